Background: an optimization exercise with open tools, aiming at a short achievable clock period and few clock cycles. Do not read the settings as production practice.
Function was checked by simulation only, so behaviour that the tests miss may differ from the original.
The runs stand in the order in which they began. Some may have run side by side, so a run need not build on the results above it, and the first need not be the original design.
The series may have gaps, and a smaller design here may also do less where the tests do not look.
No activity file was given, so power comes from the tool's default toggle rates.

### flow/design.v
module sicxe_core (
    input  wire        clk,
    input  wire        rst,           
    input  wire [15:0] entry_pc,      
    output wire        mem_valid,
    output wire        mem_we,
    output wire [15:0] mem_addr,
    output wire [7:0]  mem_wdata,
    input  wire        mem_ready,
    input  wire [7:0]  mem_rdata,
    output wire        dev_valid,
    output wire [1:0]  dev_op,        
    output wire [7:0]  dev_id,
    output wire [7:0]  dev_wdata,
    input  wire        dev_ready,
    input  wire        dev_flag,      
    input  wire [7:0]  dev_rdata,
    output wire        halted,
    output wire        faulted,
    output wire [2:0]  fault_code,
    output wire [1:0]  cc,
    input  wire [3:0]  dbg_sel,
    output reg  [31:0] dbg_data
);
    localparam [3:0] ST_F0    = 4'd0,    
                     ST_F1    = 4'd1,    
                     ST_F2    = 4'd2,    
                     ST_F3    = 4'd3,    
                     ST_ADDR  = 4'd4,    
                     ST_IND   = 4'd5,    
                     ST_TA    = 4'd6,    
                     ST_OPR   = 4'd7,    
                     ST_DEV   = 4'd8,    
                     ST_STORE = 4'd9,    
                     ST_EXEC  = 4'd10,   
                     ST_HALT  = 4'd11,
                     ST_FAULT = 4'd12;
    localparam [1:0] CC_LT = 2'd0, CC_EQ = 2'd1, CC_GT = 2'd2;
    localparam [2:0] F_INVOP = 3'd1, F_MEM = 3'd2, F_REG = 3'd3,
                     F_DEV   = 3'd4, F_UNDEF = 3'd5;
    localparam [5:0] OP_LDA  = 6'h00, OP_STA  = 6'h03, OP_STX  = 6'h04,
                     OP_STL  = 6'h05, OP_COMP = 6'h0A, OP_JEQ  = 6'h0C,
                     OP_JLT  = 6'h0E, OP_J    = 6'h0F, OP_JSUB = 6'h12,
                     OP_RSUB = 6'h13, OP_LDCH = 6'h14, OP_STCH = 6'h15,
                     OP_LDT  = 6'h1D, OP_COMPR= 6'h28, OP_CLEAR= 6'h2D,
                     OP_TIXR = 6'h2E, OP_RD   = 6'h36, OP_WD   = 6'h37,
                     OP_TD   = 6'h38;
    reg [31:0] r_a, r_x, r_l, r_b, r_s, r_t, r_f, r_pc, r_sw;
    reg [1:0]  r_cc;
    reg [3:0]  state;
    reg [2:0]  r_fault;
    reg [7:0]  b0, b1, b2, b3;
    reg [31:0] ta;         
    reg [31:0] opv;        
    reg [1:0]  cnt;        
    reg [1:0]  len;        
    wire [5:0] op   = b0[7:2];
    wire       f_n  = b0[1];
    wire       f_i  = b0[0];
    wire       f_x  = b1[7];
    wire       f_b  = b1[6];
    wire       f_p  = b1[5];
    wire       f_e  = b1[4];
    wire [3:0] r1   = b1[7:4];
    wire [3:0] r2   = b1[3:0];
    function legal_op(input [5:0] o);
        case (o)
            OP_LDA, OP_STA, OP_STX, OP_STL, OP_COMP, OP_JEQ, OP_JLT, OP_J,
            OP_JSUB, OP_RSUB, OP_LDCH, OP_STCH, OP_LDT, OP_COMPR, OP_CLEAR,
            OP_TIXR, OP_RD, OP_WD, OP_TD: legal_op = 1'b1;
            default: legal_op = 1'b0;
        endcase
    endfunction
    function is_fmt2(input [5:0] o);
        is_fmt2 = (o == OP_COMPR) || (o == OP_CLEAR) || (o == OP_TIXR);
    endfunction
    function [31:0] reg_read(input [3:0] idx);
        case (idx)
            4'd0: reg_read = r_a;
            4'd1: reg_read = r_x;
            4'd2: reg_read = r_l;
            4'd3: reg_read = r_b;
            4'd4: reg_read = r_s;
            4'd5: reg_read = r_t;
            4'd6: reg_read = r_f;
            4'd7: reg_read = r_pc;
            4'd8: reg_read = r_sw;
            default: reg_read = 32'd0;
        endcase
    endfunction
    function [1:0] compare(input [31:0] a, input [31:0] b);
        if ($signed(a) < $signed(b))
            compare = CC_LT;
        else if (a == b)
            compare = CC_EQ;
        else
            compare = CC_GT;
    endfunction
    wire needs_addr = (op == OP_STA) || (op == OP_STL) || (op == OP_STX) ||
                      (op == OP_STCH) || (op == OP_J) || (op == OP_JEQ) ||
                      (op == OP_JLT) || (op == OP_JSUB) || (op == OP_TD) ||
                      (op == OP_RD) || (op == OP_WD);
    wire is_word_load = (op == OP_LDA) || (op == OP_LDT) || (op == OP_COMP);
    wire is_byte_read = (op == OP_LDCH) || (op == OP_TD) || (op == OP_RD) ||
                        (op == OP_WD);
    wire is_word_store = (op == OP_STA) || (op == OP_STL) || (op == OP_STX);
    wire is_dev       = (op == OP_TD) || (op == OP_RD) || (op == OP_WD);
    wire        fmt2   = is_fmt2(op);
    wire [2:0]  ilen   = fmt2 ? 3'd2 : (f_e ? 3'd4 : 3'd3);
    wire [31:0] next_pc = r_pc + {29'd0, ilen};
    wire [11:0] raw12 = {b1[3:0], b2};
    wire [19:0] raw20 = {b1[3:0], b2, b3};
    wire [31:0] raw   = f_e ? {12'd0, raw20} : {20'd0, raw12};
    wire [31:0] disp  = f_e ? {12'd0, raw20} :
                        (raw12 > 12'h800) ? {20'hFFFFF, raw12} : {20'd0, raw12};
    wire [31:0] base0 = (f_b | f_p) ? disp + next_pc : raw;
    wire [31:0] base  = f_x ? base0 + r_x : base0;
    wire        pat_imm = ~f_n & f_i;
    wire        pat_ind = f_n & ~f_i;
    function in_range(input [31:0] a, input [1:0] nm1);
        in_range = (a[31:16] == 16'd0) && ({1'b0, a[15:0]} + {15'd0, nm1} <= 17'hFFFF);
    endfunction
    reg [23:0] store_data;
    always @(*) begin
        case (op)
            OP_STL:  store_data = r_l[23:0];
            OP_STX:  store_data = r_x[23:0];
            OP_STCH: store_data = {16'd0, r_a[7:0]};
            default: store_data = r_a[23:0];
        endcase
    end
    reg [15:0] addr_mux;
    reg [7:0]  wdata_mux;
    always @(*) begin
        case (state)
            ST_F0:   addr_mux = r_pc[15:0];
            ST_F1:   addr_mux = r_pc[15:0] + 16'd1;
            ST_F2:   addr_mux = r_pc[15:0] + 16'd2;
            ST_F3:   addr_mux = r_pc[15:0] + 16'd3;
            default: addr_mux = ta[15:0] + {14'd0, cnt};
        endcase
        case (len - cnt)
            2'd2:    wdata_mux = store_data[23:16];
            2'd1:    wdata_mux = store_data[15:8];
            default: wdata_mux = store_data[7:0];
        endcase
    end
    assign mem_valid = (state == ST_F0) || (state == ST_F1) || (state == ST_F2) ||
                       (state == ST_F3) || (state == ST_IND) || (state == ST_OPR) ||
                       (state == ST_STORE);
    assign mem_we    = (state == ST_STORE);
    assign mem_addr  = addr_mux;
    assign mem_wdata = wdata_mux;
    assign dev_valid = (state == ST_DEV);
    assign dev_op    = (op == OP_TD) ? 2'd0 : (op == OP_RD) ? 2'd1 : 2'd2;
    assign dev_id    = opv[7:0];
    assign dev_wdata = r_a[7:0];
    assign halted     = (state == ST_HALT);
    assign faulted    = (state == ST_FAULT);
    assign fault_code = r_fault;
    assign cc         = r_cc;
    always @(*) dbg_data = reg_read(dbg_sel);
    reg [31:0] new_pc;
    always @(*) begin
        case (op)
            OP_J, OP_JSUB: new_pc = ta;
            OP_JEQ:        new_pc = (r_cc == CC_EQ) ? ta : next_pc;
            OP_JLT:        new_pc = (r_cc == CC_LT) ? ta : next_pc;
            OP_RSUB:       new_pc = r_l;
            default:       new_pc = next_pc;
        endcase
    end
    wire [31:0] x_inc = r_x + 32'd1;
    always @(posedge clk) begin
        if (rst) begin
            r_a   <= 32'd0; r_x <= 32'd0; r_l  <= 32'd0; r_b <= 32'd0;
            r_s   <= 32'd0; r_t <= 32'd0; r_f  <= 32'd0; r_sw <= 32'd0;
            r_pc  <= {16'd0, entry_pc};
            r_cc  <= CC_EQ;
            state <= ST_F0;
            r_fault <= 3'd0;
            b0 <= 8'd0; b1 <= 8'd0; b2 <= 8'd0; b3 <= 8'd0;
            ta <= 32'd0; opv <= 32'd0; cnt <= 2'd0; len <= 2'd0;
        end else begin
            case (state)
                ST_F0: begin
                    if (mem_ready) begin
                        b0 <= mem_rdata;
                        if (!legal_op(mem_rdata[7:2])) begin
                            r_fault <= F_INVOP;
                            state   <= ST_FAULT;
                        end else if (r_pc[15:0] == 16'hFFFF) begin
                            r_fault <= F_MEM;
                            state   <= ST_FAULT;
                        end else begin
                            state <= ST_F1;
                        end
                    end
                end
                ST_F1: begin
                    if (mem_ready) begin
                        b1 <= mem_rdata;
                        if (fmt2) begin
                            state <= ST_EXEC;
                        end else if (!in_range(r_pc + 32'd2, mem_rdata[4] ? 2'd1 : 2'd0)) begin
                            r_fault <= F_MEM;
                            state   <= ST_FAULT;
                        end else begin
                            state <= ST_F2;
                        end
                    end
                end
                ST_F2: begin
                    if (mem_ready) begin
                        b2 <= mem_rdata;
                        b3 <= 8'd0;
                        state <= f_e ? ST_F3 : ST_ADDR;
                    end
                end
                ST_F3: begin
                    if (mem_ready) begin
                        b3 <= mem_rdata;
                        state <= ST_ADDR;
                    end
                end
                ST_ADDR: begin
                    if (op == OP_RSUB) begin
                        state <= ST_EXEC;
                    end else if (pat_imm) begin
                        if (needs_addr) begin
                            r_fault <= F_UNDEF;
                            state   <= ST_FAULT;
                        end else begin
                            opv   <= raw;
                            state <= ST_EXEC;
                        end
                    end else if (pat_ind) begin
                        if (!in_range(base, 2'd2)) begin
                            r_fault <= F_MEM;
                            state   <= ST_FAULT;
                        end else begin
                            ta    <= base;
                            cnt   <= 2'd0;
                            len   <= 2'd2;
                            opv   <= 32'd0;
                            state <= ST_IND;
                        end
                    end else begin
                        ta    <= base;
                        state <= ST_TA;
                    end
                end
                ST_IND: begin
                    if (mem_ready) begin
                        opv <= {opv[23:0], mem_rdata};
                        cnt <= cnt + 2'd1;
                        if (cnt == len) begin
                            ta    <= {8'd0, opv[15:0], mem_rdata};
                            state <= ST_TA;
                        end
                    end
                end
                ST_TA: begin
                    cnt <= 2'd0;
                    opv <= 32'd0;
                    if (is_word_load || is_word_store) begin
                        len <= 2'd2;
                        if (!in_range(ta, 2'd2)) begin
                            r_fault <= F_MEM;
                            state   <= ST_FAULT;
                        end else begin
                            state <= is_word_load ? ST_OPR : ST_STORE;
                        end
                    end else if (is_byte_read || op == OP_STCH) begin
                        len <= 2'd0;
                        if (!in_range(ta, 2'd0)) begin
                            r_fault <= F_MEM;
                            state   <= ST_FAULT;
                        end else begin
                            state <= (op == OP_STCH) ? ST_STORE : ST_OPR;
                        end
                    end else begin
                        state <= ST_EXEC;    
                    end
                end
                ST_OPR: begin
                    if (mem_ready) begin
                        opv <= {opv[23:0], mem_rdata};
                        cnt <= cnt + 2'd1;
                        if (cnt == len)
                            state <= is_dev ? ST_DEV : ST_EXEC;
                    end
                end
                ST_DEV: begin
                    if (dev_ready) begin
                        if (op == OP_TD) begin
                            r_cc  <= dev_flag ? CC_LT : CC_EQ;
                            state <= ST_EXEC;
                        end else if (dev_flag) begin
                            r_fault <= F_DEV;
                            state   <= ST_FAULT;
                        end else begin
                            opv   <= {24'd0, dev_rdata};
                            state <= ST_EXEC;
                        end
                    end
                end
                ST_STORE: begin
                    if (mem_ready) begin
                        cnt <= cnt + 2'd1;
                        if (cnt == len)
                            state <= ST_EXEC;
                    end
                end
                ST_EXEC: begin
                    if (fmt2 && (r1 > 4'd8 || (op == OP_COMPR && r2 > 4'd8))) begin
                        r_fault <= F_REG;
                        state   <= ST_FAULT;
                    end else begin
                        case (op)
                            OP_LDA:   r_a <= opv;
                            OP_LDT:   r_t <= opv;
                            OP_LDCH,
                            OP_RD:    r_a[7:0] <= opv[7:0];
                            OP_COMP:  r_cc <= compare(r_a, opv);
                            OP_COMPR: r_cc <= compare(reg_read(r1), reg_read(r2));
                            OP_JSUB:  r_l <= next_pc;
                            OP_TIXR: begin
                                r_x  <= x_inc;
                                r_cc <= compare(x_inc, (r1 == 4'd1) ? x_inc : reg_read(r1));
                            end
                            OP_CLEAR: begin
                                case (r1)
                                    4'd0: r_a  <= 32'd0;
                                    4'd1: r_x  <= 32'd0;
                                    4'd2: r_l  <= 32'd0;
                                    4'd3: r_b  <= 32'd0;
                                    4'd4: r_s  <= 32'd0;
                                    4'd5: r_t  <= 32'd0;
                                    4'd6: r_f  <= 32'd0;
                                    4'd8: r_sw <= 32'd0;
                                    default: ;   
                                endcase
                            end
                            default: ;
                        endcase
                        r_pc <= new_pc;
                        if (new_pc == 32'd0) begin
                            state <= ST_HALT;
                        end else if (new_pc[31:16] != 16'd0) begin
                            r_fault <= F_MEM;
                            state   <= ST_FAULT;
                        end else begin
                            state <= ST_F0;
                        end
                    end
                end
                default: ;    
            endcase
        end
    end
endmodule
### flow/run.sh
#!/bin/bash
# synth_recipe.tcl (not shown) runs the flow's synth.tcl, then flattens the netlist and writes it again
# the make line also repeats each setting of config.mk as NAME=value (left out here)
make -C /OpenROAD-flow-scripts/flow DESIGN_CONFIG=/design/flow/config.mk WORK_HOME=/design/flow/orfs CLKGATE_MAP_FILE= SYNTH_SCRIPT=/design/flow/synth_recipe.tcl finish
### flow/config.mk
export PLATFORM = sky130hd
export DESIGN_NAME = sicxe_core
export DESIGN_NICKNAME = sicxe_core
export VERILOG_FILES = /design/flow/design.v
export SDC_FILE = /design/flow/constraint.sdc
export NUM_CORES = 4
export LEC_CHECK = 0
export CAP_MARGIN = 20
export CORE_MARGIN = 2
export CORE_UTILIZATION = 30
export PLACE_DENSITY = 0.5
export SLEW_MARGIN = 20
### flow/constraint.sdc
create_clock -name core_clock -period 12.0 [get_ports {clk}]
set_input_delay 2.4000 -clock core_clock [delete_from_list [all_inputs] [get_ports {clk}]]
set_output_delay 2.4000 -clock core_clock [all_outputs]
set_load 0.01 [all_outputs]
==> summary.json, run 1 <==
{
  "run_status": {
    "status": "complete, no violations"
  },
  "setup_path": {
    "worst-r2r-cell-count": 35,
    "worst_setup_path_start_kind": "flip-flop",
    "crit-reg2reg-launch": "b0[3]",
    "r2r-end": "opv[23]",
    "crit_path_top_cell_by_count": "sky130_fd_sc_hd__ha_1",
    "endpoint_kind": "flip-flop",
    "timing_worst_setup_path_type": "flip-flop to flip-flop",
    "critical_path_arrival_ns": 11.37,
    "timing.critical_path.required_ns": 12.50,
    "setup.worst_path.end": "opv[23]",
    "cpPeakStageDelay_ns": 0.85,
    "worstPathMaxFanout": 23,
    "critPathLaunch": "b0[3]",
    "cp_slowest_cell": "sky130_fd_sc_hd__a2111oi_0",
    "setup.reg_to_reg.worst_slack_ns": 1.13
  },
  "detailed_routing": {
    "count_of_antenna_violating_nets_left_after_detailed_routing": 0,
    "drt_iter0_drc": 3957,
    "drc": 0,
    "finalWirelength_mm": 126,
    "detail_route.vias_per_cell": 6.12,
    "routed-via-count": 28214,
    "wl_per_cell_um": 27.3,
    "drt-pass1-iter-count": 10
  },
  "power_and_ir_drop": {
    "power.static_leakage_uw": 0.0115,
    "power_density_nw_per_um2": 150,
    "irDropWorstVdd_mv": 0.122,
    "total_power_uw": 4390
  },
  "yosys": {
    "ys_top_cells_by_area": "sky130_fd_sc_hd__dfxtp_1, sky130_fd_sc_hd__ha_1, sky130_fd_sc_hd__a21oi_1",
    "portion_of_netlist_area_occupied_by_mux_cells_pct": 5.23,
    "synth_compound_area_share_pct": 29.8,
    "top_count_cell_post_synth": "sky130_fd_sc_hd__nand2_1",
    "postSynthNetCount": 3747,
    "yosys.area.top_type_share_pct": 19.5,
    "cells_after_synthesis": 3521,
    "synth_simple_gate_area_share_pct": 22.6,
    "synth_enable_flop_cells": 16,
    "synth_adder_area_share_pct": 9.09,
    "dominant_combinational_cell_family_by_area_after_synthesis": "compound AO/OA/AOI/OAI gates",
    "ys.flop_type": "sky130_fd_sc_hd__dfxtp_1",
    "synthDistinctLibCells": 89,
    "ys_async_sr_fraction_pct": 0,
    "avgSynthCellArea_sq_um": 7.35,
    "synth_top_area_cell": "sky130_fd_sc_hd__dfxtp_1",
    "yosys_register_bits": 268,
    "seq_total_area_yosys_pct": 21.4,
    "warnings_synthesis": 1,
    "yosys.area_share.xor_xnor_pct": 4.98,
    "cell_area_after_synthesis_sq_um": 25900,
    "post_synth_most_frequent_cells": "sky130_fd_sc_hd__nand2_1, sky130_fd_sc_hd__nor2_1, sky130_fd_sc_hd__a21oi_1, sky130_fd_sc_hd__clkbuf_1, sky130_fd_sc_hd__dfxtp_1"
  },
  "clocking": {
    "holdBufCountCts": 0,
    "cts_made_buffers": 36,
    "clkLatencyLatePin_ns": 0.60,
    "cts_setup_buffers": 0,
    "clockRootBuffer": "sky130_fd_sc_hd__clkbuf_16",
    "worst_setup_hold_path_clk_slew_ns": 0.06,
    "cts_max_level": 2,
    "post_cts_resize_count": 0,
    "cts_tree": "done",
    "ctsLongestPathBuffers": 3,
    "cts_num_sinks": 268
  },
  "floorplan": {
    "floorplan.die.height_um": 298,
    "rows": 107,
    "floorplan.initialDensity_pct": 30.3,
    "fp.dieArea_sq_um": 88600,
    "die_wd_um": 298,
    "core_area_sq_um": 85300,
    "top_level_ports": 125
  },
  "sta": {
    "timing.max_slew.rel_slack_pct": 20.6,
    "clock_skew_ns": 0.0685,
    "grt_setup_unrepaired": "no",
    "timing.final.crit_share_pct": 90.6,
    "maxClockFrequency_ghz": 0.0920,
    "finalWorstSetupSlack_ns": 1.13,
    "slew_at_the_pin_closest_to_its_max_slew_limit_ns": 1.19,
    "timing.final.max_slew_violations": 0,
    "setup-violations-final": 0,
    "layout_min_cycle_time_ns": 10.87,
    "timing_hold_violations_final": 0,
    "fin_tns_setup_ns": 0
  },
  "finish": {
    "post_route_cells_drive_above_1_share_pct": 7.21,
    "area.sequential_sq_um": 5530,
    "fin_nets": 3665,
    "fill_cells": 9259,
    "finalNonFillerCells": 4612,
    "areaGrowthSynthToFinish_pct": 13.2,
    "finish.instance_area_sq_um": 29300,
    "multi_input_gate_area_in_the_final_layout_sq_um": 18700
  },
  "worst_hold_path": {
    "min-delay-path-class": "flip-flop to flip-flop"
  },
  "grt": {
    "pin_count_of_the_biggest_net_entering_global_routing": 193,
    "groute.usage.overall_pct": 27.2,
    "antenna_found_initial": 3,
    "grt_pass1_wl_mm": 183,
    "gr-total-overflow": 0,
    "first_global_vias": 26509
  },
  "placed_design": {
    "dp.cells": 4545,
    "dp.final_hpwl_mm": 94.1,
    "pre_cts_slack_ns": 1.39,
    "postPlaceCellArea_sq_um": 28000,
    "portBuffers": 124,
    "routability_driven_placement_congestion_ratio": 0.976
  },
  "run": {
    "max_cap_viol_count": 0
  }
}
-- per-stage QoR --
stage / utilization, % / hold WS [ns]
after floorplan: - / 0.428
after global placement: 32.8 / 0.437
after detailed placement: 32.8 / 0.442
after CTS: 34.3 / 0.450
after global routing: 34.3 / 0.480
final: 34.3 / 0.451
-- cells in the final DEF, fill, tap and decap left out, drive strengths merged, types with 36 or more instances in the layout --
master / n
nand2: 380
inv: 125
a21o: 83
nand4: 61
a221oi: 36
clkdlybuf4s50: 123
clkbuf: 46
and3: 41
nand2b: 36
xnor2: 71
o21ai: 168
a22oi: 124
xor2: 76
dfxtp: 252
nor3: 81
a21oi: 287
buf: 76
nor2: 331
nand3: 154
mux2i: 97
a222oi: 108
a211oi: 55
ha: 180
-- worst max-delay path: cells and delay by family (launching register included) --
| family | cells | cell delay [ns] |
|---|---|---|
| muxes | 1 | 0.22 |
| xor gates and xnor gates | 3 | 0.64 |
| and+or+nand+nor | 14 | 3.58 |
| adders and majority gates | 3 | 1.16 |
| DFF | 1 | 0.82 |
| buffers and inverters | 3 | 0.60 |
| AOI/OAI and AO/OA | 11 | 3.73 |
-- where the power goes --
| part | internal, uW | switching, uW |
|---|---|---|
| clock | 724 | 500 |
| sequential | 982 | 223 |
| combinational | 673 | 1280 |
| total | 2380 | 2010 |
-- layout make-up --
cell class                      instances  share of cell area [%]
Sequential cell                       268                    18.9
Antenna cell                            1                 0.00855
Multi-Input combinational cell       2809                    63.9
Clock inverter                         20                   0.961
Tap cell                             1144                    4.89
Inverter                              125                    1.60
Clock buffer                           46                    3.52
Timing Repair Buffer                  199                    6.22
-- routing by layer --
metal	part of all wire (%)	vias up	GRT usage [%]	routed length, um
li1	-	12908	-	-
met1	40	13399	34.7	50400
met2	44	1569	43.2	55500
met3	8.6	336	4.51	10900
met4	7.2	2	16.2	9020
met5	0.0095	-	0	12
-- worst min path at each step --
stage / end / from / cells after the start
2_1_floorplan: b3[0] / b3[0] / 2
3_3_place_gp: b3[1] / b3[1] / 2
3_5_place_dp: b3[3] / b3[3] / 2
4_1_cts: b3[3] / b3[3] / 2
5_1_grt: b3[6] / b3[6] / 2
6_report: b3[0] / b3[0] / 2
-- cell families after synthesis --
family | after synthesis
mux | 131
xor+xnor | 147
simple gates | 1251
fa+ha+maj | 185
compound gates | 1095
buf+inv | 444
flops | 268
-- flip-flops by register name, summed over array words and instances, names as in the netlist --
register  flops
b0            8
b1            8
b2            8
b3            8
cnt           2
len           1
opv          32
r_a          32
r_cc          2
r_fault       3
r_l          32
r_pc         32
r_t          32
r_x          32
state         4
ta           32
Testbench counts, summed over its fixed seeds: cycles 530,050.
==> run 2: changes to the inputs <==
==> flow/design.v (replaced) <==
module sicxe_core (
    input  wire        clk,
    input  wire        rst,           
    input  wire [15:0] entry_pc,      
    output wire        mem_valid,
    output wire        mem_we,
    output wire [15:0] mem_addr,
    output wire [7:0]  mem_wdata,
    input  wire        mem_ready,
    input  wire [7:0]  mem_rdata,
    output wire        dev_valid,
    output wire [1:0]  dev_op,        
    output wire [7:0]  dev_id,
    output wire [7:0]  dev_wdata,
    input  wire        dev_ready,
    input  wire        dev_flag,      
    input  wire [7:0]  dev_rdata,
    output wire        halted,
    output wire        faulted,
    output wire [2:0]  fault_code,
    output wire [1:0]  cc,
    input  wire [3:0]  dbg_sel,
    output reg  [31:0] dbg_data
);
    localparam CL2 = 5;               
    localparam NC  = 1 << CL2;
    localparam TW  = 16 - CL2;        
    localparam [5:0] PF_AHEAD = 6'd8;
    localparam DL2 = 5;               
    localparam ND  = 1 << DL2;
    localparam TD  = 16 - DL2;
    localparam [1:0] CC_LT = 2'd0, CC_EQ = 2'd1, CC_GT = 2'd2;
    localparam [2:0] F_INVOP = 3'd1, F_MEM = 3'd2, F_REG = 3'd3,
                     F_DEV   = 3'd4, F_UNDEF = 3'd5;
    localparam [5:0] OP_LDA  = 6'h00, OP_STA  = 6'h03, OP_STX  = 6'h04,
                     OP_STL  = 6'h05, OP_COMP = 6'h0A, OP_JEQ  = 6'h0C,
                     OP_JLT  = 6'h0E, OP_J    = 6'h0F, OP_JSUB = 6'h12,
                     OP_RSUB = 6'h13, OP_LDCH = 6'h14, OP_STCH = 6'h15,
                     OP_LDT  = 6'h1D, OP_COMPR= 6'h28, OP_CLEAR= 6'h2D,
                     OP_TIXR = 6'h2E, OP_RD   = 6'h36, OP_WD   = 6'h37,
                     OP_TD   = 6'h38;
    localparam [1:0] P_EXE = 2'd0, P_IND = 2'd1, P_ACC = 2'd2, P_DEV = 2'd3;
    reg [23:0] r_a, r_t;
    reg [31:0] r_x;
    reg [16:0] r_l;
    reg [31:0] r_pc;          
    reg [1:0]  r_cc;
    reg        r_halt, r_flt;
    reg [2:0]  r_fault;
    wire       run = ~r_halt & ~r_flt;
    function [1:0] cmp32(input [31:0] a, input [31:0] b);
        if ($signed(a) < $signed(b))
            cmp32 = CC_LT;
        else if (a == b)
            cmp32 = CC_EQ;
        else
            cmp32 = CC_GT;
    endfunction
    function [1:0] cmp8(input [7:0] a, input [7:0] b);
        if (a < b)
            cmp8 = CC_LT;
        else if (a == b)
            cmp8 = CC_EQ;
        else
            cmp8 = CC_GT;
    endfunction
    function legal_op(input [5:0] o);
        case (o)
            OP_LDA, OP_STA, OP_STX, OP_STL, OP_COMP, OP_JEQ, OP_JLT, OP_J,
            OP_JSUB, OP_RSUB, OP_LDCH, OP_STCH, OP_LDT, OP_COMPR, OP_CLEAR,
            OP_TIXR, OP_RD, OP_WD, OP_TD: legal_op = 1'b1;
            default: legal_op = 1'b0;
        endcase
    endfunction
    reg [NC-1:0]    c_v;
    reg [TW-1:0]    c_tag [0:NC-1];
    reg [7:0]       c_d   [0:NC-1];
    reg [ND-1:0]    dc_v;
    reg [TD-1:0]    dc_tag [0:ND-1];
    reg [7:0]       dc_d   [0:ND-1];
    reg [31:0] qa;
    reg [31:0] qp2, qp3, qp4;    
    reg [2:0]  qs0, qs1, qs2, qs3;   
    reg [3:0]  qv;
    reg [7:0]  ring [0:7];
    reg [15:0] fla;
    reg [15:0] pf;
    reg [5:0]  po;
    reg        pf_busy;       
    reg [15:0] pfb_addr;
    reg        pfb_match;     
    reg        e_valid;
    reg [1:0]  e_phase;
    reg [1:0]  e_cnt;
    reg [31:0] e_pc;
    reg [16:0] e_next;
    reg [31:0] e_ta;          
    reg [15:0] eaddr;         
    reg [2:0]  e_fault;       
    reg        e_pred;        
    reg [3:0]  e_r1, e_r2;
    reg [15:0] e_opv;         
    reg [1:0]  e_cmp;         
    reg [7:0]  e_id;          
    reg e_lda, e_ldt, e_ldch, e_comp, e_sta, e_stl, e_stx, e_stch;
    reg e_jeq, e_jlt, e_j, e_jsub, e_rsub, e_td, e_rd, e_wd;
    reg e_compr, e_clear, e_tixr, e_imm, e_wx;
    wire e_word  = e_lda | e_ldt | e_comp | e_sta | e_stl | e_stx;
    wire e_store = e_sta | e_stl | e_stx | e_stch;
    wire e_dev   = e_td | e_rd | e_wd;
    wire e_jump  = e_j | e_jsub | e_jeq | e_jlt;
    wire e_last  = e_word ? (e_cnt == 2'd2) : 1'b1;
    wire e_hi0    = (e_ta[31:16] == 16'd0);
    wire e_wok    = e_hi0 & (e_ta[15:1] != 15'h7FFF);
    wire e_ok     = (e_word | (e_phase == P_IND)) ? e_wok : e_hi0;
    wire [15:0] ea1 = eaddr + 16'd1;
    wire [15:0] ea2 = eaddr + 16'd2;
    wire dh0 = dc_v[eaddr[DL2-1:0]] && (dc_tag[eaddr[DL2-1:0]] == eaddr[15:DL2]);
    wire dh1 = dc_v[ea1[DL2-1:0]]   && (dc_tag[ea1[DL2-1:0]]   == ea1[15:DL2]);
    wire dh2 = dc_v[ea2[DL2-1:0]]   && (dc_tag[ea2[DL2-1:0]]   == ea2[15:DL2]);
    wire [7:0] dd0 = dc_d[eaddr[DL2-1:0]];
    wire [7:0] dd1 = dc_d[ea1[DL2-1:0]];
    wire [7:0] dd2 = dc_d[ea2[DL2-1:0]];
    wire e_rdp  = (e_phase == P_IND) | ((e_phase == P_ACC) & ~e_store);
    wire e_wrd  = (e_phase == P_IND) | e_word;
    wire e_dhit = run & e_valid & e_ok & e_rdp & (e_cnt == 2'd0) & dh0 & (~e_wrd | (dh1 & dh2));
    wire e_bus = run & e_valid & ((e_phase == P_IND) | (e_phase == P_ACC)) & e_ok & ~e_dhit;
    wire        pf_want  = run & (qa[31:16] == 16'd0) & ~po[5] & (po < PF_AHEAD);
    wire        pf_issue = ~pf_busy & ~e_bus & pf_want;
    wire        pf_req   = pf_busy | pf_issue;
    wire [15:0] pc_addr  = pf_busy ? pfb_addr : pf;
    wire        pf_done  = pf_req & mem_ready;
    wire        e_gnt    = e_bus & ~pf_busy;
    wire        e_xfer   = e_gnt & mem_ready;
    reg [23:0] sdata;
    always @(*) begin
        if (e_stl)      sdata = {7'd0, r_l};
        else if (e_stx) sdata = r_x[23:0];
        else            sdata = r_a;
    end
    wire [7:0] wbyte = e_stch ? r_a[7:0] :
                       (e_cnt == 2'd0) ? sdata[23:16] :
                       (e_cnt == 2'd1) ? sdata[15:8] : sdata[7:0];
    assign mem_valid = pf_req | e_bus;
    assign mem_we    = e_gnt & e_store & (e_phase == P_ACC);
    assign mem_addr  = pf_busy ? pfb_addr : (e_bus ? eaddr : pf);
    assign mem_wdata = wbyte;
    wire st_xfer = e_xfer & e_store & (e_phase == P_ACC);
    assign dev_valid = run & e_valid & (e_phase == P_DEV);
    assign dev_op    = e_td ? 2'd0 : e_rd ? 2'd1 : 2'd2;
    assign dev_id    = e_id;
    assign dev_wdata = r_a[7:0];
    assign halted     = r_halt;
    assign faulted    = r_flt;
    assign fault_code = r_fault;
    assign cc         = r_cc;
    always @(*) begin
        case (dbg_sel)
            4'd0: dbg_data = {8'd0, r_a};
            4'd1: dbg_data = r_x;
            4'd2: dbg_data = {15'd0, r_l};
            4'd5: dbg_data = {8'd0, r_t};
            4'd7: dbg_data = r_pc;
            default: dbg_data = 32'd0;
        endcase
    end
    wire [TW-1:0] fla_hi  = fla[15:CL2];
    wire [TW-1:0] fla_hi1 = fla[15:CL2] + 1'b1;
    reg  [3:0]    f_hit;
    reg  [7:0]    f_byte [0:3];
    reg  [CL2:0]  f_i;
    integer       k;
    always @(*) begin
        for (k = 0; k < 4; k = k + 1) begin
            f_i       = {1'b0, fla[CL2-1:0]} + k[CL2:0];
            f_hit[k]  = c_v[f_i[CL2-1:0]] &&
                        (c_tag[f_i[CL2-1:0]] == (f_i[CL2] ? fla_hi1 : fla_hi));
            f_byte[k] = c_d[f_i[CL2-1:0]];
        end
        if (pf_done && po == 6'd0 && (!pf_busy || pfb_match)) begin
            f_hit[0]  = 1'b1;
            f_byte[0] = mem_rdata;
        end
    end
    reg [2:0] nfill;
    always @(*) begin
        if (!f_hit[0] || qv > 4'd7)                    nfill = 3'd0;
        else if (!f_hit[1] || qv > 4'd6)               nfill = 3'd1;
        else if (!f_hit[2] || qv > 4'd5)               nfill = 3'd2;
        else if (!f_hit[3] || qv > 4'd4)               nfill = 3'd3;
        else                                           nfill = 3'd4;
    end
    wire [7:0] b0 = ring[qs0];
    wire [7:0] b1 = ring[qs1];
    wire [7:0] b2 = ring[qs2];
    wire [7:0] b3 = ring[qs3];
    wire [5:0] op   = b0[7:2];
    wire       f_n  = b0[1];
    wire       f_i0 = b0[0];
    wire       f_x  = b1[7];
    wire       f_bp = b1[6] | b1[5];
    wire       f_e  = b1[4];
    wire [3:0] r1   = b1[7:4];
    wire [3:0] r2   = b1[3:0];
    wire d_lda  = op == OP_LDA,  d_ldt  = op == OP_LDT,  d_ldch = op == OP_LDCH;
    wire d_comp = op == OP_COMP, d_sta  = op == OP_STA,  d_stl  = op == OP_STL;
    wire d_stx  = op == OP_STX,  d_stch = op == OP_STCH, d_jeq  = op == OP_JEQ;
    wire d_jlt  = op == OP_JLT,  d_j    = op == OP_J,    d_jsub = op == OP_JSUB;
    wire d_rsub = op == OP_RSUB, d_td   = op == OP_TD,   d_rd   = op == OP_RD;
    wire d_wd   = op == OP_WD,   d_compr= op == OP_COMPR, d_clear = op == OP_CLEAR;
    wire d_tixr = op == OP_TIXR;
    wire d_fmt2 = d_compr | d_clear | d_tixr;
    wire d_legal = legal_op(op);
    wire d_imm  = ~f_n & f_i0;
    wire d_ind  = f_n & ~f_i0;
    wire d_needs_addr = d_sta | d_stl | d_stx | d_stch | d_j | d_jeq | d_jlt |
                        d_jsub | d_td | d_rd | d_wd;
    wire d_jump = d_j | d_jsub | d_jeq | d_jlt;
    wire d_uses_x = ~d_fmt2 & ~d_rsub & ~d_imm & f_x;
    reg        h_done;        
    reg [2:0]  h_fault;
    reg [2:0]  h_len;
    always @(*) begin
        h_done  = 1'b0;
        h_fault = 3'd0;
        h_len   = d_fmt2 ? 3'd2 : (f_e ? 3'd4 : 3'd3);
        if (qa[31:16] != 16'd0) begin
            h_done = 1'b1; h_fault = F_MEM;
        end else if (qv == 4'd0) begin
            h_done = 1'b0;
        end else if (!d_legal) begin
            h_done = 1'b1; h_fault = F_INVOP;
        end else if (qa[15:0] == 16'hFFFF) begin
            h_done = 1'b1; h_fault = F_MEM;
        end else if (qv == 4'd1) begin
            h_done = 1'b0;
        end else if (d_fmt2) begin
            h_done = 1'b1;
        end else if (qa[15:0] > (f_e ? 16'hFFFB : 16'hFFFC)) begin
            h_done = 1'b1; h_fault = F_MEM;
        end else begin
            h_done = (qv >= {1'b0, h_len});
        end
        if (h_fault != 3'd0) h_len = 3'd0;
    end
    reg [2:0] d_fault;
    always @(*) begin
        d_fault = h_fault;
        if (d_fault == 3'd0) begin
            if (d_fmt2) begin
                if (r1 > 4'd8 || (d_compr && r2 > 4'd8)) d_fault = F_REG;
            end else if (!d_rsub && d_imm && d_needs_addr) begin
                d_fault = F_UNDEF;
            end
        end
    end
    wire [31:0] d_next  = (h_len == 3'd2) ? qp2 : (h_len == 3'd3) ? qp3 :
                          (h_len == 3'd4) ? qp4 : qa;
    wire [11:0] raw12   = {b1[3:0], b2};
    wire [19:0] raw20   = {b1[3:0], b2, b3};
    wire [31:0] d_raw   = f_e ? {12'd0, raw20} : {20'd0, raw12};
    wire        d_neg   = ~f_e & f_bp & raw12[11] & (raw12[10:0] != 11'd0);
    wire [31:0] d_off   = d_neg ? {20'hFFFFF, raw12} : d_raw;
    wire [31:0] d_ba    = f_bp ? d_next : 32'd0;
    wire [31:0] d_bx    = f_x ? r_x : 32'd0;
    wire [31:0] d_bs    = d_ba ^ d_off ^ d_bx;
    wire [31:0] d_bc    = (d_ba & d_off) | (d_ba & d_bx) | (d_off & d_bx);
    wire [31:0] d_base  = d_bs + {d_bc[30:0], 1'b0};
    wire d_pred = ~d_imm & ~d_ind &
                  (d_j | d_jsub | (d_jlt & (f_bp ? d_neg : (d_raw[15:0] < qa[15:0]))));
    wire [31:0] x_inc = r_x + 32'd1;
    function [31:0] reg_read(input [3:0] idx);
        case (idx)
            4'd0: reg_read = {8'd0, r_a};
            4'd1: reg_read = r_x;
            4'd2: reg_read = {15'd0, r_l};
            4'd5: reg_read = {8'd0, r_t};
            4'd7: reg_read = e_pc;
            default: reg_read = 32'd0;
        endcase
    endfunction
    wire [23:0] ptr   = e_dhit ? (e_wrd ? {dd0, dd1, dd2} : {16'd0, dd0}) : {e_opv, mem_rdata};
    wire [7:0]  rbyte = e_dhit ? dd0 : mem_rdata;
    wire [7:0]  a_byte = (e_cnt == 2'd0) ? r_a[23:16] : (e_cnt == 2'd1) ? r_a[15:8] : r_a[7:0];
    wire [1:0]  cmp_now = e_dhit ? cmp32({8'd0, r_a}, {8'd0, ptr}) :
                          (e_cmp == CC_EQ) ? cmp8(a_byte, mem_rdata) : e_cmp;
    wire        e_fin   = e_dhit | (e_xfer & ((e_phase == P_IND) ? (e_cnt == 2'd2) : e_last));
    wire        cond_ok = e_j | e_jsub | (e_jeq & (r_cc == CC_EQ)) | (e_jlt & (r_cc == CC_LT));
    reg        x_done;
    reg        x_ind_end;
    reg        x_redir;       
    reg [31:0] x_tgt;
    reg        x_halt;
    reg        x_flt;
    reg [2:0]  x_code;
    always @(*) begin
        x_done = 1'b0; x_ind_end = 1'b0; x_redir = 1'b0; x_tgt = e_ta;
        x_halt = 1'b0; x_flt = 1'b0; x_code = e_fault;
        if (run && e_valid) begin
            case (e_phase)
                P_EXE: begin
                    x_done = 1'b1;
                    if (e_fault != 3'd0) begin
                        x_flt = 1'b1;
                    end else if (e_jump) begin
                        if (cond_ok && e_ta == 32'd0) x_halt = 1'b1;
                        if (cond_ok != e_pred) begin
                            x_redir = 1'b1;
                            x_tgt   = cond_ok ? e_ta : {15'd0, e_next};
                        end
                    end else if (e_rsub) begin
                        if (r_l == 17'd0) x_halt = 1'b1;
                        x_redir = 1'b1;
                        x_tgt   = {15'd0, r_l};
                    end
                end
                P_IND: begin
                    if (!e_ok) begin
                        x_done = 1'b1; x_flt = 1'b1; x_code = F_MEM;
                    end else if (e_fin && e_jump) begin
                        x_ind_end = 1'b1;
                        if (cond_ok) begin
                            if (ptr == 24'd0) x_halt = 1'b1;
                            x_redir = 1'b1;
                            x_tgt   = {8'd0, ptr};
                        end
                    end
                end
                P_ACC: begin
                    if (!e_ok) begin
                        x_done = 1'b1; x_flt = 1'b1; x_code = F_MEM;
                    end else if ((e_store ? (e_xfer & e_last) : e_fin) && !e_dev) begin
                        x_done = 1'b1;
                    end
                end
                default: begin    
                    if (dev_ready) begin
                        x_done = 1'b1;
                        if (!e_td && dev_flag) begin
                            x_flt = 1'b1; x_code = F_DEV;
                        end
                    end
                end
            endcase
        end
    end
    wire x_hazard = e_valid & e_wx & d_uses_x;
    wire [11:0] qa_blk1 = qa[15:4] + 12'd1;
    wire st_hit   = st_xfer && ((eaddr[15:4] == qa[15:4]) || (eaddr[15:4] == qa_blk1));
    wire e_acc    = ~e_valid | x_done;
    wire d_go     = run & h_done & e_acc & ~x_redir & ~x_hazard & ~st_hit;
    wire        pf_inc  = pf_done & (~pf_busy | pfb_match);
    wire [15:0] fla_1   = fla + 16'd1;
    wire [15:0] fla_2   = fla + 16'd2;
    wire [15:0] fla_3   = fla + 16'd3;
    wire [15:0] fla_4   = fla + 16'd4;
    wire [15:0] fla_n   = (nfill == 3'd0) ? fla : (nfill == 3'd1) ? fla_1 :
                          (nfill == 3'd2) ? fla_2 : (nfill == 3'd3) ? fla_3 : fla_4;
    wire [31:0] d_next2 = d_next + 32'd2;
    wire [31:0] d_next3 = d_next + 32'd3;
    wire [31:0] d_next4 = d_next + 32'd4;
    wire [31:0] qa_2    = qa + 32'd2;
    wire [31:0] qa_3    = qa + 32'd3;
    wire [31:0] qa_4    = qa + 32'd4;
    wire [2:0]  qs_b    = d_go ? d_next[2:0] : qa[2:0];
    wire [5:0]  po_n    = po + {5'd0, pf_inc} - {3'd0, nfill};
    integer i;
    reg [2:0] slot;
    always @(posedge clk) begin
        if (rst) begin
            r_a <= 24'd0; r_t <= 24'd0; r_x <= 32'd0; r_l <= 17'd0;
            r_pc <= {16'd0, entry_pc};
            r_cc <= CC_EQ;
            r_halt <= 1'b0; r_flt <= 1'b0; r_fault <= 3'd0;
            c_v <= {NC{1'b0}};
            dc_v <= {ND{1'b0}};
            qa <= {16'd0, entry_pc}; qv <= 4'd0; fla <= entry_pc;
            pf <= entry_pc; po <= 6'd0; pf_busy <= 1'b0; pfb_addr <= 16'd0;
            pfb_match <= 1'b0;
            e_valid <= 1'b0; e_phase <= P_EXE; e_cnt <= 2'd0;
        end else begin
            if (pf_done) begin
                c_v[pc_addr[CL2-1:0]]   <= 1'b1;
                c_tag[pc_addr[CL2-1:0]] <= pc_addr[15:CL2];
                c_d[pc_addr[CL2-1:0]]   <= mem_rdata;
            end
            if (st_xfer && c_v[eaddr[CL2-1:0]] && c_tag[eaddr[CL2-1:0]] == eaddr[15:CL2])
                c_d[eaddr[CL2-1:0]] <= wbyte;
            if (e_xfer) begin
                dc_v[eaddr[DL2-1:0]]   <= 1'b1;
                dc_tag[eaddr[DL2-1:0]] <= eaddr[15:DL2];
                dc_d[eaddr[DL2-1:0]]   <= st_xfer ? wbyte : mem_rdata;
            end
            if (pf_issue && !mem_ready) begin
                pf_busy   <= 1'b1;
                pfb_addr  <= pf;
                pfb_match <= 1'b1;
            end else if (pf_busy && mem_ready) begin
                pf_busy <= 1'b0;
            end
            if (run && e_valid) begin
                case (e_phase)
                    P_EXE: begin
                        if (e_fault == 3'd0) begin
                            if (e_imm) begin
                                if (e_lda)  r_a <= e_ta[23:0];
                                if (e_ldt)  r_t <= e_ta[23:0];
                                if (e_ldch) r_a[7:0] <= e_ta[7:0];
                                if (e_comp) r_cc <= cmp32({8'd0, r_a}, e_ta);
                            end
                            if (e_compr) r_cc <= cmp32(reg_read(e_r1), reg_read(e_r2));
                            if (e_tixr) begin
                                r_x  <= x_inc;
                                r_cc <= cmp32(x_inc, (e_r1 == 4'd1) ? x_inc : reg_read(e_r1));
                            end
                            if (e_clear) begin
                                case (e_r1)
                                    4'd0: r_a <= 24'd0;
                                    4'd1: r_x <= 32'd0;
                                    4'd2: r_l <= 17'd0;
                                    4'd5: r_t <= 24'd0;
                                    default: ;
                                endcase
                            end
                            if (e_jsub) r_l <= e_next;
                        end
                    end
                    P_IND: begin
                        if (e_xfer) begin
                            e_opv <= {e_opv[7:0], mem_rdata};
                            eaddr <= eaddr + 16'd1;
                            e_cnt <= e_cnt + 2'd1;
                        end
                        if (e_fin) begin
                            if (e_jump) begin
                                if (e_jsub) r_l <= e_next;
                                e_valid <= 1'b0;
                            end else begin
                                e_ta    <= {8'd0, ptr};
                                eaddr   <= ptr[15:0];
                                e_phase <= P_ACC;
                                e_cnt   <= 2'd0;
                                e_cmp   <= CC_EQ;
                            end
                        end
                    end
                    P_ACC: begin
                        if (e_xfer) begin
                            e_opv <= {e_opv[7:0], mem_rdata};
                            e_cmp <= cmp_now;
                            eaddr <= eaddr + 16'd1;
                            e_cnt <= e_cnt + 2'd1;
                        end
                        if (e_fin && !e_store) begin
                            if (e_dev) begin
                                e_id    <= rbyte;
                                e_phase <= P_DEV;
                            end else begin
                                if (e_lda)  r_a <= ptr;
                                if (e_ldt)  r_t <= ptr;
                                if (e_ldch) r_a[7:0] <= rbyte;
                                if (e_comp) r_cc <= cmp_now;
                            end
                        end
                    end
                    default: begin    
                        if (dev_ready) begin
                            if (e_td) r_cc <= dev_flag ? CC_LT : CC_EQ;
                            else if (e_rd && !dev_flag) r_a[7:0] <= dev_rdata;
                        end
                    end
                endcase
            end
            if (x_halt) begin
                r_halt <= 1'b1;
                r_pc   <= 32'd0;
            end
            if (x_flt) begin
                r_flt   <= 1'b1;
                r_fault <= x_code;
                r_pc    <= e_pc;
            end
            if (x_done) e_valid <= 1'b0;
            if (e_acc) begin
                e_valid <= d_go;
                e_pc    <= qa;
                e_next  <= d_next[16:0];
                e_ta    <= d_imm ? d_raw : d_base;
                eaddr   <= d_base[15:0];
                e_fault <= d_fault;
                e_pred  <= d_pred;
                e_r1    <= r1;
                e_r2    <= r2;
                e_cnt   <= 2'd0;
                e_cmp   <= CC_EQ;
                e_imm   <= d_imm;
                e_wx    <= d_tixr | (d_clear & (r1 == 4'd1));
                e_lda   <= d_lda;  e_ldt  <= d_ldt;  e_ldch <= d_ldch; e_comp <= d_comp;
                e_sta   <= d_sta;  e_stl  <= d_stl;  e_stx  <= d_stx;  e_stch <= d_stch;
                e_jeq   <= d_jeq;  e_jlt  <= d_jlt;  e_j    <= d_j;    e_jsub <= d_jsub;
                e_rsub  <= d_rsub; e_td   <= d_td;   e_rd   <= d_rd;   e_wd   <= d_wd;
                e_compr <= d_compr; e_clear <= d_clear; e_tixr <= d_tixr;
                if (d_fault != 3'd0)
                    e_phase <= P_EXE;
                else if (d_ind && !d_fmt2 && !d_rsub)
                    e_phase <= P_IND;
                else if (!d_imm && !d_fmt2 && !d_jump && !d_rsub)
                    e_phase <= P_ACC;
                else
                    e_phase <= P_EXE;
            end
            qp2 <= d_go ? d_next2 : qa_2;
            qp3 <= d_go ? d_next3 : qa_3;
            qp4 <= d_go ? d_next4 : qa_4;
            qs0 <= qs_b;
            qs1 <= qs_b + 3'd1;
            qs2 <= qs_b + 3'd2;
            qs3 <= qs_b + 3'd3;
            if (x_redir) begin
                pfb_match <= 1'b0;
                qa  <= x_tgt;
                qv  <= 4'd0;
                fla <= x_tgt[15:0];
                pf  <= x_tgt[15:0];
                po  <= 6'd0;
            end else if (st_hit) begin
                qv  <= 4'd0;
                fla <= qa[15:0];
                po  <= po + {2'd0, qv};
            end else if (d_go && d_pred) begin
                pfb_match <= 1'b0;
                qa  <= d_base;
                qv  <= 4'd0;
                fla <= d_base[15:0];
                pf  <= d_base[15:0];
                po  <= 6'd0;
            end else begin
                for (i = 0; i < 8; i = i + 1) begin
                    slot = i[2:0] - fla[2:0];
                    if (slot < nfill)
                        ring[i] <= f_byte[slot[1:0]];
                end
                if (d_go) qa <= d_next;
                qv  <= qv + {1'b0, nfill} - (d_go ? {1'b0, h_len} : 4'd0);
                fla <= fla_n;
                if (po[5]) begin
                    pfb_match <= 1'b0;
                    pf <= fla;
                    po <= 6'd0 - {3'd0, nfill};
                end else begin
                    if (pf_inc) pf <= pf + 16'd1;
                    po <= po_n;
                end
            end
        end
    end
endmodule
--- a/flow/config.mk
+++ b/flow/config.mk
@@ -11,2 +11,3 @@
 export PLACE_DENSITY = 0.5
+export SETUP_SLACK_MARGIN = 5
 export SLEW_MARGIN = 20
==> summary.json, run 2 <==
{
  "finish": {
    "fin_nets": {"value": 10360, "change": "+180%"},
    "areaGrowthSynthToFinish_pct": 20.3,
    "layout_common_cells": "sky130_fd_sc_hd__edfxtp_1, sky130_fd_sc_hd__mux4_2, sky130_fd_sc_hd__nand2_1, sky130_fd_sc_hd__buf_4, sky130_fd_sc_hd__nor2_1",
    "most_common_library_cell_in_the_layout_ignoring_fill_and_taps": "sky130_fd_sc_hd__edfxtp_1",
    "fill_cells": {"value": 39450, "change": "+330%"},
    "post_route_cells_drive_above_1_share": {"value": 33.3, "unit": "%", "change": "+26 points"}
  },
  "yosys": {
    "cell_area_after_synthesis": {"value": 125000, "unit": "sq um", "change": "+380%"},
    "seq_total_area_yosys": {"value": 42.3, "unit": "%", "change": "+21 points"},
    "synthDistinctLibCells": {"value": 127, "change": "+43%"},
    "cells_after_synthesis": {"value": 9621, "change": "+170%"},
    "top_count_cell_post_synth": "sky130_fd_sc_hd__edfxtp_1",
    "synth_enable_flop_cells": {"value": 1598, "change": "+1,582"},
    "synth_top_area_cell": "sky130_fd_sc_hd__edfxtp_1",
    "yosys.area.top_type_share": {"value": 38.4, "unit": "%", "change": "+19 points"},
    "warnings_synthesis": {"value": 3, "change": "+2"},
    "postSynthNetCount": {"value": 9952, "change": "+170%"},
    "post_synth_most_frequent_cells": "sky130_fd_sc_hd__edfxtp_1, sky130_fd_sc_hd__mux4_2, sky130_fd_sc_hd__nand2_1, sky130_fd_sc_hd__nor2_1, sky130_fd_sc_hd__a21oi_1",
    "yosys_register_bits": {"value": 1841, "change": "+590%"},
    "avgSynthCellArea": {"value": 13.0, "unit": "sq um", "change": "+77%"},
    "ys.flop_type": "sky130_fd_sc_hd__edfxtp_1",
    "ys_async_sr_fraction": {"value": 0, "unit": "%", "change": "unchanged"},
    "ys_top_cells_by_area": "sky130_fd_sc_hd__edfxtp_1, sky130_fd_sc_hd__mux4_2, sky130_fd_sc_hd__dfxtp_1"
  },
  "detailed_routing": {
    "finalWirelength": {"value": 581, "unit": "mm", "change": "+360%"},
    "detail_route.vias_per_cell": {"value": 6.36, "change": "+3.9%"},
    "drt-pass1-iter-count": {"value": 12, "change": "+2"},
    "routed-via-count": {"value": 99957, "change": "+250%"},
    "wl_per_cell": {"value": 37.0, "unit": "um", "change": "+36%"},
    "drc": {"value": 0, "change": "unchanged"},
    "count_of_antenna_violating_nets_left_after_detailed_routing": {"value": 0, "change": "unchanged"},
    "drt_iter0_drc": {"value": 14601, "change": "+270%"}
  },
  "sta": {
    "grt_setup_unrepaired": "yes",
    "clock_skew": {"value": 0.107, "unit": "ns", "change": "+0.0386 ns"},
    "slew_at_the_pin_closest_to_its_max_slew_limit": {"value": 1.26, "unit": "ns", "change": "+0.0684 ns"},
    "timing.final.crit_share": {"value": 66.9, "unit": "%", "change": "-24 points"},
    "finalWorstSetupSlack": {"value": 3.98, "unit": "ns", "change": "+2.85 ns"},
    "timing.max_slew.rel_slack": {"value": 15.3, "unit": "%", "change": "-5.3 points"},
    "timing.final.max_slew_violations": {"value": 0, "change": "unchanged"},
    "setup-violations-final": {"value": 0, "change": "unchanged"},
    "timing_hold_violations_final": {"value": 0, "change": "unchanged"},
    "fin_tns_setup": {"value": 0, "unit": "ns", "change": "unchanged"},
    "layout_min_cycle_time": {"value": 8.02, "unit": "ns", "change": "-2.85 ns"},
    "maxClockFrequency": {"value": 0.125, "unit": "GHz", "change": "+36%"}
  },
  "floorplan": {
    "die_wd": {"value": 649, "unit": "um", "change": "+120%"},
    "top_level_ports": {"value": 125, "change": "unchanged"},
    "rows": {"value": 236, "change": "+120%"},
    "floorplan.die.height": {"value": 649, "unit": "um", "change": "+120%"},
    "fp.dieArea": {"value": 422000, "unit": "sq um", "change": "+380%"},
    "floorplan.initialDensity": {"value": 30.2, "unit": "%", "change": "-0.17 points"},
    "core_area": {"value": 414000, "unit": "sq um", "change": "+390%"}
  },
  "clocking": {
    "cts_max_level": {"value": 4, "change": "+2"},
    "worst_setup_hold_path_clk_slew": {"value": 0.06, "unit": "ns", "change": "about the same"},
    "ctsLongestPathBuffers": {"value": 4, "change": "+1"},
    "holdBufCountCts": {"value": 0, "change": "unchanged"},
    "cts_num_sinks": {"value": 1841, "change": "+590%"},
    "cts_made_buffers": {"value": 217, "change": "+500%"},
    "clockRootBuffer": "sky130_fd_sc_hd__clkbuf_16",
    "cts_tree": "done",
    "clkLatencyLatePin": {"value": 1.00, "unit": "ns", "change": "+0.40 ns"}
  },
  "grt": {
    "pin_count_of_the_biggest_net_entering_global_routing": {"value": 151, "change": "-22%"},
    "antenna_found_initial": {"value": 39, "change": "+36"},
    "first_global_vias": {"value": 95535, "change": "+260%"},
    "gr-total-overflow": {"value": 0, "change": "unchanged"},
    "groute.usage.overall": {"value": 26.4, "unit": "%", "change": "-0.84 points"},
    "grt_pass1_wl": {"value": 790, "unit": "mm", "change": "+330%"}
  },
  "run_status": {
    "status": "complete, no violations"
  },
  "setup_path": {
    "timing.critical_path.required": {"value": 9.60, "unit": "ns", "change": "-2.90 ns"},
    "worst-r2r-cell-count": {"value": 34, "change": "-2.9%"},
    "timing_worst_setup_path_type": "flip-flop to primary output",
    "endpoint_kind": "primary output",
    "setup.reg_to_reg.worst_slack": {"value": 4.38, "unit": "ns", "change": "+3.25 ns"},
    "critical_path_arrival": {"value": 5.62, "unit": "ns", "change": "-5.75 ns"},
    "worstPathMaxFanout": {"value": 20, "change": "-13%"},
    "worst_setup_path_start_kind": "flip-flop"
  },
  "worst_hold_path": {
    "hold_path_cells": {"value": 0, "change": "-2"},
    "min-delay-path-class": "flip-flop to flip-flop"
  },
  "placed_design": {
    "pre_cts_slack": {"value": 2.21, "unit": "ns", "change": "+0.821 ns"},
    "dp.final_hpwl": {"value": 385, "unit": "mm", "change": "+310%"},
    "routability_driven_placement_congestion_ratio": {"value": 0.982, "change": "+0.65%"},
    "portBuffers": {"value": 124, "change": "unchanged"}
  },
  "run": {
    "max_cap_viol_count": {"value": 0, "change": "unchanged"}
  }
}
## run 2: changes by cell type in the layout (fill, tap and decap cells not counted), sizes merged, moves of 175 or more
cell / previous run / this run
nand2: 380 / 868
nor2: 331 / 674
xnor2: 71 / 246
edfxtp: 16 / 1598
clkbuf: 46 / 280
mux2i: 97 / 399
o21ai: 168 / 355
mux4: 0 / 1420
buf: 76 / 828
## run 2: layout make-up
class	count	area (sq um)	area share, %
Sequential cell	1841	52900	35.2
Timing Repair Buffer	967	10400	6.95
Clock buffer	266	5710	3.80
Inverter	239	981	0.653
Multi-Input combinational cell	6763	71700	47.7
Antenna cell	35	87.6	0.0583
Clock inverter	137	1660	1.11
Tap cell	5474	6850	4.56
## run 2: worst max-delay path: stages, from the launching register on
cell and delay [ns]:
sky130_fd_sc_hd__edfxtp_1 0.41, sky130_fd_sc_hd__clkbuf_16 0.20, sky130_fd_sc_hd__buf_4 0.15, sky130_fd_sc_hd__buf_12 0.14
sky130_fd_sc_hd__buf_4 0.20, sky130_fd_sc_hd__a21bo_2 0.30, sky130_fd_sc_hd__nand2_8 0.21, sky130_fd_sc_hd__buf_12 0.26
sky130_fd_sc_hd__mux2i_1 0.13, sky130_fd_sc_hd__mux4_2 0.61, sky130_fd_sc_hd__xnor2_2 0.22, sky130_fd_sc_hd__nor4_4 0.34
sky130_fd_sc_hd__nand4_4 0.19, sky130_fd_sc_hd__a21oi_4 0.18, sky130_fd_sc_hd__buf_6 0.17, sky130_fd_sc_hd__nand2b_4 0.17
sky130_fd_sc_hd__buf_12 0.16, sky130_fd_sc_hd__nor2_4 0.04, sky130_fd_sc_hd__a21oi_2 0.14, sky130_fd_sc_hd__o21ai_4 0.11
sky130_fd_sc_hd__buf_6 0.17
## run 2: worst paths after layout
check | start | endpoint
min reg2reg | e_opv[6] | e_opv[14]
max reg2reg | qa[14] | qa[27]
min | e_opv[6] | e_opv[14]
max | eaddr[0] | mem_addr[1]
## run 2: per-layer routing
layer | GRT usage (%) | vias to the layer above | wire length (um)
li1 | - | 39560 | -
met1 | 34.0 | 51499 | 218000
met2 | 40.2 | 7328 | 256000
met3 | 6.61 | 1548 | 64700
met4 | 15.7 | 22 | 42600
met5 | 0 | - | 175
## run 2: metrics by stage
step           hold WS (ns)  cells  utilization (%)  cell area, sq um
2_1_floorplan         0.406   9621                -            125000
3_3_place_gp          0.432  14815             32.3            134000
3_5_place_dp          0.433  14819             32.3            134000
4_1_cts               0.447  15509             35.5            147000
5_1_grt               0.454  15689             36.3            150000
6_report              0.447  15722             36.3            150000
## run 2: kinds of logic (layout without fill, tap and decap cells)
| logic type | after synthesis | after routing | share of synthesized area, % |
|---|---|---|---|
| AO/OA/AOI/OAI | 1668 | 1668 | 9.02 |
| other | 0 | 35 | 0 |
| flip-flops | 1841 | 1841 | 42.3 |
| XOR/XNOR | 383 | 383 | 2.71 |
| buffers and inverters | 1021 | 1609 | 3.57 |
| multiplexers | 1943 | 1943 | 29.9 |
| adder cells (fa/ha/maj) | 290 | 290 | 3.13 |
| AND/OR/NAND/NOR | 2475 | 2479 | 9.31 |
## run 2: timing repair
item,4_1_cts,5_1_grt
endpoints found under the setup margin,2458,712
gates resized for setup,591,353
setup buffers,255,164
gates cloned,32,11
pin swaps,164,162
Testbench counts for the RTL of run 2, summed over its fixed seeds: cycles 186,079.
Power of run 2 is not shown: the default activity estimate is doubtful for this run.
==> run 3: changes to the inputs <==
--- a/flow/design.v
+++ b/flow/design.v
@@ -77,2 +77,11 @@
     reg [7:0]       c_d   [0:NC-1];
+    localparam NB = 2;
+    reg [NB-1:0] bt_v;
+    reg [15:0]   bt_pc  [0:NB-1];
+    reg [15:0]   bt_pm2 [0:NB-1];    
+    reg [31:0]   bt_tgt [0:NB-1];
+    reg          bt_rr;
+    reg          jt_hit;      
+    reg          jf_hit;      
+    reg [31:0]   jt;          
     reg [ND-1:0]    dc_v;
@@ -81,4 +90,4 @@
     reg [31:0] qa;
-    reg [31:0] qp2, qp3, qp4;    
-    reg [2:0]  qs0, qs1, qs2, qs3;   
+    reg [31:0] qp2, qp3, qp4, qp5, qp6;   
+    reg [2:0]  qs0, qs1, qs2, qs3, qs4, qs5;   
     reg [3:0]  qv;
@@ -107,2 +116,5 @@
     reg e_compr, e_clear, e_tixr, e_imm, e_wx;
+    reg e_fj;                 
+    reg        e_bused;       
+    reg [31:0] e_btgt;
     wire e_word  = e_lda | e_ldt | e_comp | e_sta | e_stl | e_stx;
@@ -125,4 +137,4 @@
     wire e_wrd  = (e_phase == P_IND) | e_word;
-    wire e_dhit = run & e_valid & e_ok & e_rdp & (e_cnt == 2'd0) & dh0 & (~e_wrd | (dh1 & dh2));
-    wire e_bus = run & e_valid & ((e_phase == P_IND) | (e_phase == P_ACC)) & e_ok & ~e_dhit;
+    wire e_dhit = e_xfer & e_rdp & (e_cnt == 2'd0) & dh0 & (~e_wrd | (dh1 & dh2));
+    wire e_bus = run & e_valid & ((e_phase == P_IND) | (e_phase == P_ACC)) & e_ok;
     wire        pf_want  = run & (qa[31:16] == 16'd0) & ~po[5] & (po < PF_AHEAD);
@@ -196,2 +208,4 @@
     wire [7:0] b3 = ring[qs3];
+    wire [7:0] b4 = ring[qs4];
+    wire [7:0] b5 = ring[qs5];
     wire [5:0] op   = b0[7:2];
@@ -288,2 +302,4 @@
     wire        cond_ok = e_j | e_jsub | (e_jeq & (r_cc == CC_EQ)) | (e_jlt & (r_cc == CC_LT));
+    wire [1:0]  tix_cc  = cmp32(x_inc, (e_r1 == 4'd1) ? x_inc : reg_read(e_r1));
+    wire        fj_go   = (tix_cc == CC_LT);     
     reg        x_done;
@@ -304,2 +320,11 @@
                         x_flt = 1'b1;
+                    end else if (e_fj) begin
+                        if (fj_go && e_ta == 32'd0) x_halt = 1'b1;
+                        if (!fj_go) begin
+                            x_redir = 1'b1;
+                            x_tgt   = {15'd0, e_next};
+                        end else if (e_ta != e_btgt) begin
+                            x_redir = 1'b1;
+                            x_tgt   = e_ta;
+                        end
                     end else if (e_jump) begin
@@ -309,2 +334,5 @@
                             x_tgt   = cond_ok ? e_ta : {15'd0, e_next};
+                        end else if (cond_ok && e_bused && e_ta != e_btgt) begin
+                            x_redir = 1'b1;
+                            x_tgt   = e_ta;
                         end
@@ -361,2 +389,6 @@
     wire [31:0] d_next4 = d_next + 32'd4;
+    wire [31:0] d_next5 = d_next + 32'd5;
+    wire [31:0] d_next6 = d_next + 32'd6;
+    wire [31:0] qa_5    = qa + 32'd5;
+    wire [31:0] qa_6    = qa + 32'd6;
     wire [31:0] qa_2    = qa + 32'd2;
@@ -365,2 +397,63 @@
     wire [2:0]  qs_b    = d_go ? d_next[2:0] : qa[2:0];
+    reg          bm_n, bm_q, fm_n, fm_q;
+    reg [31:0]   bt_n, bt_q;
+    reg          bw;          
+    integer      b;
+    always @(*) begin
+        bm_n = 1'b0; bm_q = 1'b0; bt_n = bt_tgt[0]; bt_q = bt_tgt[0]; bw = bt_rr;
+        fm_n = 1'b0; fm_q = 1'b0;
+        for (b = 0; b < NB; b = b + 1) begin
+            if (bt_v[b] && bt_pc[b] == d_next[15:0] && d_next[31:16] == 16'd0) begin
+                bm_n = 1'b1; bt_n = bt_tgt[b];
+            end
+            if (bt_v[b] && bt_pm2[b] == d_next[15:0] && d_next[31:16] == 16'd0) begin
+                fm_n = 1'b1; if (!bm_n) bt_n = bt_tgt[b];
+            end
+            if (bt_v[b] && bt_pm2[b] == qa[15:0] && qa[31:16] == 16'd0) begin
+                fm_q = 1'b1; if (!bm_q) bt_q = bt_tgt[b];
+            end
+            if (bt_v[b] && bt_pc[b] == qa[15:0] && qa[31:16] == 16'd0) begin
+                bm_q = 1'b1; bt_q = bt_tgt[b]; bw = b[0];
+            end
+        end
+    end
+    wire [TW-1:0] jt_hi  = jt[15:CL2];
+    wire [TW-1:0] jt_hi1 = jt[15:CL2] + 1'b1;
+    reg  [3:0]    t_hit;
+    reg  [7:0]    t_byte [0:3];
+    reg  [CL2:0]  t_i;
+    always @(*) begin
+        for (k = 0; k < 4; k = k + 1) begin
+            t_i       = {1'b0, jt[CL2-1:0]} + k[CL2:0];
+            t_hit[k]  = c_v[t_i[CL2-1:0]] &&
+                        (c_tag[t_i[CL2-1:0]] == (t_i[CL2] ? jt_hi1 : jt_hi));
+            t_byte[k] = c_d[t_i[CL2-1:0]];
+        end
+    end
+    wire [2:0]  ntf  = !t_hit[0] ? 3'd0 : !t_hit[1] ? 3'd1 : !t_hit[2] ? 3'd2 :
+                       !t_hit[3] ? 3'd3 : 3'd4;
+    wire [31:0] jt_1 = jt + 32'd1;
+    wire [31:0] jt_2 = jt + 32'd2;
+    wire [31:0] jt_3 = jt + 32'd3;
+    wire [31:0] jt_4 = jt + 32'd4;
+    wire [31:0] jt_5 = jt + 32'd5;
+    wire [31:0] jt_6 = jt + 32'd6;
+    wire [15:0] jt_n = (ntf == 3'd0) ? jt[15:0] : (ntf == 3'd1) ? jt_1[15:0] :
+                       (ntf == 3'd2) ? jt_2[15:0] : (ntf == 3'd3) ? jt_3[15:0] : jt_4[15:0];
+    wire d_btok   = d_pred & ~f_x & (qa[31:16] == 16'd0);
+    wire        j_e    = b3[4];
+    wire        j_bp   = b3[6] | b3[5];
+    wire [11:0] j_r12  = {b3[3:0], b4};
+    wire [31:0] j_raw  = j_e ? {12'd0, b3[3:0], b4, b5} : {20'd0, j_r12};
+    wire        j_neg  = ~j_e & j_bp & j_r12[11] & (j_r12[10:0] != 11'd0);
+    wire [31:0] j_next = j_e ? qp6 : qp5;
+    wire [31:0] j_tgt  = j_bp ? j_next + (j_neg ? {20'hFFFFF, j_r12} : j_raw) : j_raw;
+    wire        fuse   = jf_hit & d_tixr & (h_fault == 3'd0) & (r1 <= 4'd8) &
+                         (b2[7:2] == OP_JLT) & (b2[1] == b2[0]) & ~b3[7] &
+                         (j_bp ? j_neg : (j_raw[15:0] < qa[15:0])) &
+                         (qv >= (j_e ? 4'd6 : 4'd5)) & (qa[15:4] != 12'hFFF) &
+                         (jt[31:16] == 16'd0) & ~st_jt;
+    wire [12:0] jt_blk1 = jt[15:3] + 13'd1;
+    wire st_jt    = st_xfer & ((eaddr[15:3] == jt[15:3]) | (eaddr[15:3] == jt_blk1));
+    wire btb_use  = d_go & (fuse | (jt_hit & d_btok)) & (jt[31:16] == 16'd0) & ~st_jt;
     wire [5:0]  po_n    = po + {5'd0, pf_inc} - {3'd0, nfill};
@@ -375,2 +468,3 @@
             c_v <= {NC{1'b0}};
+            bt_v <= {NB{1'b0}}; bt_rr <= 1'b0; jt_hit <= 1'b0; jf_hit <= 1'b0;
             dc_v <= {ND{1'b0}};
@@ -413,3 +507,3 @@
                                 r_x  <= x_inc;
-                                r_cc <= cmp32(x_inc, (e_r1 == 4'd1) ? x_inc : reg_read(e_r1));
+                                r_cc <= tix_cc;
                             end
@@ -486,4 +580,5 @@
                 e_pc    <= qa;
-                e_next  <= d_next[16:0];
-                e_ta    <= d_imm ? d_raw : d_base;
+                e_next  <= fuse ? j_next[16:0] : d_next[16:0];
+                e_ta    <= fuse ? j_tgt : d_imm ? d_raw : d_base;
+                e_fj    <= fuse;
                 eaddr   <= d_base[15:0];
@@ -491,2 +586,4 @@
                 e_pred  <= d_pred;
+                e_bused <= btb_use;
+                e_btgt  <= jt;
                 e_r1    <= r1;
@@ -511,9 +608,23 @@
             end
-            qp2 <= d_go ? d_next2 : qa_2;
-            qp3 <= d_go ? d_next3 : qa_3;
-            qp4 <= d_go ? d_next4 : qa_4;
-            qs0 <= qs_b;
-            qs1 <= qs_b + 3'd1;
-            qs2 <= qs_b + 3'd2;
-            qs3 <= qs_b + 3'd3;
+            qp2 <= btb_use ? jt_2 : d_go ? d_next2 : qa_2;
+            qp3 <= btb_use ? jt_3 : d_go ? d_next3 : qa_3;
+            qp4 <= btb_use ? jt_4 : d_go ? d_next4 : qa_4;
+            qp5 <= btb_use ? jt_5 : d_go ? d_next5 : qa_5;
+            qp6 <= btb_use ? jt_6 : d_go ? d_next6 : qa_6;
+            qs0 <= btb_use ? jt[2:0] : qs_b;
+            qs1 <= btb_use ? jt_1[2:0] : qs_b + 3'd1;
+            qs2 <= btb_use ? jt_2[2:0] : qs_b + 3'd2;
+            qs3 <= btb_use ? jt_3[2:0] : qs_b + 3'd3;
+            qs4 <= btb_use ? jt_4[2:0] : qs_b + 3'd4;
+            qs5 <= btb_use ? jt_5[2:0] : qs_b + 3'd5;
+            jt_hit <= (d_go ? bm_n : bm_q) & ~x_redir & ~st_hit & ~(d_go & (d_pred | fuse));
+            jf_hit <= (d_go ? fm_n : fm_q) & ~x_redir & ~st_hit & ~(d_go & (d_pred | fuse));
+            jt     <= d_go ? bt_n : bt_q;
+            if (d_go && d_btok) begin
+                bt_v[bw]   <= 1'b1;
+                bt_pc[bw]  <= qa[15:0];
+                bt_pm2[bw] <= qa[15:0] - 16'd2;
+                bt_tgt[bw] <= d_base;
+                if (!bm_q) bt_rr <= ~bt_rr;
+            end
             if (x_redir) begin
@@ -529,2 +640,14 @@
                 po  <= po + {2'd0, qv};
+            end else if (btb_use) begin
+                for (i = 0; i < 8; i = i + 1) begin
+                    slot = i[2:0] - jt[2:0];
+                    if (slot < ntf)
+                        ring[i] <= t_byte[slot[1:0]];
+                end
+                pfb_match <= 1'b0;
+                qa  <= jt;
+                qv  <= {1'b0, ntf};
+                fla <= jt_n;
+                pf  <= jt_n;
+                po  <= 6'd0;
             end else if (d_go && d_pred) begin
==> summary.json, run 3 <==
{
  "floorplan": {
    "fp.dieArea": {"value": 559000, "unit": "sq um", "change": "+33%"},
    "top_level_ports": {"value": 125, "change": "unchanged"},
    "die_wd": {"value": 748, "unit": "um", "change": "+15%"},
    "floorplan.die.height": {"value": 748, "unit": "um", "change": "+15%"},
    "core_area": {"value": 552000, "unit": "sq um", "change": "+33%"},
    "floorplan.initialDensity": {"value": 30.1, "unit": "%", "change": "-0.099 points"},
    "rows": {"value": 273, "change": "+16%"}
  },
  "setup_path": {
    "worstPathMaxFanout": {"value": 5, "change": "-75%"},
    "endpoint_kind": "flip-flop",
    "worst-r2r-cell-count": {"value": 38, "change": "+12%"},
    "worst_setup_path_start_kind": "flip-flop",
    "crit_path_top_cell_by_count": "sky130_fd_sc_hd__buf_4",
    "timing.critical_path.required": {"value": 12.72, "unit": "ns", "change": "+3.12 ns"},
    "critical_path_arrival": {"value": 8.58, "unit": "ns", "change": "+2.96 ns"},
    "crit-reg2reg-launch": "qs5[1]",
    "setup.reg_to_reg.worst_slack": {"value": 4.13, "unit": "ns", "change": "-0.25 ns"},
    "r2r-end": "e_ta[27]",
    "cpPeakStageDelay": {"value": 0.55, "unit": "ns", "change": "-0.06 ns"},
    "timing_worst_setup_path_type": "flip-flop to flip-flop",
    "cp_slowest_cell": "sky130_fd_sc_hd__edfxtp_1"
  },
  "sta": {
    "slew_at_the_pin_closest_to_its_max_slew_limit": {"value": 1.29, "unit": "ns", "change": "+0.0336 ns"},
    "fin_tns_setup": {"value": 0, "unit": "ns", "change": "unchanged"},
    "grt_setup_unrepaired": "yes",
    "finalWorstSetupSlack": {"value": 4.13, "unit": "ns", "change": "+0.158 ns"},
    "timing.final.crit_share": {"value": 65.5, "unit": "%", "change": "-1.3 points"},
    "timing.final.max_slew_violations": {"value": 0, "change": "unchanged"},
    "setup-violations-final": {"value": 0, "change": "unchanged"},
    "layout_min_cycle_time": {"value": 7.87, "unit": "ns", "change": "-0.158 ns"},
    "timing.max_slew.rel_slack": {"value": 12.9, "unit": "%", "change": "-2.4 points"},
    "timing_hold_violations_final": {"value": 0, "change": "unchanged"},
    "maxClockFrequency": {"value": 0.127, "unit": "GHz", "change": "+2.0%"},
    "clock_skew": {"value": 0.116, "unit": "ns", "change": "+0.00935 ns"}
  },
  "worst_hold_path": {
    "min-delay-path-class": "flip-flop to flip-flop",
    "hold_start": "jt[29]",
    "whs_endpoint": "e_btgt[29]",
    "hold_path_cells": {"value": 0, "change": "unchanged"}
  },
  "placed_design": {
    "portBuffers": {"value": 124, "change": "unchanged"},
    "routability_driven_placement_congestion_ratio": {"value": 0.986, "change": "+0.35%"},
    "pre_cts_slack": {"value": 2.39, "unit": "ns", "change": "+0.176 ns"},
    "dp.final_hpwl": {"value": 530, "unit": "mm", "change": "+38%"}
  },
  "detailed_routing": {
    "routed-via-count": {"value": 139981, "change": "+40%"},
    "drt_iter0_drc": {"value": 22793, "change": "+56%"},
    "drc": {"value": 0, "change": "unchanged"},
    "detail_route.vias_per_cell": {"value": 6.61, "change": "+4.0%"},
    "wl_per_cell": {"value": 38.6, "unit": "um", "change": "+4.4%"},
    "drt-pass1-iter-count": {"value": 11, "change": "-1"},
    "finalWirelength": {"value": 817, "unit": "mm", "change": "+41%"},
    "count_of_antenna_violating_nets_left_after_detailed_routing": {"value": 0, "change": "unchanged"}
  },
  "yosys": {
    "warnings_synthesis": {"value": 4, "change": "+1"},
    "ys.flop_type": "sky130_fd_sc_hd__edfxtp_1",
    "avgSynthCellArea": {"value": 12.6, "unit": "sq um", "change": "-3.1%"},
    "seq_total_area_yosys": {"value": 36.6, "unit": "%", "change": "-5.8 points"},
    "ys_top_cells_by_area": "sky130_fd_sc_hd__edfxtp_1, sky130_fd_sc_hd__mux4_2, sky130_fd_sc_hd__dfxtp_1",
    "cell_area_after_synthesis": {"value": 166000, "unit": "sq um", "change": "+33%"},
    "synth_enable_flop_cells": {"value": 1851, "change": "+16%"},
    "cells_after_synthesis": {"value": 13192, "change": "+37%"},
    "postSynthNetCount": {"value": 13606, "change": "+37%"},
    "yosys_register_bits": {"value": 2104, "change": "+14%"},
    "ys_async_sr_fraction": {"value": 0, "unit": "%", "change": "unchanged"},
    "post_synth_most_frequent_cells": "sky130_fd_sc_hd__mux4_2, sky130_fd_sc_hd__edfxtp_1, sky130_fd_sc_hd__nand2_1, sky130_fd_sc_hd__nor2_1, sky130_fd_sc_hd__clkbuf_1",
    "synthDistinctLibCells": {"value": 126, "change": "-0.79%"},
    "top_count_cell_post_synth": "sky130_fd_sc_hd__mux4_2",
    "yosys.area.top_type_share": {"value": 33.5, "unit": "%", "change": "-4.9 points"},
    "synth_top_area_cell": "sky130_fd_sc_hd__edfxtp_1"
  },
  "clocking": {
    "cts_max_level": {"value": 5, "change": "+1"},
    "clkLatencyLatePin": {"value": 1.05, "unit": "ns", "change": "+0.05 ns"},
    "ctsLongestPathBuffers": {"value": 4, "change": "unchanged"},
    "cts_made_buffers": {"value": 263, "change": "+21%"},
    "cts_num_sinks": {"value": 2104, "change": "+14%"},
    "worst_setup_hold_path_clk_slew": {"value": 0.07, "unit": "ns", "change": "about the same"},
    "clockRootBuffer": "sky130_fd_sc_hd__clkbuf_16",
    "cts_tree": "done"
  },
  "grt": {
    "antenna_found_initial": {"value": 52, "change": "+33%"},
    "first_global_vias": {"value": 130145, "change": "+36%"},
    "grt_pass1_wl": {"value": 1100, "unit": "mm", "change": "+39%"},
    "groute.usage.overall": {"value": 27.8, "unit": "%", "change": "+1.4 points"},
    "gr-total-overflow": {"value": 0, "change": "unchanged"},
    "pin_count_of_the_biggest_net_entering_global_routing": {"value": 143, "change": "-5.3%"}
  },
  "run": {
    "max_cap_viol_count": {"value": 0, "change": "unchanged"}
  },
  "finish": {
    "layout_common_cells": "sky130_fd_sc_hd__mux4_2, sky130_fd_sc_hd__edfxtp_1, sky130_fd_sc_hd__nand2_1, sky130_fd_sc_hd__buf_4, sky130_fd_sc_hd__nor2_1",
    "areaGrowthSynthToFinish_pct": 21.0,
    "post_route_cells_drive_above_1_share": {"value": 36.8, "unit": "%", "change": "+3.5 points"},
    "most_common_library_cell_in_the_layout_ignoring_fill_and_taps": "sky130_fd_sc_hd__mux4_2",
    "fill_cells": {"value": 52679, "change": "+34%"},
    "fin_nets": {"value": 14061, "change": "+36%"}
  },
  "run_status": {
    "status": "complete, no violations"
  }
}
-- run 3: cell count changes after synthesis, moves of 75 or more --
cell	change
sky130_fd_sc_hd__mux4_2	+803
sky130_fd_sc_hd__nand2_1	+274
sky130_fd_sc_hd__o21ai_0	+216
sky130_fd_sc_hd__edfxtp_1	+253
sky130_fd_sc_hd__a211oi_1	+75
sky130_fd_sc_hd__nor2_1	+238
sky130_fd_sc_hd__clkbuf_1	+301
sky130_fd_sc_hd__xor2_1	+149
sky130_fd_sc_hd__xnor2_1	+260
sky130_fd_sc_hd__ha_1	+82
sky130_fd_sc_hd__a21oi_1	+161
sky130_fd_sc_hd__buf_1	+106
-- run 3: area by class of cell --
class	count	area, sq um	area share (%)
Clock inverter	148	1730	0.861
Antenna cell	34	85.1	0.0424
Tap cell	7287	9120	4.54
Multi-Input combinational cell	9663	107000	53.1
Timing Repair Buffer	1324	14300	7.11
Clock buffer	324	7010	3.49
Sequential cell	2104	60700	30.3
Inverter	290	1190	0.595
Timing Repair inverter	1	8.76	0.00436
-- run 3: metrics by stage --
stage / util (%) / std cells / hold WS, ns / area (sq um)
2_1_floorplan: - / 13192 / 0.406 / 167000
3_3_place_gp: 32.3 / 19970 / 0.433 / 178000
3_5_place_dp: 32.3 / 19973 / 0.432 / 178000
6_report: 36.4 / 21175 / 0.437 / 201000
5_1_grt: 36.4 / 21146 / 0.453 / 201000
4_1_cts: 35.4 / 20867 / 0.421 / 195000
-- run 3: layer usage --
metal  share of wire [%]  GRT usage (%)  wire (um)  up-vias
met5               0.077          0.289        626        -
met4                 8.0           17.4      65600       34
met3                  13           8.97     109000     2483
met2                  42           40.1     344000    11198
met1                  37           36.1     298000    72102
li1                    -              -          -    54164
-- run 3: what timing repair did --
action | CTS | global route
gates cloned | 49 | 35
setup buffers | 373 | 236
endpoints found under the setup margin | 1039 | 724
hold buffers | 0 | 0
gates resized for setup | 838 | 646
pin swaps | 249 | 251
-- run 3: worst max-delay path, delay by kind of cell, from the launching register on --
| family | cells | cell delay, ns |
|---|---|---|
| AO/OA/AOI/OAI | 16 | 3.26 |
| buffers and inverters | 9 | 1.32 |
| AND/OR/NAND/NOR | 8 | 1.07 |
| adder cells (fa/ha/maj) | 3 | 0.88 |
| flip-flops | 1 | 0.55 |
| multiplexers | 1 | 0.30 |
| XOR/XNOR | 1 | 0.15 |
-- run 3: logic make-up after synthesis --
group / synth area share, %
DFF: 36.6
xor gates and xnor gates: 4.21
buffers and inverters: 3.50
AOI/OAI and AO/OA: 9.35
and+or+nand+nor: 9.10
muxes: 34.3
adders and majority gates: 2.99
-- run 3: worst max-delay path by stage --
stage	startpoint	endpoint	slack, ns
2_1_floorplan	r_x[6]	bt_pc[0][0]	4.01
3_3_place_gp	eaddr[0]	r_cc[0]	2.42
3_5_place_dp	qs5[0]	qa[31]	2.39
4_1_cts	qs5[1]	qa[31]	4.43
5_1_grt	qs5[1]	qa[31]	4.08
6_report	qs5[1]	e_ta[27]	4.13
Testbench counts for the RTL of run 3, summed over its fixed seeds: cycles 174,290.
Power of run 3 is not shown: the default activity estimate is doubtful for this run.
==> run 4: changes to the inputs <==
--- a/flow/design.v
+++ b/flow/design.v
@@ -44,2 +44,3 @@
     reg [31:0] r_x;
+    reg [31:0] r_x1;          
     reg [16:0] r_l;
@@ -91,5 +92,5 @@
     reg [31:0] qp2, qp3, qp4, qp5, qp6;   
-    reg [2:0]  qs0, qs1, qs2, qs3, qs4, qs5;   
-    reg [3:0]  qv;
-    reg [7:0]  ring [0:7];
+    reg [3:0]  qs0, qs1, qs2, qs3, qs4, qs5;   
+    reg [4:0]  qv;
+    reg [7:0]  ring [0:15];
     reg [15:0] fla;
@@ -117,2 +118,4 @@
     reg e_fj;                 
+    reg e_btw;                
+    reg e_bw;                 
     reg        e_bused;       
@@ -198,6 +201,6 @@
     always @(*) begin
-        if (!f_hit[0] || qv > 4'd7)                    nfill = 3'd0;
-        else if (!f_hit[1] || qv > 4'd6)               nfill = 3'd1;
-        else if (!f_hit[2] || qv > 4'd5)               nfill = 3'd2;
-        else if (!f_hit[3] || qv > 4'd4)               nfill = 3'd3;
+        if (!f_hit[0] || qv > 5'd15)                   nfill = 3'd0;
+        else if (!f_hit[1] || qv > 5'd14)              nfill = 3'd1;
+        else if (!f_hit[2] || qv > 5'd13)              nfill = 3'd2;
+        else if (!f_hit[3] || qv > 5'd12)              nfill = 3'd3;
         else                                           nfill = 3'd4;
@@ -242,3 +245,3 @@
             h_done = 1'b1; h_fault = F_MEM;
-        end else if (qv == 4'd0) begin
+        end else if (qv == 5'd0) begin
             h_done = 1'b0;
@@ -248,3 +251,3 @@
             h_done = 1'b1; h_fault = F_MEM;
-        end else if (qv == 4'd1) begin
+        end else if (qv == 5'd1) begin
             h_done = 1'b0;
@@ -255,3 +258,3 @@
         end else begin
-            h_done = (qv >= {1'b0, h_len});
+            h_done = (qv >= {2'b0, h_len});
         end
@@ -277,3 +280,3 @@
     wire [31:0] d_off   = d_neg ? {20'hFFFFF, raw12} : d_raw;
-    wire [31:0] d_ba    = f_bp ? d_next : 32'd0;
+    wire [31:0] d_ba    = f_bp ? (f_e ? qp4 : qp3) : 32'd0;
     wire [31:0] d_bx    = f_x ? r_x : 32'd0;
@@ -284,3 +287,3 @@
                   (d_j | d_jsub | (d_jlt & (f_bp ? d_neg : (d_raw[15:0] < qa[15:0]))));
-    wire [31:0] x_inc = r_x + 32'd1;
+    wire [31:0] x_inc = r_x1;
     function [31:0] reg_read(input [3:0] idx);
@@ -376,3 +379,5 @@
     wire [11:0] qa_blk1 = qa[15:4] + 12'd1;
-    wire st_hit   = st_xfer && ((eaddr[15:4] == qa[15:4]) || (eaddr[15:4] == qa_blk1));
+    wire [11:0] qa_blk2 = qa[15:4] + 12'd2;
+    wire st_hit   = st_xfer && ((eaddr[15:4] == qa[15:4]) || (eaddr[15:4] == qa_blk1) ||
+                                (eaddr[15:4] == qa_blk2));
     wire e_acc    = ~e_valid | x_done;
@@ -396,3 +401,3 @@
     wire [31:0] qa_4    = qa + 32'd4;
-    wire [2:0]  qs_b    = d_go ? d_next[2:0] : qa[2:0];
+    wire [3:0]  qs_b    = d_go ? d_next[3:0] : qa[3:0];
     reg          bm_n, bm_q, fm_n, fm_q;
@@ -421,7 +426,7 @@
     wire [TW-1:0] jt_hi1 = jt[15:CL2] + 1'b1;
-    reg  [3:0]    t_hit;
-    reg  [7:0]    t_byte [0:3];
+    reg  [7:0]    t_hit;
+    reg  [7:0]    t_byte [0:7];
     reg  [CL2:0]  t_i;
     always @(*) begin
-        for (k = 0; k < 4; k = k + 1) begin
+        for (k = 0; k < 8; k = k + 1) begin
             t_i       = {1'b0, jt[CL2-1:0]} + k[CL2:0];
@@ -432,4 +437,5 @@
     end
-    wire [2:0]  ntf  = !t_hit[0] ? 3'd0 : !t_hit[1] ? 3'd1 : !t_hit[2] ? 3'd2 :
-                       !t_hit[3] ? 3'd3 : 3'd4;
+    wire [3:0]  ntf  = !t_hit[0] ? 4'd0 : !t_hit[1] ? 4'd1 : !t_hit[2] ? 4'd2 :
+                       !t_hit[3] ? 4'd3 : !t_hit[4] ? 4'd4 : !t_hit[5] ? 4'd5 :
+                       !t_hit[6] ? 4'd6 : !t_hit[7] ? 4'd7 : 4'd8;
     wire [31:0] jt_1 = jt + 32'd1;
@@ -440,16 +446,9 @@
     wire [31:0] jt_6 = jt + 32'd6;
-    wire [15:0] jt_n = (ntf == 3'd0) ? jt[15:0] : (ntf == 3'd1) ? jt_1[15:0] :
-                       (ntf == 3'd2) ? jt_2[15:0] : (ntf == 3'd3) ? jt_3[15:0] : jt_4[15:0];
+    wire [15:0] jt_n = jt[15:0] + {12'd0, ntf};
     wire d_btok   = d_pred & ~f_x & (qa[31:16] == 16'd0);
     wire        j_e    = b3[4];
-    wire        j_bp   = b3[6] | b3[5];
-    wire [11:0] j_r12  = {b3[3:0], b4};
-    wire [31:0] j_raw  = j_e ? {12'd0, b3[3:0], b4, b5} : {20'd0, j_r12};
-    wire        j_neg  = ~j_e & j_bp & j_r12[11] & (j_r12[10:0] != 11'd0);
     wire [31:0] j_next = j_e ? qp6 : qp5;
-    wire [31:0] j_tgt  = j_bp ? j_next + (j_neg ? {20'hFFFFF, j_r12} : j_raw) : j_raw;
     wire        fuse   = jf_hit & d_tixr & (h_fault == 3'd0) & (r1 <= 4'd8) &
                          (b2[7:2] == OP_JLT) & (b2[1] == b2[0]) & ~b3[7] &
-                         (j_bp ? j_neg : (j_raw[15:0] < qa[15:0])) &
-                         (qv >= (j_e ? 4'd6 : 4'd5)) & (qa[15:4] != 12'hFFF) &
+                         (qv >= (j_e ? 5'd6 : 5'd5)) & (qa[15:4] != 12'hFFF) &
                          (jt[31:16] == 16'd0) & ~st_jt;
@@ -460,6 +459,6 @@
     integer i;
-    reg [2:0] slot;
+    reg [3:0] slot;
     always @(posedge clk) begin
         if (rst) begin
-            r_a <= 24'd0; r_t <= 24'd0; r_x <= 32'd0; r_l <= 17'd0;
+            r_a <= 24'd0; r_t <= 24'd0; r_x <= 32'd0; r_x1 <= 32'd1; r_l <= 17'd0;
             r_pc <= {16'd0, entry_pc};
@@ -470,3 +469,3 @@
             dc_v <= {ND{1'b0}};
-            qa <= {16'd0, entry_pc}; qv <= 4'd0; fla <= entry_pc;
+            qa <= {16'd0, entry_pc}; qv <= 5'd0; fla <= entry_pc;
             pf <= entry_pc; po <= 6'd0; pf_busy <= 1'b0; pfb_addr <= 16'd0;
@@ -507,2 +506,3 @@
                                 r_x  <= x_inc;
+                                r_x1 <= r_x1 + 32'd1;
                                 r_cc <= tix_cc;
@@ -512,3 +512,3 @@
                                     4'd0: r_a <= 24'd0;
-                                    4'd1: r_x <= 32'd0;
+                                    4'd1: begin r_x <= 32'd0; r_x1 <= 32'd1; end
                                     4'd2: r_l <= 17'd0;
@@ -581,4 +581,6 @@
                 e_next  <= fuse ? j_next[16:0] : d_next[16:0];
-                e_ta    <= fuse ? j_tgt : d_imm ? d_raw : d_base;
+                e_ta    <= fuse ? jt : d_imm ? d_raw : d_base;
                 e_fj    <= fuse;
+                e_btw   <= d_btok;
+                e_bw    <= bw;
                 eaddr   <= d_base[15:0];
@@ -613,8 +615,8 @@
             qp6 <= btb_use ? jt_6 : d_go ? d_next6 : qa_6;
-            qs0 <= btb_use ? jt[2:0] : qs_b;
-            qs1 <= btb_use ? jt_1[2:0] : qs_b + 3'd1;
-            qs2 <= btb_use ? jt_2[2:0] : qs_b + 3'd2;
-            qs3 <= btb_use ? jt_3[2:0] : qs_b + 3'd3;
-            qs4 <= btb_use ? jt_4[2:0] : qs_b + 3'd4;
-            qs5 <= btb_use ? jt_5[2:0] : qs_b + 3'd5;
+            qs0 <= btb_use ? jt[3:0] : qs_b;
+            qs1 <= btb_use ? jt_1[3:0] : qs_b + 4'd1;
+            qs2 <= btb_use ? jt_2[3:0] : qs_b + 4'd2;
+            qs3 <= btb_use ? jt_3[3:0] : qs_b + 4'd3;
+            qs4 <= btb_use ? jt_4[3:0] : qs_b + 4'd4;
+            qs5 <= btb_use ? jt_5[3:0] : qs_b + 4'd5;
             jt_hit <= (d_go ? bm_n : bm_q) & ~x_redir & ~st_hit & ~(d_go & (d_pred | fuse));
@@ -622,9 +624,13 @@
             jt     <= d_go ? bt_n : bt_q;
-            if (d_go && d_btok) begin
-                bt_v[bw]   <= 1'b1;
-                bt_pc[bw]  <= qa[15:0];
-                bt_pm2[bw] <= qa[15:0] - 16'd2;
-                bt_tgt[bw] <= d_base;
-                if (!bm_q) bt_rr <= ~bt_rr;
-            end
+            if (run && e_valid && e_btw && e_phase == P_EXE && e_fault == 3'd0) begin
+                bt_v[e_bw]   <= 1'b1;
+                bt_pc[e_bw]  <= e_pc[15:0];
+                bt_pm2[e_bw] <= e_pc[15:0] - 16'd2;
+                bt_tgt[e_bw] <= e_ta;
+            end
+            if (d_go && d_btok && !bm_q) bt_rr <= ~bt_rr;
+            for (b = 0; b < NB; b = b + 1)
+                if (st_xfer && (eaddr[15:2] == bt_pc[b][15:2] ||
+                                eaddr[15:2] == bt_pc[b][15:2] + 14'd1))
+                    bt_v[b] <= 1'b0;
             if (x_redir) begin
@@ -632,3 +638,3 @@
                 qa  <= x_tgt;
-                qv  <= 4'd0;
+                qv  <= 5'd0;
                 fla <= x_tgt[15:0];
@@ -637,10 +643,10 @@
             end else if (st_hit) begin
-                qv  <= 4'd0;
+                qv  <= 5'd0;
                 fla <= qa[15:0];
-                po  <= po + {2'd0, qv};
+                po  <= po + {1'd0, qv};
             end else if (btb_use) begin
-                for (i = 0; i < 8; i = i + 1) begin
-                    slot = i[2:0] - jt[2:0];
+                for (i = 0; i < 16; i = i + 1) begin
+                    slot = i[3:0] - jt[3:0];
                     if (slot < ntf)
-                        ring[i] <= t_byte[slot[1:0]];
+                        ring[i] <= t_byte[slot[2:0]];
                 end
@@ -655,3 +661,3 @@
                 qa  <= d_base;
-                qv  <= 4'd0;
+                qv  <= 5'd0;
                 fla <= d_base[15:0];
@@ -660,5 +666,5 @@
             end else begin
-                for (i = 0; i < 8; i = i + 1) begin
-                    slot = i[2:0] - fla[2:0];
-                    if (slot < nfill)
+                for (i = 0; i < 16; i = i + 1) begin
+                    slot = i[3:0] - fla[3:0];
+                    if (slot < {1'b0, nfill})
                         ring[i] <= f_byte[slot[1:0]];
@@ -666,3 +672,3 @@
                 if (d_go) qa <= d_next;
-                qv  <= qv + {1'b0, nfill} - (d_go ? {1'b0, h_len} : 4'd0);
+                qv  <= qv + {2'b0, nfill} - (d_go ? {2'b0, h_len} : 5'd0);
                 fla <= fla_n;
==> summary.json, run 4 <==
{
  "run_status": {
    "status": "complete, no violations"
  },
  "sta": {
    "layout_min_cycle_time": {"value": 7.17, "unit": "ns", "change": "-0.692 ns"},
    "clock_skew": {"value": 0.129, "unit": "ns", "change": "+0.0129 ns"},
    "timing.final.max_slew_violations": {"value": 0, "change": "unchanged"},
    "grt_setup_unrepaired": "yes",
    "slew_at_the_pin_closest_to_its_max_slew_limit": {"value": 1.30, "unit": "ns", "change": "+0.0104 ns"},
    "setup-violations-final": {"value": 0, "change": "unchanged"},
    "timing.final.crit_share": {"value": 59.8, "unit": "%", "change": "-5.8 points"},
    "maxClockFrequency": {"value": 0.139, "unit": "GHz", "change": "+9.6%"},
    "fin_tns_setup": {"value": 0, "unit": "ns", "change": "unchanged"},
    "timing_hold_violations_final": {"value": 0, "change": "unchanged"},
    "timing.max_slew.rel_slack": {"value": 13.1, "unit": "%", "change": "+0.22 points"}
  },
  "detailed_routing": {
    "drc": {"value": 0, "change": "unchanged"},
    "count_of_antenna_violating_nets_left_after_detailed_routing": {"value": 0, "change": "unchanged"},
    "routed-via-count": {"value": 158874, "change": "+13%"},
    "detail_route.vias_per_cell": {"value": 6.72, "change": "+1.6%"},
    "drt-pass1-iter-count": {"value": 12, "change": "+1"},
    "finalWirelength": {"value": 954, "unit": "mm", "change": "+17%"},
    "wl_per_cell": {"value": 40.3, "unit": "um", "change": "+4.4%"},
    "drt_iter0_drc": {"value": 27677, "change": "+21%"}
  },
  "setup_path": {
    "endpoint_kind": "flip-flop",
    "worstPathMaxFanout": {"value": 37, "change": "+32"},
    "critical_path_arrival": {"value": 7.85, "unit": "ns", "change": "-0.73 ns"},
    "timing_worst_setup_path_type": "flip-flop to flip-flop",
    "timing.critical_path.required": {"value": 12.67, "unit": "ns", "change": "-0.05 ns"},
    "worst_setup_path_start_kind": "flip-flop"
  },
  "grt": {
    "antenna_found_initial": {"value": 76, "change": "+46%"},
    "first_global_vias": {"value": 145930, "change": "+12%"},
    "grt_pass1_wl": {"value": 1270, "unit": "mm", "change": "+16%"},
    "groute.usage.overall": {"value": 30.2, "unit": "%", "change": "+2.4 points"},
    "gr-total-overflow": {"value": 0, "change": "unchanged"},
    "pin_count_of_the_biggest_net_entering_global_routing": {"value": 179, "change": "+25%"}
  },
  "yosys": {
    "post_synth_most_frequent_cells": "sky130_fd_sc_hd__mux4_2, sky130_fd_sc_hd__edfxtp_1, sky130_fd_sc_hd__nand2_1, sky130_fd_sc_hd__nor2_1, sky130_fd_sc_hd__mux2i_1",
    "yosys_register_bits": {"value": 2175, "change": "+3.4%"},
    "ys_async_sr_fraction": {"value": 0, "unit": "%", "change": "unchanged"},
    "ys.flop_type": "sky130_fd_sc_hd__edfxtp_1",
    "top_count_cell_post_synth": "sky130_fd_sc_hd__mux4_2",
    "yosys.area.top_type_share": {"value": 31.7, "unit": "%", "change": "-1.8 points"},
    "synth_enable_flop_cells": {"value": 1889, "change": "+2.1%"},
    "avgSynthCellArea": {"value": 11.5, "unit": "sq um", "change": "-8.2%"},
    "ys_top_cells_by_area": "sky130_fd_sc_hd__edfxtp_1, sky130_fd_sc_hd__mux4_2, sky130_fd_sc_hd__mux2i_1",
    "seq_total_area_yosys": {"value": 34.9, "unit": "%", "change": "-1.6 points"},
    "synth_top_area_cell": "sky130_fd_sc_hd__edfxtp_1",
    "postSynthNetCount": {"value": 15896, "change": "+17%"},
    "synthDistinctLibCells": {"value": 126, "change": "unchanged"},
    "warnings_synthesis": {"value": 4, "change": "unchanged"},
    "cells_after_synthesis": {"value": 15492, "change": "+17%"},
    "cell_area_after_synthesis": {"value": 179000, "unit": "sq um", "change": "+7.8%"}
  },
  "finish": {
    "post_route_cells_drive_above_1_share": {"value": 29.3, "unit": "%", "change": "-7.5 points"},
    "most_common_library_cell_in_the_layout_ignoring_fill_and_taps": "sky130_fd_sc_hd__mux4_2",
    "layout_common_cells": "sky130_fd_sc_hd__mux4_2, sky130_fd_sc_hd__edfxtp_1, sky130_fd_sc_hd__nand2_1, sky130_fd_sc_hd__nor2_1, sky130_fd_sc_hd__a21oi_1",
    "areaGrowthSynthToFinish_pct": 16.8,
    "fin_nets": {"value": 15929, "change": "+13%"},
    "finalNonFillerCells": {"value": 23654, "change": "+12%"}
  },
  "clocking": {
    "cts_made_buffers": {"value": 283, "change": "+7.6%"},
    "holdBufCountCts": {"value": 0, "change": "unchanged"},
    "clockRootBuffer": "sky130_fd_sc_hd__clkbuf_16",
    "cts_num_sinks": {"value": 2175, "change": "+3.4%"},
    "ctsLongestPathBuffers": {"value": 4, "change": "unchanged"},
    "clkLatencyLatePin": {"value": 1.08, "unit": "ns", "change": "+0.03 ns"},
    "worst_setup_hold_path_clk_slew": {"value": 0.06, "unit": "ns", "change": "about the same"},
    "cts_tree": "done",
    "cts_max_level": {"value": 5, "change": "unchanged"}
  },
  "placed_design": {
    "portBuffers": {"value": 124, "change": "unchanged"},
    "dp.final_hpwl": {"value": 649, "unit": "mm", "change": "+23%"},
    "dp.cells": {"value": 22729, "change": "+14%"},
    "routability_driven_placement_congestion_ratio": {"value": 1.04, "change": "+5.5%"}
  },
  "floorplan": {
    "floorplan.die.height": {"value": 776, "unit": "um", "change": "+3.8%"},
    "die_wd": {"value": 776, "unit": "um", "change": "+3.8%"},
    "floorplan.initialDensity": {"value": 30.1, "unit": "%", "change": "+0.035 points"},
    "rows": {"value": 283, "change": "+3.7%"},
    "top_level_ports": {"value": 125, "change": "unchanged"},
    "fp.dieArea": {"value": 602000, "unit": "sq um", "change": "+7.8%"},
    "core_area": {"value": 594000, "unit": "sq um", "change": "+7.7%"}
  },
  "worst_hold_path": {
    "min-delay-path-class": "flip-flop to flip-flop"
  },
  "run": {
    "max_cap_viol_count": {"value": 0, "change": "unchanged"}
  }
}
[run 4: timing repair]
action / CTS / global route
pin swaps: 56 / 59
endpoints found under the setup margin: 813 / 559
gates cloned: 36 / 17
setup buffers: 193 / 99
gates resized for setup: 554 / 323
[run 4: worst paths after layout]
check / from / to / slack [ns] / depth (start not counted)
worst max register to register: flip-flop / c_d[20][6] / 4.83 / 15
worst min register to register: e_opv[7] / e_opv[15] / 0.45 / 0
worst max-delay path: flip-flop / c_d[20][6] / 4.83 / 15
worst min-delay path: e_opv[7] / e_opv[15] / 0.45 / 0
[run 4: cells by family (layout without fill, tap and decap cells)]
logic type | after synthesis | in the layout | synth area share [%]
flops | 2175 | 2175 | 34.9
other cells | 0 | 62 | 0
xor+xnor | 815 | 815 | 4.03
simple gates | 4031 | 4033 | 10.3
fa+ha+maj | 363 | 363 | 2.70
compound gates | 3027 | 3027 | 11.0
mux | 3380 | 3380 | 33.2
buf+inv | 1701 | 1962 | 3.89
[run 4: worst max-delay path, cell delays in order, from the launching register on]
cell and delay [ns]:
sky130_fd_sc_hd__dfxtp_4 0.47, sky130_fd_sc_hd__buf_4 0.74, sky130_fd_sc_hd__buf_4 0.70, sky130_fd_sc_hd__mux4_2 0.42, sky130_fd_sc_hd__mux4_2 0.46, sky130_fd_sc_hd__mux2i_1 0.45, sky130_fd_sc_hd__xor2_1 0.19, sky130_fd_sc_hd__nand2_1 0.15
sky130_fd_sc_hd__nor4_1 0.60, sky130_fd_sc_hd__nand3_1 0.19, sky130_fd_sc_hd__buf_4 0.30, sky130_fd_sc_hd__nor2_2 0.53, sky130_fd_sc_hd__a22oi_2 0.19, sky130_fd_sc_hd__buf_4 0.28, sky130_fd_sc_hd__nor2_2 0.68, sky130_fd_sc_hd__buf_4 0.37
[run 4: area by class of cell]
class / count / area, sq um
Inverter: 345 / 1430
Tap cell: 7837 / 9810
Clock inverter: 174 / 2090
Timing Repair inverter: 1 / 8.76
Timing Repair Buffer: 1101 / 11900
Multi-Input combinational cell: 11618 / 114000
Sequential cell: 2175 / 62500
Fill cell: 58109 / 385000
Antenna cell: 62 / 155
Clock buffer: 341 / 7430
[run 4: stage by stage]
step           worst slack (ns)  instance area (sq um)  utilization, %  hold WS [ns]
6_report                   4.83                 209000            35.2         0.455
2_1_floorplan              4.57                 180000               -         0.406
3_3_place_gp               2.81                 191000            32.2         0.428
4_1_cts                    4.91                 206000            34.7         0.451
3_5_place_dp               2.82                 191000            32.2         0.433
5_1_grt                    4.84                 209000            35.1         0.466
[run 4: metal layers]
metal | wire (um) | part of all wire (%) | track usage, % | up-vias
met5 | 557 | 0.058 | 0.253 | -
met3 | 136000 | 14 | 10.9 | 2845
met1 | 352000 | 37 | 39.3 | 81032
met4 | 74300 | 7.8 | 18.7 | 56
li1 | - | - | - | 61539
met2 | 391000 | 41 | 42.7 | 13402
Testbench counts for the RTL of run 4, summed over its fixed seeds: cycles 169,331.
Power of run 4 is not shown: the default activity estimate is doubtful for this run.

-- separate check: timing with driven ports --
In the flow no input, the clock included, has a driving cell. The finished layouts below were timed again as built, in two steps.
Step 1 sets driving cells, clkbuf_16 on the clock port and buf_2 on the other inputs (assumed; they add their load-dependent delay and slew).
Step 2 also shifts input and output timing later by t, the mid clock arrival at the registers, as if the neighbouring blocks saw the same clock.
Slacks: ideal / step 1 / step 2; pairs: ideal / step 1.
| run | t (ns) | setup slack, ns | hold WS [ns] | cell pins on the clock port's net |
|---|---|---|---|---|
| run 1 | 0.639 | 1.126 / 1.126 / 1.126 | 0.451 / 0.451 / 0.451 | 1 |
| run 2 | 1.065 | 3.976 / 3.860 / 3.934 | 0.447 / 0.447 / 0.447 | 1 |
| run 3 | 1.120 | 4.134 / 4.134 / 3.922 | 0.437 / 0.437 / 0.437 | 1 |
| run 4 | 1.135 | 4.826 / 4.826 / 3.753 | 0.455 / 0.455 / 0.455 | 1 |
After both steps setup and hold are still met in every run listed. The setup slack of run 4, which loses most, moves by 0.000 ns with the drivers and by -1.073 ns with both steps.
